From an optimization exercise on the open Yosys and OpenROAD flow, aimed at small area, a short achievable clock period and few clock cycles; shortcuts taken in it are not production practice. Function was checked by simulation only, so behaviour that the tests miss may differ from the original. Runs are listed by start time; runs that overlapped did not see each other's results, and the first one shown may already differ from the original design. Some runs may be left out. An edit can pass the tests and still lose a function that they never use. No activity file was given, so power comes from the tool's default toggle rates.

==> design.v <==
module rcb_a2l (
    input  wire [31:0] angle,
    input  wire [5:0]  n,
    output wire [24:0] norm_q16,
    output wire [31:0] led_q16,
    output wire [4:0]  idx,
    output wire [24:0] rem
);
    wire [16:0] int_biased = {angle[31], angle[31:16]} + 17'd33120;
    wire [8:0]  int_mod    = int_biased % 17'd360;
    assign norm_q16 = {int_mod, angle[15:0]};
    wire [30:0] prod = n * norm_q16;
    assign led_q16 = prod / 31'd360;
    assign idx     = led_q16[20:16];
    assign rem     = prod - idx * 31'd23592960;
endmodule
module rcb_canvas (
    input  wire        clk,
    input  wire        rst,
    input  wire        cmd_valid,
    output wire        cmd_ready,
    input  wire [3:0]  cmd_op,
    input  wire [31:0] cmd_a,
    input  wire [31:0] cmd_b,
    input  wire        cmd_flag,
    input  wire [31:0] cmd_color,
    output reg         rsp_valid,
    output reg  [1:0]  rsp_code,
    output reg  [31:0] rsp_data
);
    localparam NMAX = 32;
    localparam OP_NOP   = 4'd0;
    localparam OP_CLEAR = 4'd1;
    localparam OP_ARC   = 4'd2;
    localparam OP_FILL  = 4'd3;
    localparam OP_DECAY = 4'd4;
    localparam OP_A2L   = 4'd5;
    localparam OP_RDPIX = 4'd6;
    localparam OP_WRPIX = 4'd7;
    localparam OP_SETN  = 4'd8;
    localparam RSP_OK     = 2'd0;
    localparam RSP_RANGE  = 2'd2;
    localparam RSP_BADOPC = 2'd3;
    localparam S_IDLE      = 3'd0;
    localparam S_FILL      = 3'd1;
    localparam S_DECAY     = 3'd2;
    localparam S_ARC_SETUP = 3'd3;
    localparam S_ARC_WHOLE = 3'd4;
    localparam S_ARC_EDGE  = 3'd5;
    reg [2:0]  state;
    reg [5:0]  n_q;             
    reg [31:0] ring [0:NMAX-1];
    reg [31:0] a_q, b_q, color_q;
    reg        flag_q;
    reg [4:0]  idx_q;           
    reg [5:0]  cnt_q;           
    reg [4:0]  edge_idx_q;      
    reg [31:0] edge_col_q;      
    assign cmd_ready = (state == S_IDLE);
    wire accept = cmd_valid && cmd_ready;
    wire [24:0] from_norm, to_norm;
    wire [31:0] from_led,  to_led;
    wire [4:0]  from_idx,  to_idx;
    wire [24:0] from_rem,  to_rem;
    wire [31:0] from_angle = (state == S_IDLE) ? cmd_a : a_q;
    rcb_a2l u_a2l_from (
        .angle(from_angle), .n(n_q),
        .norm_q16(from_norm), .led_q16(from_led), .idx(from_idx), .rem(from_rem)
    );
    rcb_a2l u_a2l_to (
        .angle(b_q), .n(n_q),
        .norm_q16(to_norm), .led_q16(to_led), .idx(to_idx), .rem(to_rem)
    );
    reg [5:0] arc_count;
    reg [4:0] arc_edge;
    always @(*) begin
        if (flag_q) begin
            if (to_norm >= from_norm)
                arc_count = {1'b0, to_idx} - {1'b0, from_idx} + 6'd1;
            else
                arc_count = n_q - {1'b0, from_idx} + {1'b0, to_idx} + 6'd1;
            arc_edge = ({1'b0, to_idx} + 6'd1 == n_q) ? 5'd0 : to_idx + 5'd1;
        end else begin
            if (to_norm <= from_norm)
                arc_count = {1'b0, from_idx} - {1'b0, to_idx} + 6'd1;
            else
                arc_count = {1'b0, from_idx} + n_q - {1'b0, to_idx} + 6'd1;
            arc_edge = (to_idx == 5'd0) ? n_q[4:0] - 5'd1 : to_idx - 5'd1;
        end
    end
    reg [31:0] arc_edge_col;
    integer ch;
    reg [32:0] edge_prod;
    reg [16:0] edge_hi;
    always @(*) begin
        for (ch = 0; ch < 4; ch = ch + 1) begin
            edge_prod = color_q[ch*8 +: 8] * to_rem;
            edge_hi   = edge_prod[32:16];
            arc_edge_col[ch*8 +: 8] = edge_hi / 17'd720;
        end
    end
    reg [31:0] fill_t;
    reg [24:0] fill_prod;
    always @(*) begin
        for (ch = 0; ch < 4; ch = ch + 1) begin
            fill_prod = color_q[ch*8 +: 8] * a_q[16:0];
            fill_t[ch*8 +: 8] = fill_prod[23:16];
        end
    end
    wire [31:0] cur_pix = ring[idx_q];
    reg  [31:0] decay_pix;
    reg  signed [41:0] dec_v;
    always @(*) begin
        for (ch = 0; ch < 4; ch = ch + 1) begin
            dec_v = $signed({1'b0, cur_pix[ch*8 +: 8]}) * $signed(a_q) + $signed(b_q);
            if (dec_v < 0)
                decay_pix[ch*8 +: 8] = 8'd0;
            else if (dec_v[41:16] > 26'd255)
                decay_pix[ch*8 +: 8] = 8'd255;
            else
                decay_pix[ch*8 +: 8] = dec_v[23:16];
        end
    end
    reg [31:0] fill_pix;
    always @(*) begin
        for (ch = 0; ch < 4; ch = ch + 1)
            fill_pix[ch*8 +: 8] = (cur_pix[ch*8 +: 8] > fill_t[ch*8 +: 8]) ?
                                  cur_pix[ch*8 +: 8] : fill_t[ch*8 +: 8];
    end
    wire last_pix = ({1'b0, idx_q} + 6'd1 == n_q);
    wire [4:0] next_cw  = last_pix ? 5'd0 : idx_q + 5'd1;
    wire [4:0] next_ccw = (idx_q == 5'd0) ? n_q[4:0] - 5'd1 : idx_q - 5'd1;
    integer i;
    always @(posedge clk) begin
        if (rst) begin
            state     <= S_IDLE;
            n_q       <= 6'd32;
            rsp_valid <= 1'b0;
            rsp_code  <= RSP_OK;
            rsp_data  <= 32'd0;
            a_q       <= 32'd0;
            b_q       <= 32'd0;
            color_q   <= 32'd0;
            flag_q    <= 1'b0;
            idx_q     <= 5'd0;
            cnt_q     <= 6'd0;
            edge_idx_q <= 5'd0;
            edge_col_q <= 32'd0;
            for (i = 0; i < NMAX; i = i + 1)
                ring[i] <= 32'd0;
        end else begin
            rsp_valid <= 1'b0;
            case (state)
            S_IDLE: if (accept) begin
                a_q     <= cmd_a;
                b_q     <= cmd_b;
                color_q <= cmd_color;
                flag_q  <= cmd_flag;
                idx_q   <= 5'd0;
                rsp_code <= RSP_OK;
                rsp_data <= 32'd0;
                case (cmd_op)
                OP_NOP: rsp_valid <= 1'b1;
                OP_CLEAR: begin
                    for (i = 0; i < NMAX; i = i + 1)
                        ring[i] <= 32'd0;
                    rsp_valid <= 1'b1;
                end
                OP_ARC:   state <= S_ARC_SETUP;
                OP_FILL: begin
                    if ($signed(cmd_a) < 0 || $signed(cmd_a) > 32'sh0001_0000) begin
                        rsp_code  <= RSP_RANGE;
                        rsp_valid <= 1'b1;
                    end else
                        state <= S_FILL;
                end
                OP_DECAY: state <= S_DECAY;
                OP_A2L: begin
                    rsp_data  <= from_led;
                    rsp_valid <= 1'b1;
                end
                OP_RDPIX: begin
                    if (cmd_a >= {26'd0, n_q})
                        rsp_code <= RSP_RANGE;
                    else
                        rsp_data <= ring[cmd_a[4:0]];
                    rsp_valid <= 1'b1;
                end
                OP_WRPIX: begin
                    if (cmd_a >= {26'd0, n_q})
                        rsp_code <= RSP_RANGE;
                    else
                        ring[cmd_a[4:0]] <= cmd_color;
                    rsp_valid <= 1'b1;
                end
                OP_SETN: begin
                    if (cmd_a == 32'd0 || cmd_a > NMAX)
                        rsp_code <= RSP_RANGE;
                    else begin
                        n_q <= cmd_a[5:0];
                        for (i = 0; i < NMAX; i = i + 1)
                            ring[i] <= 32'd0;
                    end
                    rsp_valid <= 1'b1;
                end
                default: begin
                    rsp_code  <= RSP_BADOPC;
                    rsp_valid <= 1'b1;
                end
                endcase
            end
            S_FILL, S_DECAY: begin
                ring[idx_q] <= (state == S_FILL) ? fill_pix : decay_pix;
                idx_q <= idx_q + 5'd1;
                if (last_pix) begin
                    state     <= S_IDLE;
                    rsp_valid <= 1'b1;
                end
            end
            S_ARC_SETUP: begin
                idx_q      <= from_idx;
                cnt_q      <= arc_count;
                edge_idx_q <= arc_edge;
                edge_col_q <= arc_edge_col;
                state      <= S_ARC_WHOLE;
            end
            S_ARC_WHOLE: begin
                ring[idx_q] <= color_q;
                idx_q <= flag_q ? next_cw : next_ccw;
                cnt_q <= cnt_q - 6'd1;
                if (cnt_q == 6'd1)
                    state <= S_ARC_EDGE;
            end
            S_ARC_EDGE: begin
                ring[edge_idx_q] <= edge_col_q;
                state     <= S_IDLE;
                rsp_valid <= 1'b1;
            end
            default: state <= S_IDLE;
            endcase
        end
    end
endmodule
==> run.sh <==
#!/bin/bash
# synth_recipe.tcl (not shown) runs the flow's synth.tcl, then flattens the netlist and writes it again
# the make line also repeats each setting of config.mk as NAME=value (left out here)
make -C /OpenROAD-flow-scripts/flow DESIGN_CONFIG=/design/flow/config.mk WORK_HOME=/design/flow/orfs CLKGATE_MAP_FILE= SYNTH_SCRIPT=/design/flow/synth_recipe.tcl finish
==> config.mk <==
export PLATFORM = sky130hd
export DESIGN_NAME = rcb_canvas
export DESIGN_NICKNAME = rcb_canvas
export VERILOG_FILES = /design/flow/design.v
export SDC_FILE = /design/flow/constraint.sdc
export NUM_CORES = 4
export LEC_CHECK = 0
export CAP_MARGIN = 20
export CORE_MARGIN = 2
export CORE_UTILIZATION = 35
export PLACE_DENSITY = 0.5
export SLEW_MARGIN = 20
==> constraint.sdc <==
create_clock -name core_clock -period 45.0 [get_ports {clk}]
set_input_delay 9.0000 -clock core_clock [delete_from_list [all_inputs] [get_ports {clk}]]
set_output_delay 9.0000 -clock core_clock [all_outputs]
set_load 0.01 [all_outputs]
==> impl_metrics.ini, run 1 <==
[worst_setup_path]
r2r-end = edge_col_q[24]$_SDFFE_PP0P_
cp-start-kind = input pin
reg2regPathDepth = 166
critPathKind = input pin to flop
cp-endpoint = rsp_data[1]$_SDFFE_PP0P_
cp-end-kind = flop
r2r_setup_slack_ps = 3510
r2r_start = b_q[22]$_SDFFE_PP0P_
critical_path_arrival_ps = 42970
worstPathRequired_ps = 45690
startpoint = cmd_a[21]
cpPeakStageDelay_ps = 600
cp_slowest_cell = mux2i_1
cpMostUsedCell = nor2_1
crit_fanout = 18

[logic_synthesis]
post-synth-top-area-cell = fa_1
syn-num-nets = 19800
synth_edf_count = 1024
netlist_instances = 16700
yosysTopAreaCellShare = 0.253
ys_top_cells_by_area = fa_1 25%, edfxtp_1 19%, mux4_2 8.9%, ha_1 7.0%, inv_1 5.3%
ys_seq_area_frac = 0.214
synth_area_sq_um = 162000
ys_seq_elements = 1218
yosysWarnings = 1
syn_area_per_cell_sq_um = 9.69
yosysUniqueCellTypes = 165
synthArstFlopShare = 0
ys.flop_type = edfxtp_1

[route]
wirelength_microns = 580000
viasPerCell = 5.44
drt_iter0_drc = 10300
drc = 0
ant_nets = 0
wl_per_cell_microns = 25.7
vias = 123000
dr.pass1.iters = 6

[clock_network]
hold_buffers = 0
cts_buffers = 151
cts_root_buf = clkbuf_16
clkSinkCount = 1218
cts_tree = built
clkTransAtPathRegs_ps = 60
worst_skew_pair.late_latency_ps = 890
clockBufferDepth = 4
htreeDepth = 4

[die]
die_area_sq_um = 468000
rows = 249
initial_utilization = 0.352
ios = 140
core-area_sq_um = 460000
die_y_microns = 684
die_w_microns = 684

[grt]
grt_remaining_overflow = 0
grt_max_degree = 116
grt_usage = 0.247
grt_pass1_wl_microns = 859000
grt_pass1_vias = 125000
antenna_found_initial = 21

[place]
dp_cells = 22300
dpl.hpwl_microns = 403000
portBuffers = 139
gp_congestion = 0.893

[timing]
drv_slew = 0
hold_ws_ps = 449
rsz0062_at_grt = yes
slew_headroom = 0.179
period_share = 0.940
setup_tns_ps = 0
fmax_mhz = 23.7
finalHoldViolCount = 0
post-route-min-period_ps = 42280
skew_ps = 106
setup_violations = 0
tightest_slew_ps = 1220

[final_layout]
syn_to_final_growth_pct = 8.39
final_common_cell = inv_1
final_core_util = 0.381
nNetsFinal = 19400
final_cell_mix = 2305 x inv_1, 2044 x fa_1, 1976 x nand2_1, 1608 x nor2_1, 1024 x edfxtp_1
final_cell_count_no_fill = 22600
drive_above_1_share = 0.111

[job]
maxCapViolations = 0

[hold_path]
hold_path_class = flop to flop
holdPathStages = 2

[run_status]
status = finished clean
[through the flow]
stage | cell area [sq um] | setup slack (ps)
floorplan | 162000 | 7380
global placement | 171000 | 170
detailed placement | 171000 | 134
CTS | 175000 | 819
global route | 176000 | -63.7
finish | 176000 | 2720
[worst min-delay path by stage]
stage,from,end
after CTS,color_q[31]$_SDFFE_PP0P_,color_q[31]$_SDFFE_PP0P_
after global routing,color_q[3]$_SDFFE_PP0P_,color_q[3]$_SDFFE_PP0P_
after global placement,color_q[31]$_SDFFE_PP0P_,color_q[31]$_SDFFE_PP0P_
after floorplan,edge_col_q[15]$_SDFFE_PP0P_,edge_col_q[15]$_SDFFE_PP0P_
after detailed placement,color_q[10]$_SDFFE_PP0P_,color_q[10]$_SDFFE_PP0P_
final,color_q[27]$_SDFFE_PP0P_,color_q[27]$_SDFFE_PP0P_
[kinds of logic (layout without fill, tap and decap cells)]
family | count (synthesis) | in the layout | share of synthesized area
XOR/XNOR | 492 | 492 | 0.0273
adder cells (fa/ha/maj) | 2970 | 2970 | 0.324
buffers and inverters | 3417 | 3124 | 0.0818
multiplexers | 900 | 900 | 0.106
flip-flops | 1218 | 1218 | 0.214
AND/OR/NAND/NOR | 5840 | 5840 | 0.168
other | 0 | 6 | 0
AO/OA/AOI/OAI | 1886 | 1887 | 0.0792
[cell usage after synthesis (all sizes together) (37+ instances only)]
| cell type | count |
|---|---|
| nand3 | 157 |
| nand2 | 2045 |
| clkbuf | 966 |
| and3 | 66 |
| nor4 | 48 |
| o31ai | 37 |
| dfxtp | 194 |
| a211oi | 81 |
| and2 | 611 |
| fa | 2044 |
| mux4 | 642 |
| xnor2 | 338 |
| xor2 | 153 |
| inv | 2308 |
| a21o | 162 |
| mux2i | 198 |
| nor2b | 744 |
| nand2b | 141 |
| nand4 | 39 |
| o21ai | 390 |
| nor3 | 168 |
| a311oi | 38 |
| o22ai | 56 |
| edfxtp | 1024 |
| ha | 906 |
| o21a | 66 |
| o21bai | 43 |
| o211ai | 88 |
| or3 | 43 |
| buf | 140 |
| nor2 | 1630 |
| a21oi | 520 |
| mux2 | 60 |
| a22oi | 59 |
| or2 | 43 |
| a31oi | 57 |
[cell type report]
class,instances,area (sq um)
repair buffers,546,4560
clock inverters,82,721
fillers,46300,285000
clock buffers,188,4010
inverters,2308,8670
well taps,6149,7690
multi-input cells,12100,115000
flip-flops and latches,1218,34700
diodes,6,15.0
[routing by layer]
layer / wire, microns / part of all wire / track usage
met3: 38500 / 0.066 / 0.0359
met2: 270000 / 0.47 / 0.406
met4: 28600 / 0.049 / 0.0993
met5: 75 / 0.00013 / 0
met1: 242000 / 0.42 / 0.327
[critical path, delay by kind of cell]
family / cells / cell delay [ps]
simple gates: 36 / 7350
mux: 9 / 2090
compound gates: 68 / 18580
buf+inv: 11 / 1950
xor+xnor: 8 / 2030
fa+ha+maj: 4 / 1950
[what timing repair did]
item	in CTS	in global routing
gates resized for setup	0	39
endpoints found under the hold margin	0	0
endpoints found under the setup margin	0	14
setup buffers	0	7
[flip-flops by register name (all words and copies together), names as in the netlist, 3 cells and up, named ones only]
register,count
rsp_data,32
edge_idx_q,5
n_q,6
b_q,32
state,3
cnt_q,6
color_q,32
ring,1024
edge_col_q,32
a_q,32
idx_q,5
Testbench counts, summed over its fixed seeds: cycles 14,526.
Power of run 1 is not shown: default switching activity piles up to over one toggle a cycle in this logic, so the estimate is an artifact.
==> inputs of run 2 (changes only) <==
==> design.v (replaced) <==
module rcb_a2l (
    input  wire [31:0] angle,
    input  wire [5:0]  n,
    output wire [24:0] norm,
    output wire [4:0]  idx,
    output wire [8:0]  r360,
    output wire [15:0] flo
);
    wire [16:0] ub   = {angle[31], angle[31:16]} + 17'd33120;
    wire [24:0] q2p  = ub[16:3] * 12'd2913;
    wire [7:0]  q2   = q2p[24:17];
    wire [16:0] imf  = ub - q2 * 9'd360;
    wire [8:0]  imod = imf[8:0];
    wire [13:0] p1 = n * imod;              
    wire [20:0] p2 = n * angle[15:0];       
    wire [13:0] t  = p1 + p2[20:16];        
    wire [20:0] qp = t[13:3] * 11'd1457;
    assign idx  = qp[20:16];
    wire [13:0] rf = t - idx * 9'd360;
    assign r360 = rf[8:0];
    assign flo  = p2[15:0];
    assign norm = {imod, angle[15:0]};
endmodule
module rcb_canvas (
    input  wire        clk,
    input  wire        rst,
    input  wire        cmd_valid,
    output wire        cmd_ready,
    input  wire [3:0]  cmd_op,
    input  wire [31:0] cmd_a,
    input  wire [31:0] cmd_b,
    input  wire        cmd_flag,
    input  wire [31:0] cmd_color,
    output reg         rsp_valid,
    output reg  [1:0]  rsp_code,
    output reg  [31:0] rsp_data
);
    localparam OP_NOP   = 4'd0;
    localparam OP_CLEAR = 4'd1;
    localparam OP_ARC   = 4'd2;
    localparam OP_FILL  = 4'd3;
    localparam OP_DECAY = 4'd4;
    localparam OP_A2L   = 4'd5;
    localparam OP_RDPIX = 4'd6;
    localparam OP_WRPIX = 4'd7;
    localparam OP_SETN  = 4'd8;
    localparam RSP_OK     = 2'd0;
    localparam RSP_RANGE  = 2'd2;
    localparam RSP_BADOPC = 2'd3;
    reg        rdy;                  
    reg        c_v;                  
    reg [3:0]  c_op;
    reg [31:0] c_a, c_b, c_col;
    reg        c_fl;
    reg        c_ph;                 
    reg [3:0]  c_cnt;                
    reg [8:0]  c_r;                  
    reg [5:0]  n_q;                  
    reg [4:0]  h;                    
    reg [31:0] P [0:31];
    reg        clr_al; reg [4:0] clr_st;
    reg        d_al;   reg [4:0] d_st;  reg [31:0] d_m, d_b;
    reg        a1_al;  reg [4:0] a1_st, a1_lo, a1_hi, a1_e; reg a1_nw, a1_ee;
    reg [31:0] a1_c, a1_ec;
    reg        a2_al;  reg [4:0] a2_st, a2_lo, a2_hi, a2_e; reg a2_nw, a2_ee;
    reg [31:0] a2_c, a2_ec;
    reg        f_al;   reg [4:0] f_st;  reg [31:0] f_t;
    assign cmd_ready = rdy;
    wire accept = cmd_valid & rdy;
    wire go     = c_v & rdy;
    wire op_nop   = (c_op == OP_NOP);
    wire op_clear = (c_op == OP_CLEAR);
    wire op_arc   = (c_op == OP_ARC);
    wire op_fill  = (c_op == OP_FILL);
    wire op_decay = (c_op == OP_DECAY);
    wire op_a2l   = (c_op == OP_A2L);
    wire op_rdpix = (c_op == OP_RDPIX);
    wire op_wrpix = (c_op == OP_WRPIX);
    wire op_setn  = (c_op == OP_SETN);
    wire a_ge_n   = (c_a[31:6] != 26'd0) || (c_a[5:0] >= n_q);
    wire fill_rng = c_a[31] || (c_a[30:0] > 31'h0001_0000);
    wire setn_rng = (c_a == 32'd0) || (c_a > 32'd32);
    wire at_head  = (c_a[4:0] == h);
    wire a_slot_ok = !a2_al && !f_al;
    wire d_slot_ok = !d_al && !a1_al && !a2_al && !f_al;
    wire tgt2      = a1_al;
    wire [24:0] normF, normT;
    wire [4:0]  iF, iT;
    wire [8:0]  rF, rT;
    wire [15:0] loF, loT;
    rcb_a2l u_from (.angle(c_a), .n(n_q), .norm(normF), .idx(iF), .r360(rF), .flo(loF));
    rcb_a2l u_to   (.angle(c_b), .n(n_q), .norm(normT), .idx(iT), .r360(rT), .flo(loT));
    wire arc_nw = c_fl ? (normT >= normF) : (normT <= normF);
    wire [4:0] arc_lo = c_fl ? iF : iT;
    wire [4:0] arc_hi = c_fl ? iT : iF;
    wire dp_alt = go & (op_arc | op_fill);    
    wire [31:0] base = clr_al ? 32'd0 : P[0];
    wire [31:0] dp_v = dp_alt ? c_col : base;
    wire [31:0] dp_m = dp_alt ? c_a   : d_m;
    wire [31:0] dp_b = dp_alt ? 32'd0 : d_b;
    reg  [31:0] dp_clamp, dp_edge;
    reg  signed [40:0] dp_x;
    reg  [25:0] dp_q;
    integer ch;
    always @(*) begin
        for (ch = 0; ch < 4; ch = ch + 1) begin
            dp_x = $signed({1'b0, dp_v[ch*8 +: 8]}) * $signed(dp_m) + $signed(dp_b);
            if (dp_x[40])
                dp_clamp[ch*8 +: 8] = 8'd0;
            else if (dp_x[39:24] != 16'd0)
                dp_clamp[ch*8 +: 8] = 8'd255;
            else
                dp_clamp[ch*8 +: 8] = dp_x[23:16];
            dp_q = dp_x[32:20] * 13'd2913;
            dp_edge[ch*8 +: 8] = {1'b0, dp_q[23:17]};
        end
    end
    wire ins1 = a1_nw ? (h >= a1_lo && h <= a1_hi) : (h >= a1_lo || h <= a1_hi);
    wire ins2 = a2_nw ? (h >= a2_lo && h <= a2_hi) : (h >= a2_lo || h <= a2_hi);
    wire edg1 = a1_ee && (h == a1_e);
    wire edg2 = a2_ee && (h == a2_e);
    wire [31:0] vD = d_al ? dp_clamp : base;
    wire [31:0] v1 = !a1_al ? vD : edg1 ? a1_ec : ins1 ? a1_c : vD;
    wire [31:0] v2 = !a2_al ? v1 : edg2 ? a2_ec : ins2 ? a2_c : v1;
    reg  [31:0] vF;
    always @(*) begin
        for (ch = 0; ch < 4; ch = ch + 1)
            vF[ch*8 +: 8] = (f_al && f_t[ch*8 +: 8] > v2[ch*8 +: 8]) ?
                            f_t[ch*8 +: 8] : v2[ch*8 +: 8];
    end
    wire step = c_v & (
          op_rdpix & !a_ge_n & (go | !at_head)
        | !go & op_wrpix & !a_ge_n & !a_slot_ok
        | !go & op_decay & !d_slot_ok
        | !go & op_fill & !fill_rng & f_al
        | !go & op_arc & !c_ph & !a_slot_ok);
    wire [4:0] h_nx = step ? h + 5'd1 : h;
    wire arc_p0   = c_v & op_arc & !c_ph & a_slot_ok;     
    wire a2l_p0   = c_v & op_a2l & !c_ph;
    wire a2l_it   = c_v & op_a2l & c_ph;
    wire do_clr   = go & (op_clear | op_setn & !setn_rng);
    wire ins_d    = go & op_decay;
    wire ins_f    = go & op_fill & !fill_rng;
    wire ins_w    = go & op_wrpix & !a_ge_n;
    wire ins_a    = go & op_arc;
    wire ins_any  = ins_w | ins_a;
    wire clr_al_nx = do_clr | clr_al & !(step & (h_nx == clr_st));
    wire d_al_nx   = !do_clr & (ins_d | d_al & !(step & (h_nx == d_st)));
    wire a1_al_nx  = !do_clr & (ins_any & !tgt2 | a1_al & !(step & (h_nx == a1_st)));
    wire a2_al_nx  = !do_clr & (ins_any & tgt2 | a2_al & !(step & (h_nx == a2_st)));
    wire f_al_nx   = !do_clr & (ins_f | f_al & !(step & (h_nx == f_st)));
    wire a_ok_nx = !a2_al_nx & !f_al_nx;
    wire d_ok_nx = !d_al_nx & !a1_al_nx & !a2_al_nx & !f_al_nx;
    wire [4:0] t_lo = tgt2 ? a2_lo : a1_lo;
    wire [4:0] t_hi = tgt2 ? a2_hi : a1_hi;
    wire [4:0] arc_e = c_fl ? (({1'b0, t_hi} + 6'd1 == n_q) ? 5'd0 : t_hi + 5'd1)
                            : ((t_lo == 5'd0) ? n_q[4:0] - 5'd1 : t_lo - 5'd1);
    wire [9:0] a2l_r2 = {c_r, rsp_data[15]};
    wire       a2l_qb = (a2l_r2 >= 10'd360);
    wire [9:0] a2l_rn = a2l_qb ? a2l_r2 - 10'd360 : a2l_r2;
    wire c_v_nx   = accept | c_v & !go;
    wire c_ph_nx  = c_ph | arc_p0 | a2l_p0;
    wire [3:0] cnt_nx = a2l_p0 ? 4'd0 : a2l_it ? c_cnt + 4'd1 : c_cnt;
    reg  pred_in, pred_held;
    always @(*) begin
        case (cmd_op)
        OP_ARC, OP_A2L: pred_in = 1'b0;
        OP_RDPIX:       pred_in = (cmd_a[4:0] == h_nx);
        OP_WRPIX:       pred_in = a_ok_nx;
        OP_DECAY:       pred_in = d_ok_nx;
        OP_FILL:        pred_in = !f_al_nx;
        default:        pred_in = 1'b1;
        endcase
        case (c_op)
        OP_ARC:   pred_held = c_ph_nx;
        OP_A2L:   pred_held = c_ph_nx & (cnt_nx == 4'd15);
        OP_RDPIX: pred_held = a_ge_n | (c_a[4:0] == h_nx);
        OP_WRPIX: pred_held = a_ge_n | a_ok_nx;
        OP_DECAY: pred_held = d_ok_nx;
        OP_FILL:  pred_held = fill_rng | !f_al_nx;
        default:  pred_held = 1'b1;
        endcase
    end
    wire rdy_nx = accept ? pred_in : (c_v & !go) ? pred_held : 1'b1;
    integer k;
    always @(posedge clk) begin
        if (step) begin
            for (k = 0; k < 31; k = k + 1)
                P[k] <= P[k + 1];
            P[31] <= vF;
        end
    end
    always @(posedge clk) begin
        if (rdy) begin
            c_op  <= cmd_op;
            c_a   <= cmd_a;
            c_b   <= cmd_b;
            c_col <= cmd_color;
            c_fl  <= cmd_flag;
        end else if (arc_p0) begin
            c_a   <= {7'd0, rT, loT};       
        end
        c_cnt <= cnt_nx;
        if (a2l_p0)
            c_r <= rF;
        else if (a2l_it)
            c_r <= a2l_rn[8:0];
        if (ins_d) begin
            d_m <= c_a;
            d_b <= c_b;
            d_st <= h;
        end
        if (ins_f) begin
            f_t  <= dp_clamp;
            f_st <= h;
        end
        if (arc_p0 & !tgt2) begin
            a1_lo <= arc_lo; a1_hi <= arc_hi; a1_nw <= arc_nw; a1_ee <= 1'b1;
            a1_c  <= c_col;
        end
        if (arc_p0 & tgt2) begin
            a2_lo <= arc_lo; a2_hi <= arc_hi; a2_nw <= arc_nw; a2_ee <= 1'b1;
            a2_c  <= c_col;
        end
        if (ins_a & !tgt2) begin
            a1_e <= arc_e; a1_ec <= dp_edge; a1_st <= h;
        end
        if (ins_a & tgt2) begin
            a2_e <= arc_e; a2_ec <= dp_edge; a2_st <= h;
        end
        if (ins_w & !tgt2) begin
            a1_lo <= c_a[4:0]; a1_hi <= c_a[4:0]; a1_nw <= 1'b1; a1_ee <= 1'b0;
            a1_c  <= c_col; a1_st <= h;
        end
        if (ins_w & tgt2) begin
            a2_lo <= c_a[4:0]; a2_hi <= c_a[4:0]; a2_nw <= 1'b1; a2_ee <= 1'b0;
            a2_c  <= c_col; a2_st <= h;
        end
        if (do_clr)
            clr_st <= h;
        if (go) begin
            rsp_code <= RSP_OK;
            if (op_rdpix)
                rsp_data <= vF;
            if (op_rdpix & a_ge_n | op_wrpix & a_ge_n | op_fill & fill_rng
                | op_setn & setn_rng)
                rsp_code <= RSP_RANGE;
            if (c_op > OP_SETN)
                rsp_code <= RSP_BADOPC;
        end
        if (a2l_p0)
            rsp_data <= {11'd0, iF, loF};
        else if (a2l_it)
            rsp_data[15:0] <= {rsp_data[14:0], a2l_qb};
        if (rst) begin
            rdy       <= 1'b1;
            c_v       <= 1'b0;
            c_ph      <= 1'b0;
            rsp_valid <= 1'b0;
            n_q       <= 6'd32;
            h         <= 5'd0;
            clr_al    <= 1'b1;
            clr_st    <= 5'd0;
            d_al      <= 1'b0;
            a1_al     <= 1'b0;
            a2_al     <= 1'b0;
            f_al      <= 1'b0;
        end else begin
            rdy       <= rdy_nx;
            c_v       <= c_v_nx;
            c_ph      <= go ? 1'b0 : c_ph_nx;
            rsp_valid <= go;
            if (go & op_setn & !setn_rng)
                n_q   <= c_a[5:0];
            h         <= h_nx;
            clr_al    <= clr_al_nx;
            d_al      <= d_al_nx;
            a1_al     <= a1_al_nx;
            a2_al     <= a2_al_nx;
            f_al      <= f_al_nx;
        end
    end
endmodule
==> impl_metrics.ini, run 2 <==
[run_status]
status = finished clean

[final_layout]
final_cell_count_no_fill = 15100
drive_above_1_share = 0.0589
nNetsFinal = 13200
nFillCells = 32000
top_register = P
final_cell_mix = 1696 x inv_1, 1423 x edfxtp_1, 1366 x fa_1, 1129 x ha_1, 1013 x nor2_1
syn_to_final_growth_pct = 10.9
multi_input_area_sq_um = 66200
final_common_cell = inv_1
final-seq-area_sq_um = 43600
largest_register_ffs = 1024

[place]
portBuffers = 139
dpl.hpwl_microns = 261000
dp_cells = 14800
gp_congestion = 0.922

[logic_synthesis]
synth-adder-area-share = 0.354
yosysMostFrequentCell = inv_1
synth.area.mux_share = 0.00849
ys_seq_area_frac = 0.372
netlist_instances = 10500
synth_area_sq_um = 117000
synth-compound-area-share = 0.0679
syn-num-nets = 13100
synth_common_cells = 1697 x inv_1, 1423 x edfxtp_1, 1366 x fa_1
yosysUniqueCellTypes = 100
ys_seq_elements = 1467
synth_edf_count = 1423
syn_area_per_cell_sq_um = 11.2
ys_top_cells_by_area = edfxtp_1 36%, fa_1 23%, ha_1 12%, inv_1 5.4%, nor2_1 3.3%
synthSimpleGateAreaFrac = 0.100
ys.flop_type = edfxtp_1
yosysTopAreaCellShare = 0.364
synthXorXnorAreaFrac = 0.0304
post-synth-top-area-cell = edfxtp_1
synthArstFlopShare = 0
synth_comb_area_leader = adder cells
yosysWarnings = 2

[route]
wl_met3_microns = 22700
dr.pass1.iters = 6
viasPerCell = 5.11
dr.max_layer_used = met5
drt_iter0_drc = 5910
m1WireLength_microns = 148000
dr_wl_met2_microns = 158000
ant_nets = 0
wl_per_cell_microns = 22.6
wirelength_microns = 341000
vias = 77200
drc = 0

[worst_setup_path]
cpMostUsedCell = ha_1
cp-start-kind = flop
cpPeakStageDelay_ps = 770
cp_slowest_cell = xnor2_1
worstPathRequired_ps = 45540
cp-end-kind = flop
critical_path_arrival_ps = 20080
critPathKind = flop to flop
crit_fanout = 5

[die]
rows = 212
die_w_microns = 583
core-area_sq_um = 333000
initial_utilization = 0.352
die_y_microns = 583
ios = 140
die_area_sq_um = 340000

[timing]
period_share = 0.434
hold_ws_ps = 386
setup_tns_ps = 0
post-route-min-period_ps = 19540
finalHoldViolCount = 0
fmax_mhz = 51.2
skew_ps = 111
tightest_slew_ps = 1170
drv_slew = 0
setup_violations = 0
rsz0062_at_grt = no
slew_headroom = 0.208

[clock_network]
clkTransAtPathRegs_ps = 60
clockBufferDepth = 4
htreeDepth = 4
hold_buffers = 0
cts_setup_buffers = 0
worst_skew_pair.late_latency_ps = 870
ctsResizeCount = 0
clkSinkCount = 1467
cts_tree = built
cts_buffers = 165
cts_root_buf = clkbuf_16

[job]
maxCapViolations = 0

[hold_path]
hold_path_class = flop to flop

[grt]
grt_pass1_wl_microns = 519000
grt_usage = 0.203
antenna_found_initial = 26
grt_max_degree = 178
grt_remaining_overflow = 0
grt_pass1_vias = 82200
-- run 2: kinds of logic after synthesis --
| group | after synthesis |
|---|---|
| AND/OR/NAND/NOR | 2667 |
| adder cells (fa/ha/maj) | 2498 |
| buffers and inverters | 2088 |
| flip-flops | 1467 |
| AO/OA/AOI/OAI | 1236 |
| XOR/XNOR | 402 |
| multiplexers | 95 |
-- run 2: critical path: cells and delay by family, from the launching register on --
| family | cells | cell delay (ps) |
|---|---|---|
| buffers and inverters | 14 | 940 |
| AO/OA/AOI/OAI | 11 | 1520 |
| XOR/XNOR | 16 | 4450 |
| AND/OR/NAND/NOR | 10 | 1540 |
| adder cells (fa/ha/maj) | 27 | 10150 |
| flip-flops | 1 | 600 |
-- run 2: path summary, 6_finish.rpt --
kind                                           to              start  depth (start not counted)  slack [ps]
worst max-delay path             c_r[8]$_DFFE_PP_  c_a[22]$_DFFE_PP_                         78       25460
worst min-delay path            P[8][3]$_DFFE_PP_  P[9][3]$_DFFE_PP_                          0         390
worst max register to register   c_r[8]$_DFFE_PP_  c_a[22]$_DFFE_PP_                         78       25460
worst min register to register  P[8][3]$_DFFE_PP_  P[9][3]$_DFFE_PP_                          0         390
-- run 2: routing by layer --
| metal | up-vias | track usage |
|---|---|---|
| met5 | - | 0 |
| met4 | 2 | 0.0685 |
| met3 | 486 | 0.0317 |
| met2 | 2378 | 0.328 |
| met1 | 39500 | 0.277 |
| li1 | 34800 | - |
-- run 2: stage by stage --
stage / setup WS (ps) / cell area (sq um) / utilization
after floorplan: 9400 / 117000 / -
after global placement: 25040 / 125000 / 0.374
after detailed placement: 25250 / 125000 / 0.374
after CTS: 25160 / 130000 / 0.390
after global routing: 24120 / 130000 / 0.390
final: 25460 / 130000 / 0.390
-- run 2: final cells by class --
cell class / count / share of cell area
multi-input cells: 6898 / 0.509
flip-flops and latches: 1467 / 0.335
inverters: 1701 / 0.0491
well taps: 4387 / 0.0422
clock buffers: 215 / 0.0342
repair buffers: 348 / 0.0231
clock inverters: 78 / 0.00666
diodes: 6 / 0.000115
Testbench counts for the RTL of run 2, summed over its fixed seeds: cycles 4,842.
Power of run 2 is left out for the same reason.
==> inputs of run 3 (changes only) <==
--- a/design.v
+++ b/design.v
@@ -1,5 +1,12 @@
+module rcb_norm (
+    input  wire [31:0] angle,
+    output wire [8:0]  imod
+);
+    wire [16:0] ub = {angle[31], angle[31:16]} + 17'd33120;
+    wire [16:0] m  = ub % 17'd360;
+    assign imod = m[8:0];
+endmodule
 module rcb_a2l (
-    input  wire [31:0] angle,
+    input  wire [24:0] norm,
     input  wire [5:0]  n,
-    output wire [24:0] norm,
     output wire [4:0]  idx,
@@ -8,16 +15,9 @@
 );
-    wire [16:0] ub   = {angle[31], angle[31:16]} + 17'd33120;
-    wire [24:0] q2p  = ub[16:3] * 12'd2913;
-    wire [7:0]  q2   = q2p[24:17];
-    wire [16:0] imf  = ub - q2 * 9'd360;
-    wire [8:0]  imod = imf[8:0];
-    wire [13:0] p1 = n * imod;              
-    wire [20:0] p2 = n * angle[15:0];       
-    wire [13:0] t  = p1 + p2[20:16];        
-    wire [20:0] qp = t[13:3] * 11'd1457;
-    assign idx  = qp[20:16];
-    wire [13:0] rf = t - idx * 9'd360;
-    assign r360 = rf[8:0];
-    assign flo  = p2[15:0];
-    assign norm = {imod, angle[15:0]};
+    wire [29:0] u = n * norm;
+    wire [13:0] t = u[29:16];
+    wire [13:0] q = t / 14'd360;
+    wire [13:0] r = t % 14'd360;
+    assign idx  = q[4:0];
+    assign r360 = r[8:0];
+    assign flo  = u[15:0];
 endmodule
@@ -54,3 +54,3 @@
     reg        c_fl;
-    reg        c_ph;                 
+    reg [1:0]  c_ph;                 
     reg [3:0]  c_cnt;                
@@ -60,2 +60,3 @@
     reg [31:0] P [0:31];
+    reg [31:0] dreg;                 
     reg        clr_al; reg [4:0] clr_st;
@@ -70,3 +71,2 @@
     wire go     = c_v & rdy;
-    wire op_nop   = (c_op == OP_NOP);
     wire op_clear = (c_op == OP_CLEAR);
@@ -86,3 +86,5 @@
     wire tgt2      = a1_al;
-    wire [24:0] normF, normT;
+    wire [8:0]  imF, imT;
+    rcb_norm u_nF (.angle(c_a), .imod(imF));
+    rcb_norm u_nT (.angle(c_b), .imod(imT));
     wire [4:0]  iF, iT;
@@ -90,15 +92,15 @@
     wire [15:0] loF, loT;
-    rcb_a2l u_from (.angle(c_a), .n(n_q), .norm(normF), .idx(iF), .r360(rF), .flo(loF));
-    rcb_a2l u_to   (.angle(c_b), .n(n_q), .norm(normT), .idx(iT), .r360(rT), .flo(loT));
-    wire arc_nw = c_fl ? (normT >= normF) : (normT <= normF);
+    rcb_a2l u_from (.norm(c_a[24:0]), .n(n_q), .idx(iF), .r360(rF), .flo(loF));
+    rcb_a2l u_to   (.norm(c_b[24:0]), .n(n_q), .idx(iT), .r360(rT), .flo(loT));
+    wire arc_nw = c_fl ? (c_b[24:0] >= c_a[24:0]) : (c_b[24:0] <= c_a[24:0]);
     wire [4:0] arc_lo = c_fl ? iF : iT;
     wire [4:0] arc_hi = c_fl ? iT : iF;
-    wire dp_alt = go & (op_arc | op_fill);    
-    wire [31:0] base = clr_al ? 32'd0 : P[0];
-    wire [31:0] dp_v = dp_alt ? c_col : base;
-    wire [31:0] dp_m = dp_alt ? c_a   : d_m;
-    wire [31:0] dp_b = dp_alt ? 32'd0 : d_b;
+    wire alt_use = c_v & (op_fill & !f_al | op_arc & c_ph[1]);   
+    wire d_use   = c_v & op_decay & d_slot_ok;                   
+    wire [31:0] dp_v = alt_use ? c_col : d_use ? P[0] : P[1];
+    wire [31:0] dp_m = (alt_use | d_use) ? c_a : d_m;
+    wire [31:0] dp_b = alt_use ? 32'd0 : d_use ? c_b : d_b;
     reg  [31:0] dp_clamp, dp_edge;
     reg  signed [40:0] dp_x;
-    reg  [25:0] dp_q;
+    reg  [12:0] dp_y;
     integer ch;
@@ -113,6 +115,7 @@
                 dp_clamp[ch*8 +: 8] = dp_x[23:16];
-            dp_q = dp_x[32:20] * 13'd2913;
-            dp_edge[ch*8 +: 8] = {1'b0, dp_q[23:17]};
-        end
-    end
+            dp_y = dp_x[32:20] / 13'd45;
+            dp_edge[ch*8 +: 8] = {1'b0, dp_y[6:0]};
+        end
+    end
+    wire [7:0]  dec0c = d_b[31] ? 8'd0 : (d_b[30:24] != 7'd0) ? 8'd255 : d_b[23:16];
     wire ins1 = a1_nw ? (h >= a1_lo && h <= a1_hi) : (h >= a1_lo || h <= a1_hi);
@@ -121,3 +124,3 @@
     wire edg2 = a2_ee && (h == a2_e);
-    wire [31:0] vD = d_al ? dp_clamp : base;
+    wire [31:0] vD = d_al ? (clr_al ? {4{dec0c}} : dreg) : (clr_al ? 32'd0 : P[0]);
     wire [31:0] v1 = !a1_al ? vD : edg1 ? a1_ec : ins1 ? a1_c : vD;
@@ -135,7 +138,9 @@
         | !go & op_fill & !fill_rng & f_al
-        | !go & op_arc & !c_ph & !a_slot_ok);
+        | !go & op_arc & (c_ph == 2'd0) & !a_slot_ok);
     wire [4:0] h_nx = step ? h + 5'd1 : h;
-    wire arc_p0   = c_v & op_arc & !c_ph & a_slot_ok;     
-    wire a2l_p0   = c_v & op_a2l & !c_ph;
-    wire a2l_it   = c_v & op_a2l & c_ph;
+    wire arc_p0   = c_v & op_arc & (c_ph == 2'd0) & a_slot_ok;    
+    wire arc_p1   = c_v & op_arc & (c_ph == 2'd1);                
+    wire a2l_p0   = c_v & op_a2l & (c_ph == 2'd0);
+    wire a2l_p1   = c_v & op_a2l & (c_ph == 2'd1);
+    wire a2l_it   = c_v & op_a2l & c_ph[1];
     wire do_clr   = go & (op_clear | op_setn & !setn_rng);
@@ -160,5 +165,4 @@
     wire [9:0] a2l_rn = a2l_qb ? a2l_r2 - 10'd360 : a2l_r2;
-    wire c_v_nx   = accept | c_v & !go;
-    wire c_ph_nx  = c_ph | arc_p0 | a2l_p0;
-    wire [3:0] cnt_nx = a2l_p0 ? 4'd0 : a2l_it ? c_cnt + 4'd1 : c_cnt;
+    wire [1:0] c_ph_nx = (arc_p0 | a2l_p0) ? 2'd1 : (arc_p1 | a2l_p1) ? 2'd2 : c_ph;
+    wire [3:0] cnt_nx  = a2l_p1 ? 4'd0 : a2l_it ? c_cnt + 4'd1 : c_cnt;
     reg  pred_in, pred_held;
@@ -174,4 +178,4 @@
         case (c_op)
-        OP_ARC:   pred_held = c_ph_nx;
-        OP_A2L:   pred_held = c_ph_nx & (cnt_nx == 4'd15);
+        OP_ARC:   pred_held = c_ph_nx[1];
+        OP_A2L:   pred_held = c_ph_nx[1] & (cnt_nx == 4'd15);
         OP_RDPIX: pred_held = a_ge_n | (c_a[4:0] == h_nx);
@@ -191,2 +195,4 @@
         end
+        if (step | ins_d)
+            dreg <= dp_clamp;
     end
@@ -199,7 +205,10 @@
             c_fl  <= cmd_flag;
-        end else if (arc_p0) begin
-            c_a   <= {7'd0, rT, loT};       
+        end else if (arc_p0 | a2l_p0) begin
+            c_a   <= {7'd0, imF, c_a[15:0]};    
+            c_b   <= {7'd0, imT, c_b[15:0]};
+        end else if (arc_p1) begin
+            c_a   <= {7'd0, rT, loT};           
         end
         c_cnt <= cnt_nx;
-        if (a2l_p0)
+        if (a2l_p1)
             c_r <= rF;
@@ -216,3 +225,3 @@
         end
-        if (arc_p0 & !tgt2) begin
+        if (arc_p1 & !tgt2) begin
             a1_lo <= arc_lo; a1_hi <= arc_hi; a1_nw <= arc_nw; a1_ee <= 1'b1;
@@ -220,3 +229,3 @@
         end
-        if (arc_p0 & tgt2) begin
+        if (arc_p1 & tgt2) begin
             a2_lo <= arc_lo; a2_hi <= arc_hi; a2_nw <= arc_nw; a2_ee <= 1'b1;
@@ -250,3 +259,3 @@
         end
-        if (a2l_p0)
+        if (a2l_p1)
             rsp_data <= {11'd0, iF, loF};
@@ -257,3 +266,3 @@
             c_v       <= 1'b0;
-            c_ph      <= 1'b0;
+            c_ph      <= 2'd0;
             rsp_valid <= 1'b0;
@@ -269,4 +278,4 @@
             rdy       <= rdy_nx;
-            c_v       <= c_v_nx;
-            c_ph      <= go ? 1'b0 : c_ph_nx;
+            c_v       <= accept | c_v & !go;
+            c_ph      <= go ? 2'd0 : c_ph_nx;
             rsp_valid <= go;
==> impl_metrics.ini, run 3 <==
[die]
rows = 211
die_w_microns = 581
ios = 140
die_area_sq_um = 338000
core-area_sq_um = 331000
initial_utilization = 0.352
die_y_microns = 581

[timing]
skew_ps = 98.7
tightest_slew_ps = 1260
post-route-min-period_ps = 16290
rsz0062_at_grt = no
slew_headroom = 0.161
finalHoldViolCount = 0
fmax_mhz = 61.4
hold_ws_ps = 403
drv_slew = 0
setup_tns_ps = 0
period_share = 0.362
setup_violations = 0

[place]
gp_congestion = 0.919
portBuffers = 139
dpl.hpwl_microns = 275000
place_area_sq_um = 124000

[grt]
antenna_found_initial = 26
grt_usage = 0.214
grt_remaining_overflow = 0
grt_pass1_vias = 87800
grt_pass1_wl_microns = 552000
grt_max_degree = 200

[final_layout]
drive_above_1_share = 0.0754
design_area_sq_um = 129000
top_register = P
final_cell_mix = 1455 x edfxtp_1, 1418 x inv_1, 1133 x nand2_1, 1130 x nor2_1, 1116 x fa_1
final_common_cell = edfxtp_1
largest_register_ffs = 1024
syn_to_final_growth_pct = 10.6
nNetsFinal = 13000

[worst_setup_path]
cp-start-kind = flop
crit_family = compound AO/OA/AOI/OAI gates
crit_fanout = 38
worstPathRequired_ps = 45640
critical_path_arrival_ps = 16940
cpMostUsedCell = fa_1
cp.buffers_inverters = 3
critPathKind = flop to flop
cpPeakStageDelay_ps = 830
cp-end-kind = flop
cp_slowest_cell = dfxtp_1

[clock_network]
clockBufferDepth = 4
clkSinkCount = 1500
cts_buffers = 163
cts_root_buf = clkbuf_16
clkTransAtPathRegs_ps = 60
htreeDepth = 4
hold_buffers = 0
cts_setup_buffers = 0
cts_tree = built
ctsResizeCount = 0
worst_skew_pair.late_latency_ps = 860

[logic_synthesis]
synth_area_sq_um = 117000
syn-num-nets = 13000
yosysMostFrequentCell = edfxtp_1
ys_top_cells_by_area = edfxtp_1 37%, fa_1 19%, ha_1 5.7%, inv_1 4.6%, nand2_1 3.7%
post-synth-top-area-cell = edfxtp_1
synthArstFlopShare = 0
yosysWarnings = 2
ys_seq_area_frac = 0.383
yosysUniqueCellTypes = 144
yosysTopAreaCellShare = 0.375
ys.flop_type = edfxtp_1
synth_edf_count = 1455
ys_seq_elements = 1500
synth_common_cells = 1455 x edfxtp_1, 1420 x inv_1, 1135 x nand2_1
netlist_instances = 11200
syn_area_per_cell_sq_um = 10.4

[run_status]
status = finished clean

[route]
ant_nets = 0
viasPerCell = 5.42
vias = 85300
wirelength_microns = 366000
dr.pass1.iters = 8
wl_per_cell_microns = 23.2
drc = 0
drt_iter0_drc = 7465

[job]
maxCapViolations = 0

[hold_path]
hold_path_class = flop to flop
-- run 3: cell types whose count changed after synthesis, moves of 88 or more --
cell / change
ha_1: -601
fa_1: -250
nor3_1: +88
nor2_1: +114
o21ai_0: +165
a21oi_1: +180
nand2_1: +217
clkbuf_1: +99
inv_1: -277
and2_1: +113
-- run 3: per-layer routing --
layer | wire, microns | GRT usage | vias up
met5 | 112 | 0 | -
met4 | 14500 | 0.0763 | 16
met3 | 25500 | 0.0372 | 562
met2 | 169000 | 0.347 | 2893
met1 | 157000 | 0.288 | 43400
li1 | - | - | 38400
-- run 3: final timing paths --
path	from	end	slack, ps	depth (start not counted)
hold reg to reg	P[21][15]$_DFFE_PP_	P[20][15]$_DFFE_PP_	400	0
hold / removal	P[21][15]$_DFFE_PP_	P[20][15]$_DFFE_PP_	400	0
setup reg to reg	f_al$_SDFF_PP0_	a2_ec[8]$_DFFE_PP_	28710	47
setup / recovery	f_al$_SDFF_PP0_	a2_ec[8]$_DFFE_PP_	28710	47
-- run 3: stage by stage --
| stage | worst slack, ps | util | cells |
|---|---|---|---|
| CTS | 28800 | 0.389 | 15700 |
| global route | 27960 | 0.390 | 15700 |
| detailed placement | 28860 | 0.374 | 15400 |
| global placement | 28870 | 0.374 | 15400 |
| finish | 28710 | 0.390 | 15700 |
| floorplan | 17470 | - | 11200 |
-- run 3: kinds of logic (layout without fill, tap and decap cells) --
logic type,count (synthesis),count (layout),share of synthesized area
compound gates,2068,2068,0.121
xor+xnor,352,352,0.0270
fa+ha+maj,1654,1654,0.249
buf+inv,1972,2100,0.0644
flops,1500,1500,0.383
mux,205,205,0.0184
other cells,0,12,0
simple gates,3485,3485,0.138
-- run 3: layout make-up --
type                            instances  area (sq um)
Inverter                             1434          5390
Timing Repair Buffer                  380          3250
Clock inverter                         85           861
Fill cell                           32200        202000
Sequential cell                      1500         44600
Tap cell                             4366          5460
Clock buffer                          201          4290
Antenna cell                           12          30.0
Multi-Input combinational cell       7764         65000
Testbench counts for the RTL of run 3, summed over its fixed seeds: cycles 5,110.
Power of run 3 is left out for the same reason.
==> inputs of run 4 (changes only) <==
==> design.v (replaced) <==
module rcb_norm (
    input  wire [31:0] angle,
    output wire [8:0]  imod
);
    wire [16:0] ub = {angle[31], angle[31:16]} + 17'd33120;
    wire [16:0] m  = ub % 17'd360;
    assign imod = m[8:0];
endmodule
module rcb_a2l (
    input  wire [24:0] norm,
    input  wire [5:0]  n,
    output wire [4:0]  idx,
    output wire [8:0]  r360,
    output wire [15:0] flo
);
    wire [29:0] u = n * norm;
    wire [13:0] t = u[29:16];
    wire [13:0] q = t / 14'd360;
    wire [13:0] r = t % 14'd360;
    assign idx  = q[4:0];
    assign r360 = r[8:0];
    assign flo  = u[15:0];
endmodule
module rcb_canvas (
    input  wire        clk,
    input  wire        rst,
    input  wire        cmd_valid,
    output wire        cmd_ready,
    input  wire [3:0]  cmd_op,
    input  wire [31:0] cmd_a,
    input  wire [31:0] cmd_b,
    input  wire        cmd_flag,
    input  wire [31:0] cmd_color,
    output reg         rsp_valid,
    output reg  [1:0]  rsp_code,
    output reg  [31:0] rsp_data
);
    localparam OP_NOP   = 4'd0;
    localparam OP_CLEAR = 4'd1;
    localparam OP_ARC   = 4'd2;
    localparam OP_FILL  = 4'd3;
    localparam OP_DECAY = 4'd4;
    localparam OP_A2L   = 4'd5;
    localparam OP_RDPIX = 4'd6;
    localparam OP_WRPIX = 4'd7;
    localparam OP_SETN  = 4'd8;
    localparam RSP_OK     = 2'd0;
    localparam RSP_RANGE  = 2'd2;
    localparam RSP_BADOPC = 2'd3;
    reg        rdy;                  
    reg        p_v;                  
    reg [3:0]  p_op;
    reg [31:0] p_a, p_b, p_col;
    reg        p_fl;
    reg        c_v;                  
    reg        c_go;                 
    reg [3:0]  c_op;
    reg [31:0] c_a, c_b, c_col;
    reg        c_fl;
    reg        c_ph;                 
    reg [3:0]  c_cnt;                
    reg [8:0]  c_r;                  
    reg        stale;                
    reg [5:0]  n_q;                  
    reg [4:0]  h;                    
    reg [31:0] P [0:31];
    reg [51:0] dreg;                 
    reg        clr_al; reg [4:0] clr_st;
    reg        d_al;   reg [4:0] d_st;  reg [31:0] d_m, d_b;
    reg        a1_al;  reg [4:0] a1_st, a1_lo, a1_hi; reg a1_nw, a1_ee, a1_cw;
    reg [31:0] a1_c;   reg [24:0] a1_rem;
    reg        a2_al;  reg [4:0] a2_st, a2_lo, a2_hi; reg a2_nw, a2_ee, a2_cw;
    reg [31:0] a2_c;   reg [24:0] a2_rem;
    reg        f_al;   reg [4:0] f_st;  reg [31:0] f_t;
    assign cmd_ready = rdy;
    wire accept = cmd_valid & rdy;
    wire go     = c_v & c_go & !stale;
    wire act    = c_v & !stale;      
    wire move   = p_v & (!c_v | go);
    wire op_clear = (c_op == OP_CLEAR);
    wire op_arc   = (c_op == OP_ARC);
    wire op_fill  = (c_op == OP_FILL);
    wire op_decay = (c_op == OP_DECAY);
    wire op_a2l   = (c_op == OP_A2L);
    wire op_rdpix = (c_op == OP_RDPIX);
    wire op_wrpix = (c_op == OP_WRPIX);
    wire op_setn  = (c_op == OP_SETN);
    wire a_ge_n   = (c_a[31:6] != 26'd0) || (c_a[5:0] >= n_q);
    wire fill_rng = c_a[31] || (c_a[30:0] > 31'h0001_0000);
    wire setn_rng = (c_a == 32'd0) || (c_a > 32'd32);
    wire at_head  = (c_a[4:0] == h);
    wire a_slot_ok = !a2_al && !f_al;
    wire d_slot_ok = !d_al && !a1_al && !a2_al && !f_al;
    wire tgt2      = a1_al;
    wire [8:0]  imF, imT;
    rcb_norm u_nF (.angle(p_a), .imod(imF));
    rcb_norm u_nT (.angle(p_b), .imod(imT));
    wire [4:0]  iF, iT;
    wire [8:0]  rF, rT;
    wire [15:0] loF, loT;
    rcb_a2l u_from (.norm(c_a[24:0]), .n(n_q), .idx(iF), .r360(rF), .flo(loF));
    rcb_a2l u_to   (.norm(c_b[24:0]), .n(n_q), .idx(iT), .r360(rT), .flo(loT));
    wire arc_nw = c_fl ? (c_b[24:0] >= c_a[24:0]) : (c_b[24:0] <= c_a[24:0]);
    wire [4:0] arc_lo = c_fl ? iF : iT;
    wire [4:0] arc_hi = c_fl ? iT : iF;
    wire [4:0] h1    = h + 5'd1;
    wire [4:0] hm1_0 = (h == 5'd0) ? n_q[4:0] - 5'd1 : h - 5'd1;
    wire [4:0] hp1_0 = ({1'b0, h} + 6'd1 == n_q) ? 5'd0 : h + 5'd1;
    wire [4:0] hm1_1 = (h1 == 5'd0) ? n_q[4:0] - 5'd1 : h;
    wire [4:0] hp1_1 = ({1'b0, h1} + 6'd1 == n_q) ? 5'd0 : h1 + 5'd1;
    wire a1_in0 = a1_nw ? (h >= a1_lo && h <= a1_hi) : (h >= a1_lo || h <= a1_hi);
    wire a2_in0 = a2_nw ? (h >= a2_lo && h <= a2_hi) : (h >= a2_lo || h <= a2_hi);
    wire a1_in1 = a1_nw ? (h1 >= a1_lo && h1 <= a1_hi) : (h1 >= a1_lo || h1 <= a1_hi);
    wire a2_in1 = a2_nw ? (h1 >= a2_lo && h1 <= a2_hi) : (h1 >= a2_lo || h1 <= a2_hi);
    wire [4:0] a1_iT = a1_cw ? a1_hi : a1_lo;
    wire [4:0] a2_iT = a2_cw ? a2_hi : a2_lo;
    wire a1_ed0 = a1_ee && ((a1_cw ? hm1_0 : hp1_0) == a1_iT);
    wire a2_ed0 = a2_ee && ((a2_cw ? hm1_0 : hp1_0) == a2_iT);
    wire a1_ed1 = a1_ee && ((a1_cw ? hm1_1 : hp1_1) == a1_iT);
    wire a2_ed1 = a2_ee && ((a2_cw ? hm1_1 : hp1_1) == a2_iT);
    wire E2_0 = a2_al & a2_ed0;
    wire I2_0 = a2_al & a2_in0;
    wire E1_0 = a1_al & a1_ed0;
    wire I1_0 = a1_al & a1_in0;
    wire E2_1 = a2_al & (h1 != a2_st) & a2_ed1;
    wire I2_1 = a2_al & (h1 != a2_st) & a2_in1;
    wire E1_1 = a1_al & (h1 != a1_st) & a1_ed1;
    wire u_fill = c_v & op_fill & !f_al;             
    wire u_dec  = c_v & op_decay & d_slot_ok;        
    wire e2_sel = stale ? E2_0 : E2_1;
    wire e1_sel = stale ? (!E2_0 & !I2_0 & E1_0) : (!E2_1 & !I2_1 & E1_1);
    reg  [31:0] dp_v, dp_m, dp_b;
    always @(*) begin
        if (!stale & u_fill) begin
            dp_v = c_col; dp_m = c_a; dp_b = 32'd0;
        end else if (!stale & u_dec) begin
            dp_v = P[0];  dp_m = c_a; dp_b = c_b;
        end else if (e2_sel) begin
            dp_v = a2_c;  dp_m = {7'd0, a2_rem}; dp_b = 32'd0;
        end else if (e1_sel) begin
            dp_v = a1_c;  dp_m = {7'd0, a1_rem}; dp_b = 32'd0;
        end else begin
            dp_v = stale ? P[0] : P[1]; dp_m = d_m; dp_b = d_b;
        end
    end
    wire dp_edge = e2_sel | e1_sel;
    reg  [31:0] dp_clamp;
    reg  [51:0] dp_out;
    reg  signed [40:0] dp_x;
    integer ch;
    always @(*) begin
        for (ch = 0; ch < 4; ch = ch + 1) begin
            dp_x = $signed({1'b0, dp_v[ch*8 +: 8]}) * $signed(dp_m) + $signed(dp_b);
            if (dp_x[40])
                dp_clamp[ch*8 +: 8] = 8'd0;
            else if (dp_x[39:24] != 16'd0)
                dp_clamp[ch*8 +: 8] = 8'd255;
            else
                dp_clamp[ch*8 +: 8] = dp_x[23:16];
            dp_out[ch*13 +: 13] = dp_edge ? dp_x[32:20] : {5'd0, dp_clamp[ch*8 +: 8]};
        end
    end
    wire [7:0]  dec0c = d_b[31] ? 8'd0 : (d_b[30:24] != 7'd0) ? 8'd255 : d_b[23:16];
    reg  [31:0] dq, eq;              
    reg  [12:0] eq_t;
    always @(*) begin
        for (ch = 0; ch < 4; ch = ch + 1) begin
            dq[ch*8 +: 8] = dreg[ch*13 +: 8];
            eq_t = dreg[ch*13 +: 13] / 13'd45;
            eq[ch*8 +: 8] = {1'b0, eq_t[6:0]};
        end
    end
    wire [31:0] vD = d_al ? (clr_al ? {4{dec0c}} : dq) : (clr_al ? 32'd0 : P[0]);
    wire [31:0] vA = E2_0 ? eq : I2_0 ? a2_c : E1_0 ? eq : I1_0 ? a1_c : vD;
    reg  [31:0] vF;
    always @(*) begin
        for (ch = 0; ch < 4; ch = ch + 1)
            vF[ch*8 +: 8] = (f_al && f_t[ch*8 +: 8] > vA[ch*8 +: 8]) ?
                            f_t[ch*8 +: 8] : vA[ch*8 +: 8];
    end
    wire step = act & (
          op_rdpix & !a_ge_n & (c_go | !at_head)
        | !c_go & op_wrpix & !a_ge_n & !a_slot_ok
        | !c_go & op_decay & !d_slot_ok
        | !c_go & op_fill & !fill_rng & f_al
        | !c_go & op_arc & !a_slot_ok);
    wire a2l_p0   = act & op_a2l & !c_ph;
    wire a2l_it   = act & op_a2l & c_ph;
    wire do_clr   = go & (op_clear | op_setn & !setn_rng);
    wire ins_d    = go & op_decay;
    wire ins_f    = go & op_fill & !fill_rng;
    wire ins_w    = go & op_wrpix & !a_ge_n;
    wire ins_a    = go & op_arc;
    wire ins_any  = ins_w | ins_a;
    wire [4:0] h_nx = do_clr ? 5'd0 : step ? h1 : h;
    wire [5:0] n_nx = (go & op_setn & !setn_rng) ? c_a[5:0] : n_q;
    wire clr_al_nx = do_clr | clr_al & !(step & (h1 == clr_st));
    wire d_al_nx   = !do_clr & (ins_d | d_al & !(step & (h1 == d_st)));
    wire a1_al_nx  = !do_clr & (ins_any & !tgt2 | a1_al & !(step & (h1 == a1_st)));
    wire a2_al_nx  = !do_clr & (ins_any & tgt2 | a2_al & !(step & (h1 == a2_st)));
    wire f_al_nx   = !do_clr & (ins_f | f_al & !(step & (h1 == f_st)));
    wire a_ok_nx = !a2_al_nx & !f_al_nx;
    wire d_ok_nx = !d_al_nx & !a1_al_nx & !a2_al_nx & !f_al_nx;
    wire stale_nx = ins_a & ((c_fl ? hm1_0 : hp1_0) == iT);
    wire [9:0] a2l_r2 = {c_r, rsp_data[15]};
    wire       a2l_qb = (a2l_r2 >= 10'd360);
    wire [9:0] a2l_rn = a2l_qb ? a2l_r2 - 10'd360 : a2l_r2;
    wire       c_v_nx   = move | c_v & !go;
    wire [3:0] op_nx    = move ? p_op : c_op;
    wire [31:0] a_nx    = move ? p_a : c_a;
    wire       c_ph_nx  = !move & (c_ph | a2l_p0);
    wire [3:0] cnt_nx   = a2l_p0 ? 4'd0 : a2l_it ? c_cnt + 4'd1 : c_cnt;
    wire a_ge_n_nx = (a_nx[31:6] != 26'd0) || (a_nx[5:0] >= n_nx);
    wire fill_rng_nx = a_nx[31] || (a_nx[30:0] > 31'h0001_0000);
    reg  pred;
    always @(*) begin
        case (op_nx)
        OP_ARC:   pred = a_ok_nx;
        OP_A2L:   pred = c_ph_nx & (cnt_nx == 4'd15);
        OP_RDPIX: pred = a_ge_n_nx | (a_nx[4:0] == h_nx);
        OP_WRPIX: pred = a_ge_n_nx | a_ok_nx;
        OP_DECAY: pred = d_ok_nx;
        OP_FILL:  pred = fill_rng_nx | !f_al_nx;
        default:  pred = 1'b1;
        endcase
    end
    wire p_v_nx = accept | p_v & !move;
    wire c_go_nx = pred & !stale_nx;
    wire rdy_nx  = (!p_v_nx | !c_v_nx | c_go_nx) & !stale_nx;
    integer k;
    always @(posedge clk) begin
        if (step) begin
            for (k = 0; k < 31; k = k + 1)
                P[k] <= P[k + 1];
            P[31] <= vF;
        end
        if (step | ins_d | stale)
            dreg <= dp_out;
    end
    always @(posedge clk) begin
        if (rdy) begin
            p_op  <= cmd_op;
            p_a   <= cmd_a;
            p_b   <= cmd_b;
            p_col <= cmd_color;
            p_fl  <= cmd_flag;
        end
        if (move) begin
            c_op  <= p_op;
            c_a   <= (p_op == OP_ARC || p_op == OP_A2L) ? {7'd0, imF, p_a[15:0]} : p_a;
            c_b   <= (p_op == OP_ARC) ? {7'd0, imT, p_b[15:0]} : p_b;
            c_col <= p_col;
            c_fl  <= p_fl;
        end
        c_cnt <= cnt_nx;
        if (a2l_p0)
            c_r <= rF;
        else if (a2l_it)
            c_r <= a2l_rn[8:0];
        if (ins_d) begin
            d_m <= c_a;
            d_b <= c_b;
            d_st <= h;
        end
        if (ins_f) begin
            f_t  <= dp_clamp;
            f_st <= h;
        end
        if (ins_a & !tgt2) begin
            a1_lo <= arc_lo; a1_hi <= arc_hi; a1_nw <= arc_nw; a1_ee <= 1'b1;
            a1_cw <= c_fl; a1_c <= c_col; a1_rem <= {rT, loT}; a1_st <= h;
        end
        if (ins_a & tgt2) begin
            a2_lo <= arc_lo; a2_hi <= arc_hi; a2_nw <= arc_nw; a2_ee <= 1'b1;
            a2_cw <= c_fl; a2_c <= c_col; a2_rem <= {rT, loT}; a2_st <= h;
        end
        if (ins_w & !tgt2) begin
            a1_lo <= c_a[4:0]; a1_hi <= c_a[4:0]; a1_nw <= 1'b1; a1_ee <= 1'b0;
            a1_c  <= c_col; a1_st <= h;
        end
        if (ins_w & tgt2) begin
            a2_lo <= c_a[4:0]; a2_hi <= c_a[4:0]; a2_nw <= 1'b1; a2_ee <= 1'b0;
            a2_c  <= c_col; a2_st <= h;
        end
        if (go) begin
            rsp_code <= RSP_OK;
            if (op_rdpix)
                rsp_data <= vF;
            if (op_rdpix & a_ge_n | op_wrpix & a_ge_n | op_fill & fill_rng
                | op_setn & setn_rng)
                rsp_code <= RSP_RANGE;
            if (c_op > OP_SETN)
                rsp_code <= RSP_BADOPC;
        end
        if (a2l_p0)
            rsp_data <= {11'd0, iF, loF};
        else if (a2l_it)
            rsp_data[15:0] <= {rsp_data[14:0], a2l_qb};
        if (rst) begin
            rdy       <= 1'b1;
            p_v       <= 1'b0;
            c_v       <= 1'b0;
            c_go      <= 1'b0;
            c_ph      <= 1'b0;
            stale     <= 1'b0;
            rsp_valid <= 1'b0;
            n_q       <= 6'd32;
            h         <= 5'd0;
            clr_al    <= 1'b1;
            clr_st    <= 5'd0;
            d_al      <= 1'b0;
            a1_al     <= 1'b0;
            a2_al     <= 1'b0;
            f_al      <= 1'b0;
        end else begin
            rdy       <= rdy_nx;
            p_v       <= p_v_nx;
            c_v       <= c_v_nx;
            c_go      <= c_go_nx;
            c_ph      <= c_ph_nx;
            stale     <= stale_nx;
            rsp_valid <= go;
            n_q       <= n_nx;
            h         <= h_nx;
            if (do_clr)
                clr_st <= 5'd0;
            clr_al    <= clr_al_nx;
            d_al      <= d_al_nx;
            a1_al     <= a1_al_nx;
            a2_al     <= a2_al_nx;
            f_al      <= f_al_nx;
        end
    end
endmodule
==> impl_metrics.ini, run 4 <==
[die]
die_y_microns = 588
ios = 140
die_area_sq_um = 345000
core-area_sq_um = 340000
initial_utilization = 0.351
die_w_microns = 588
rows = 214

[timing]
slew_headroom = 0.185
drv_slew = 0
setup_tns_ps = 0
rsz0062_at_grt = no
skew_ps = 87.1
fmax_mhz = 60.2
tightest_slew_ps = 1210
post-route-min-period_ps = 16610
fin_ws_ps = 28390
setup_violations = 0
period_share = 0.369
finalHoldViolCount = 0

[final_layout]
top_register = P
design_area_sq_um = 132000
top_regs = P x1024, dreg x52
drive_above_1_share = 0.0688
final-seq-area_sq_um = 47700
final_cell_mix = 1558 x edfxtp_1, 1409 x inv_1, 1272 x nor2_1, 1116 x fa_1, 1094 x nand2_1
multi_input_area_sq_um = 64500
final_core_util = 0.389
largest_register_ffs = 1024
final_common_cell = edfxtp_1
nFillCells = 33300
nNetsFinal = 13100
syn_to_final_growth_pct = 10.9

[clock_network]
cts_setup_buffers = 0
clkTransAtPathRegs_ps = 70
htreeDepth = 4
cts_root_buf = clkbuf_16
clockBufferDepth = 4
cts_buffers = 180
clkSinkCount = 1604
worst_skew_pair.late_latency_ps = 910
cts_tree = built
hold_buffers = 0
ctsResizeCount = 0

[route]
dr.pass1.iters = 6
viasPerCell = 5.39
ant_nets = 0
vias = 86100
wirelength_microns = 386000
wl_per_cell_microns = 24.2
drc = 0
drt_iter0_drc = 7106

[grt]
grt_pass1_wl_microns = 575000
grt_remaining_overflow = 0
grt_pass1_vias = 87200
grt_usage = 0.221
antenna_found_initial = 18
grt_max_degree = 182

[hold_path]
hold_path_class = flop to flop

[run_status]
status = finished clean

[worst_setup_path]
worstPathRequired_ps = 45580
r2r_setup_slack_ps = 28390
critical_path_arrival_ps = 17190
cpPeakStageDelay_ps = 870
cp-end-kind = flop
cp-start-kind = flop
critPathKind = flop to flop
cp_slowest_cell = ha_1
crit_fanout = 55

[logic_synthesis]
yosysWarnings = 2
ys.flop_type = edfxtp_1
syn-num-nets = 13100
syn_area_per_cell_sq_um = 10.6
ys_seq_elements = 1604
netlist_instances = 11300
synth_area_sq_um = 119000
synth_edf_count = 1558
ys_seq_area_frac = 0.400
synth_common_cells = 1558 x edfxtp_1, 1410 x inv_1, 1277 x nor2_1
yosysTopAreaCellShare = 0.392
yosysMostFrequentCell = edfxtp_1
ys_top_cells_by_area = edfxtp_1 39%, fa_1 19%, ha_1 5.8%, inv_1 4.4%, nor2_1 4.0%
post-synth-top-area-cell = edfxtp_1
yosysUniqueCellTypes = 130
synthArstFlopShare = 0

[place]
place_area_sq_um = 126000
place_ws_ps = 28630
dpl.hpwl_microns = 285000
portBuffers = 139
gp_congestion = 0.926

[pwr]
pwr-share-clk = 0.204
p_sw_uw = 3160
power.density_nw_per_um2 = 54.9
leakagePower_uw = 0.0536
p_comb_frac = 0.551
sw_frac_of_total = 0.436
p_seq_frac = 0.246
ir_drop_uv = 48.1
internal_power_uw = 4090
p_total_uw = 7250

[job]
maxCapViolations = 0
==> run 4: cell types whose count changed after synthesis, moves of 31 or more <==
cell,delta
nor2_1,+144
and2_1,-129
edfxtp_1,+103
xnor2_1,+62
a21oi_1,-48
o21a_1,+43
nand2_1,-39
o21ai_0,-38
a21o_1,-33
mux2i_1,+33
nand4_1,-31
==> run 4: worst paths after layout <==
| path | to | cells past startpoint | from |
|---|---|---|---|
| worst max-delay path | dreg[7]$_DFFE_PP_ | 53 | h[0]$_SDFF_PP0_ |
| worst max register to register | dreg[7]$_DFFE_PP_ | 53 | h[0]$_SDFF_PP0_ |
| worst min-delay path | P[15][13]$_DFFE_PP_ | 0 | P[16][13]$_DFFE_PP_ |
| worst min register to register | P[15][13]$_DFFE_PP_ | 0 | P[16][13]$_DFFE_PP_ |
==> run 4: metrics by stage <==
step,std cells,hold slack (ps)
6_report,16000,379
3_5_place_dp,15700,405
4_1_cts,16000,375
5_1_grt,16000,372
2_1_floorplan,11300,400
3_3_place_gp,15600,400
==> run 4: worst max-delay path, delay by kind of cell, from the launching register on <==
| family | cells | cell delay (ps) |
|---|---|---|
| AO/OA/AOI/OAI | 23 | 5970 |
| adder cells (fa/ha/maj) | 7 | 3780 |
| buffers and inverters | 9 | 2680 |
| AND/OR/NAND/NOR | 12 | 2460 |
| XOR/XNOR | 2 | 1010 |
| flip-flops | 1 | 310 |
==> run 4: kinds of logic after synthesis <==
group,after synthesis,synth area share
AOI/OAI and AO/OA,1964,0.111
xor gates and xnor gates,406,0.0305
adders and majority gates,1686,0.247
buffers and inverters,1959,0.0625
DFF,1604,0.400
muxes,223,0.0195
and+or+nand+nor,3450,0.129
==> run 4: area by class of cell <==
class                   count  area share
repair buffers            365      0.0236
inverters                1416      0.0402
flip-flops and latches   1604       0.361
clock buffers             226      0.0361
well taps                4536      0.0429
diodes                      8    0.000151
clock inverters           100     0.00807
multi-input cells        7729       0.488
==> run 4: power groups by stage <==
stage / combinational, uW / sequential, uW / clock, uW
2_1_floorplan: 2780 / 1790 / 0
3_3_place_gp: 3900 / 1810 / 0
3_5_place_dp: 3940 / 1810 / 0
4_1_cts: 3970 / 1780 / 1520
5_1_grt: 4430 / 1780 / 1570
6_report: 3990 / 1780 / 1480
==> run 4: per-layer routing <==
layer  wire [microns]  global-route usage  up-vias
met5               57                   0        -
met4            16500              0.0845        8
met3            24200              0.0327      609
met2           174000               0.346     2805
met1           172000               0.308    44100
li1                 -                   -    38600
Testbench counts for the RTL of run 4, summed over its fixed seeds: cycles 4,545.
==> inputs of run 5 (changes only) <==
--- a/design.v
+++ b/design.v
@@ -2,3 +2,6 @@
     input  wire [31:0] angle,
-    output wire [8:0]  imod
+    input  wire [5:0]  n,
+    output wire [8:0]  imod,
+    output wire [4:0]  cf,
+    output wire [15:0] flo
 );
@@ -7,12 +10,15 @@
     assign imod = m[8:0];
+    wire [20:0] p = n * angle[15:0];       
+    assign cf  = p[20:16];
+    assign flo = p[15:0];
 endmodule
 module rcb_a2l (
-    input  wire [24:0] norm,
+    input  wire [8:0]  imod,
+    input  wire [4:0]  cf,
     input  wire [5:0]  n,
+    output wire [13:0] t,
     output wire [4:0]  idx,
-    output wire [8:0]  r360,
-    output wire [15:0] flo
+    output wire [8:0]  r360
 );
-    wire [29:0] u = n * norm;
-    wire [13:0] t = u[29:16];
+    assign t = n * imod + cf;
     wire [13:0] q = t / 14'd360;
@@ -21,3 +27,2 @@
     assign r360 = r[8:0];
-    assign flo  = u[15:0];
 endmodule
@@ -59,2 +64,5 @@
     reg        c_fl;
+    reg        c_ge;                 
+    reg        c_frng;               
+    reg        c_srng;               
     reg        c_ph;                 
@@ -62,16 +70,22 @@
     reg [8:0]  c_r;                  
-    reg        stale;                
+    reg        stale1;               
+    reg        stale2;               
+    reg        st_head;              
+    reg        sel_fill, sel_dec, sel_e2, sel_e1;    
+    reg [4:0]  hm1_2, hp1_2;         
     reg [5:0]  n_q;                  
     reg [4:0]  h;                    
+    reg [4:0]  hm1_0, hp1_0, hm1_1, hp1_1;
     reg [31:0] P [0:31];
     reg [51:0] dreg;                 
-    reg        clr_al; reg [4:0] clr_st;
-    reg        d_al;   reg [4:0] d_st;  reg [31:0] d_m, d_b;
-    reg        a1_al;  reg [4:0] a1_st, a1_lo, a1_hi; reg a1_nw, a1_ee, a1_cw;
+    reg        clr_al; reg [4:0] clr_sp;
+    reg        d_al;   reg [4:0] d_sp;  reg [31:0] d_m, d_b;
+    reg        a1_al;  reg [4:0] a1_sp, a1_lo, a1_hi, a1_iT; reg a1_nw, a1_ee, a1_cw;
     reg [31:0] a1_c;   reg [24:0] a1_rem;
-    reg        a2_al;  reg [4:0] a2_st, a2_lo, a2_hi; reg a2_nw, a2_ee, a2_cw;
+    reg        a2_al;  reg [4:0] a2_sp, a2_lo, a2_hi, a2_iT; reg a2_nw, a2_ee, a2_cw;
     reg [31:0] a2_c;   reg [24:0] a2_rem;
-    reg        f_al;   reg [4:0] f_st;  reg [31:0] f_t;
+    reg        f_al;   reg [4:0] f_sp;  reg [31:0] f_t;
     assign cmd_ready = rdy;
     wire accept = cmd_valid & rdy;
+    wire stale  = stale1 | stale2;
     wire go     = c_v & c_go & !stale;
@@ -87,5 +101,5 @@
     wire op_setn  = (c_op == OP_SETN);
-    wire a_ge_n   = (c_a[31:6] != 26'd0) || (c_a[5:0] >= n_q);
-    wire fill_rng = c_a[31] || (c_a[30:0] > 31'h0001_0000);
-    wire setn_rng = (c_a == 32'd0) || (c_a > 32'd32);
+    wire a_ge_n   = c_ge;
+    wire fill_rng = c_frng;
+    wire setn_rng = c_srng;
     wire at_head  = (c_a[4:0] == h);
@@ -94,11 +108,16 @@
     wire tgt2      = a1_al;
+    wire [5:0]  n_nx;
     wire [8:0]  imF, imT;
-    rcb_norm u_nF (.angle(p_a), .imod(imF));
-    rcb_norm u_nT (.angle(p_b), .imod(imT));
+    wire [4:0]  cfF, cfT;
+    wire [15:0] pfF, pfT;
+    rcb_norm u_nF (.angle(p_a), .n(n_nx), .imod(imF), .cf(cfF), .flo(pfF));
+    rcb_norm u_nT (.angle(p_b), .n(n_nx), .imod(imT), .cf(cfT), .flo(pfT));
+    wire [13:0] tF, tT;
     wire [4:0]  iF, iT;
     wire [8:0]  rF, rT;
-    wire [15:0] loF, loT;
-    rcb_a2l u_from (.norm(c_a[24:0]), .n(n_q), .idx(iF), .r360(rF), .flo(loF));
-    rcb_a2l u_to   (.norm(c_b[24:0]), .n(n_q), .idx(iT), .r360(rT), .flo(loT));
-    wire arc_nw = c_fl ? (c_b[24:0] >= c_a[24:0]) : (c_b[24:0] <= c_a[24:0]);
+    wire [15:0] loF = c_a[15:0];
+    wire [15:0] loT = c_b[15:0];
+    rcb_a2l u_from (.imod(c_a[29:21]), .cf(c_a[20:16]), .n(n_q), .t(tF), .idx(iF), .r360(rF));
+    rcb_a2l u_to   (.imod(c_b[29:21]), .cf(c_b[20:16]), .n(n_q), .t(tT), .idx(iT), .r360(rT));
+    wire arc_nw = c_fl ? (c_b[29:0] >= c_a[29:0]) : (c_b[29:0] <= c_a[29:0]);
     wire [4:0] arc_lo = c_fl ? iF : iT;
@@ -106,16 +125,8 @@
     wire [4:0] h1    = h + 5'd1;
-    wire [4:0] hm1_0 = (h == 5'd0) ? n_q[4:0] - 5'd1 : h - 5'd1;
-    wire [4:0] hp1_0 = ({1'b0, h} + 6'd1 == n_q) ? 5'd0 : h + 5'd1;
-    wire [4:0] hm1_1 = (h1 == 5'd0) ? n_q[4:0] - 5'd1 : h;
-    wire [4:0] hp1_1 = ({1'b0, h1} + 6'd1 == n_q) ? 5'd0 : h1 + 5'd1;
     wire a1_in0 = a1_nw ? (h >= a1_lo && h <= a1_hi) : (h >= a1_lo || h <= a1_hi);
     wire a2_in0 = a2_nw ? (h >= a2_lo && h <= a2_hi) : (h >= a2_lo || h <= a2_hi);
-    wire a1_in1 = a1_nw ? (h1 >= a1_lo && h1 <= a1_hi) : (h1 >= a1_lo || h1 <= a1_hi);
-    wire a2_in1 = a2_nw ? (h1 >= a2_lo && h1 <= a2_hi) : (h1 >= a2_lo || h1 <= a2_hi);
-    wire [4:0] a1_iT = a1_cw ? a1_hi : a1_lo;
-    wire [4:0] a2_iT = a2_cw ? a2_hi : a2_lo;
-    wire a1_ed0 = a1_ee && ((a1_cw ? hm1_0 : hp1_0) == a1_iT);
-    wire a2_ed0 = a2_ee && ((a2_cw ? hm1_0 : hp1_0) == a2_iT);
-    wire a1_ed1 = a1_ee && ((a1_cw ? hm1_1 : hp1_1) == a1_iT);
-    wire a2_ed1 = a2_ee && ((a2_cw ? hm1_1 : hp1_1) == a2_iT);
+    wire a1_ed0 = a1_ee && (a1_cw ? (hm1_0 == a1_iT) : (hp1_0 == a1_iT));
+    wire a2_ed0 = a2_ee && (a2_cw ? (hm1_0 == a2_iT) : (hp1_0 == a2_iT));
+    wire a1_ed1 = a1_ee && (a1_cw ? (hm1_1 == a1_iT) : (hp1_1 == a1_iT));
+    wire a2_ed1 = a2_ee && (a2_cw ? (hm1_1 == a2_iT) : (hp1_1 == a2_iT));
     wire E2_0 = a2_al & a2_ed0;
@@ -124,24 +135,19 @@
     wire I1_0 = a1_al & a1_in0;
-    wire E2_1 = a2_al & (h1 != a2_st) & a2_ed1;
-    wire I2_1 = a2_al & (h1 != a2_st) & a2_in1;
-    wire E1_1 = a1_al & (h1 != a1_st) & a1_ed1;
-    wire u_fill = c_v & op_fill & !f_al;             
-    wire u_dec  = c_v & op_decay & d_slot_ok;        
-    wire e2_sel = stale ? E2_0 : E2_1;
-    wire e1_sel = stale ? (!E2_0 & !I2_0 & E1_0) : (!E2_1 & !I2_1 & E1_1);
+    wire E2_1 = a2_al & (h != a2_sp) & a2_ed1;
+    wire E1_1 = a1_al & (h != a1_sp) & a1_ed1;
     reg  [31:0] dp_v, dp_m, dp_b;
     always @(*) begin
-        if (!stale & u_fill) begin
+        if (sel_fill) begin
             dp_v = c_col; dp_m = c_a; dp_b = 32'd0;
-        end else if (!stale & u_dec) begin
+        end else if (sel_dec) begin
             dp_v = P[0];  dp_m = c_a; dp_b = c_b;
-        end else if (e2_sel) begin
+        end else if (sel_e2) begin
             dp_v = a2_c;  dp_m = {7'd0, a2_rem}; dp_b = 32'd0;
-        end else if (e1_sel) begin
+        end else if (sel_e1) begin
             dp_v = a1_c;  dp_m = {7'd0, a1_rem}; dp_b = 32'd0;
         end else begin
-            dp_v = stale ? P[0] : P[1]; dp_m = d_m; dp_b = d_b;
+            dp_v = stale2 ? P[0] : P[1]; dp_m = d_m; dp_b = d_b;
         end
     end
-    wire dp_edge = e2_sel | e1_sel;
+    wire dp_edge = sel_e2 | sel_e1;
     reg  [31:0] dp_clamp;
@@ -195,11 +201,33 @@
     wire [4:0] h_nx = do_clr ? 5'd0 : step ? h1 : h;
-    wire [5:0] n_nx = (go & op_setn & !setn_rng) ? c_a[5:0] : n_q;
-    wire clr_al_nx = do_clr | clr_al & !(step & (h1 == clr_st));
-    wire d_al_nx   = !do_clr & (ins_d | d_al & !(step & (h1 == d_st)));
-    wire a1_al_nx  = !do_clr & (ins_any & !tgt2 | a1_al & !(step & (h1 == a1_st)));
-    wire a2_al_nx  = !do_clr & (ins_any & tgt2 | a2_al & !(step & (h1 == a2_st)));
-    wire f_al_nx   = !do_clr & (ins_f | f_al & !(step & (h1 == f_st)));
+    assign     n_nx = (go & op_setn & !setn_rng) ? c_a[5:0] : n_q;
+    wire [4:0] h1_nx = h_nx + 5'd1;
+    wire [4:0] h2_nx = h_nx + 5'd2;
+    wire       c_v_nx_w = move | c_v & !go;
+    wire clr_al_nx = do_clr | clr_al & !(step & (h == clr_sp));
+    wire d_al_nx   = !do_clr & (ins_d | d_al & !(step & (h == d_sp)));
+    wire a1_al_nx  = !do_clr & (ins_any & !tgt2 | a1_al & !(step & (h == a1_sp)));
+    wire a2_al_nx  = !do_clr & (ins_any & tgt2 | a2_al & !(step & (h == a2_sp)));
+    wire f_al_nx   = !do_clr & (ins_f | f_al & !(step & (h == f_sp)));
     wire a_ok_nx = !a2_al_nx & !f_al_nx;
     wire d_ok_nx = !d_al_nx & !a1_al_nx & !a2_al_nx & !f_al_nx;
-    wire stale_nx = ins_a & ((c_fl ? hm1_0 : hp1_0) == iT);
+    wire [4:0]  st_x0  = c_fl ? hm1_0 : hp1_0;
+    wire [4:0]  st_x1  = c_fl ? hm1_1 : hp1_1;
+    wire [13:0] st_l0  = st_x0 * 9'd360;
+    wire [13:0] st_l1  = st_x1 * 9'd360;
+    wire st_h0 = (tT >= st_l0) & (tT < st_l0 + 14'd360);
+    wire st_h1 = (tT >= st_l1) & (tT < st_l1 + 14'd360);
+    wire stale1_nx = ins_a & (st_h0 | st_h1);
+    wire stale2_nx = stale1 & st_head;
+    wire stale_nx  = stale1_nx | stale2_nx;
+    wire       arc2_nx = a2_al_nx & !(ins_any & tgt2);
+    wire       arc1_nx = a1_al_nx & !(ins_any & !tgt2);
+    wire a2_e_s = a2_ee & (a2_cw ? (hm1_2 == a2_iT) : (hp1_2 == a2_iT));   
+    wire a1_e_s = a1_ee & (a1_cw ? (hm1_2 == a1_iT) : (hp1_2 == a1_iT));
+    wire E2_n = arc2_nx & (step ? (a2_e_s & (h1 != a2_sp)) : (a2_ed1 & (h != a2_sp)));
+    wire E1_n = arc1_nx & (step ? (a1_e_s & (h1 != a1_sp)) : (a1_ed1 & (h != a1_sp)));
+    wire [3:0] op_nx_w = move ? p_op : c_op;
+    wire sel_fill_nx = !stale2_nx & c_v_nx_w & (op_nx_w == OP_FILL) & !f_al_nx;
+    wire sel_dec_nx  = !stale2_nx & c_v_nx_w & (op_nx_w == OP_DECAY) & d_ok_nx;
+    wire sel_e2_nx   = stale2_nx ? E2_0 : E2_n;
+    wire sel_e1_nx   = stale2_nx ? (!E2_0 & E1_0) : (!E2_n & E1_n);
     wire [9:0] a2l_r2 = {c_r, rsp_data[15]};
@@ -207,3 +235,3 @@
     wire [9:0] a2l_rn = a2l_qb ? a2l_r2 - 10'd360 : a2l_r2;
-    wire       c_v_nx   = move | c_v & !go;
+    wire       c_v_nx   = c_v_nx_w;
     wire [3:0] op_nx    = move ? p_op : c_op;
@@ -212,4 +240,7 @@
     wire [3:0] cnt_nx   = a2l_p0 ? 4'd0 : a2l_it ? c_cnt + 4'd1 : c_cnt;
-    wire a_ge_n_nx = (a_nx[31:6] != 26'd0) || (a_nx[5:0] >= n_nx);
-    wire fill_rng_nx = a_nx[31] || (a_nx[30:0] > 31'h0001_0000);
+    wire p_ge   = (p_a[31:6] != 26'd0) || (p_a[5:0] >= n_nx);
+    wire p_frng = p_a[31] || (p_a[30:0] > 31'h0001_0000);
+    wire p_srng = (p_a == 32'd0) || (p_a > 32'd32);
+    wire a_ge_n_nx   = move ? p_ge : c_ge;
+    wire fill_rng_nx = move ? p_frng : c_frng;
     reg  pred;
@@ -236,3 +267,3 @@
         end
-        if (step | ins_d | stale)
+        if (step | ins_d | stale2)
             dreg <= dp_out;
@@ -249,4 +280,7 @@
             c_op  <= p_op;
-            c_a   <= (p_op == OP_ARC || p_op == OP_A2L) ? {7'd0, imF, p_a[15:0]} : p_a;
-            c_b   <= (p_op == OP_ARC) ? {7'd0, imT, p_b[15:0]} : p_b;
+            c_a   <= (p_op == OP_ARC || p_op == OP_A2L) ? {2'd0, imF, cfF, pfF} : p_a;
+            c_b   <= (p_op == OP_ARC) ? {2'd0, imT, cfT, pfT} : p_b;
+            c_ge  <= p_ge;
+            c_frng <= p_frng;
+            c_srng <= p_srng;
             c_col <= p_col;
@@ -262,3 +296,3 @@
             d_b <= c_b;
-            d_st <= h;
+            d_sp <= h - 5'd1;
         end
@@ -266,3 +300,3 @@
             f_t  <= dp_clamp;
-            f_st <= h;
+            f_sp <= h - 5'd1;
         end
@@ -270,3 +304,4 @@
             a1_lo <= arc_lo; a1_hi <= arc_hi; a1_nw <= arc_nw; a1_ee <= 1'b1;
-            a1_cw <= c_fl; a1_c <= c_col; a1_rem <= {rT, loT}; a1_st <= h;
+            a1_cw <= c_fl; a1_iT <= iT; a1_c <= c_col; a1_rem <= {rT, loT};
+            a1_sp <= h - 5'd1;
         end
@@ -274,3 +309,4 @@
             a2_lo <= arc_lo; a2_hi <= arc_hi; a2_nw <= arc_nw; a2_ee <= 1'b1;
-            a2_cw <= c_fl; a2_c <= c_col; a2_rem <= {rT, loT}; a2_st <= h;
+            a2_cw <= c_fl; a2_iT <= iT; a2_c <= c_col; a2_rem <= {rT, loT};
+            a2_sp <= h - 5'd1;
         end
@@ -278,3 +314,3 @@
             a1_lo <= c_a[4:0]; a1_hi <= c_a[4:0]; a1_nw <= 1'b1; a1_ee <= 1'b0;
-            a1_c  <= c_col; a1_st <= h;
+            a1_c  <= c_col; a1_sp <= h - 5'd1;
         end
@@ -282,4 +318,12 @@
             a2_lo <= c_a[4:0]; a2_hi <= c_a[4:0]; a2_nw <= 1'b1; a2_ee <= 1'b0;
-            a2_c  <= c_col; a2_st <= h;
+            a2_c  <= c_col; a2_sp <= h - 5'd1;
         end
+        hm1_0 <= (h_nx == 5'd0) ? n_nx[4:0] - 5'd1 : h_nx - 5'd1;
+        hp1_0 <= ({1'b0, h_nx} + 6'd1 == n_nx) ? 5'd0 : h_nx + 5'd1;
+        hm1_1 <= (h1_nx == 5'd0) ? n_nx[4:0] - 5'd1 : h_nx;
+        hp1_1 <= ({1'b0, h1_nx} + 6'd1 == n_nx) ? 5'd0 : h1_nx + 5'd1;
+        hm1_2 <= (h2_nx == 5'd0) ? n_nx[4:0] - 5'd1 : h1_nx;
+        hp1_2 <= ({1'b0, h2_nx} + 6'd1 == n_nx) ? 5'd0 : h2_nx + 5'd1;
+        if (ins_a)
+            st_head <= st_h0;
         if (go) begin
@@ -304,3 +348,8 @@
             c_ph      <= 1'b0;
-            stale     <= 1'b0;
+            stale1    <= 1'b0;
+            stale2    <= 1'b0;
+            sel_fill  <= 1'b0;
+            sel_dec   <= 1'b0;
+            sel_e2    <= 1'b0;
+            sel_e1    <= 1'b0;
             rsp_valid <= 1'b0;
@@ -309,3 +358,9 @@
             clr_al    <= 1'b1;
-            clr_st    <= 5'd0;
+            clr_sp    <= 5'd31;
+            hm1_0     <= 5'd31;
+            hp1_0     <= 5'd1;
+            hm1_1     <= 5'd0;
+            hp1_1     <= 5'd2;
+            hm1_2     <= 5'd1;
+            hp1_2     <= 5'd3;
             d_al      <= 1'b0;
@@ -320,3 +375,8 @@
             c_ph      <= c_ph_nx;
-            stale     <= stale_nx;
+            stale1    <= stale1_nx;
+            stale2    <= stale2_nx;
+            sel_fill  <= sel_fill_nx;
+            sel_dec   <= sel_dec_nx;
+            sel_e2    <= sel_e2_nx;
+            sel_e1    <= sel_e1_nx;
             rsp_valid <= go;
@@ -325,3 +385,3 @@
             if (do_clr)
-                clr_st <= 5'd0;
+                clr_sp <= 5'd31;
             clr_al    <= clr_al_nx;
==> impl_metrics.ini, run 5 <==
[logic_synthesis]
ys_seq_area_frac = 0.400
netlist_instances = 11500
syn-num-nets = 13400
synthArstFlopShare = 0
yosysWarnings = 2
synth_common_cells = 1570 x edfxtp_1, 1465 x inv_1, 1191 x nand2_1
ys_seq_elements = 1653
yosysTopAreaCellShare = 0.387
ys_top_cells_by_area = edfxtp_1 39%, fa_1 18%, ha_1 7.1%, inv_1 4.5%, nand2_1 3.7%
post-synth-top-area-cell = edfxtp_1
syn_area_per_cell_sq_um = 10.6
yosysMostFrequentCell = edfxtp_1
ys.flop_type = edfxtp_1
synth_edf_count = 1570
yosysUniqueCellTypes = 127
synth_area_sq_um = 122000

[timing]
period_share = 0.283
drv_slew = 0
setup_violations = 0
finalHoldViolCount = 0
slew_headroom = 0.122
setup_tns_ps = 0
fin_ws_ps = 32250
post-route-min-period_ps = 12750
fmax_mhz = 78.4
tightest_slew_ps = 1300
rsz0062_at_grt = no
skew_ps = 95.7

[worst_setup_path]
crit_fanout = 22
cpPeakStageDelay_ps = 850
crit_family = compound AO/OA/AOI/OAI gates
worstPathRequired_ps = 45550
critical_path_arrival_ps = 13300
cp.buffers_inverters = 5
cp_slowest_cell = dfxtp_1
cp-start-kind = flop
cp-end-kind = flop
critPathKind = flop to flop

[final_layout]
final_common_cell = edfxtp_1
top_regs = P x1024, dreg x52
syn_to_final_growth_pct = 10.5
top_register = P
drive_above_1_share = 0.0658
largest_register_ffs = 1024
final_cell_mix = 1570 x edfxtp_1, 1464 x inv_1, 1190 x nand2_1, 1171 x nor2_1, 1110 x fa_1
nNetsFinal = 13400
nFillCells = 33700

[die]
ios = 140
die_w_microns = 594
core-area_sq_um = 346000
die_area_sq_um = 353000
initial_utilization = 0.352
rows = 216
die_y_microns = 594

[route]
viasPerCell = 5.32
drc = 0
drt_iter0_drc = 7790
ant_nets = 0
wirelength_microns = 379000
dr.pass1.iters = 9
vias = 86200
wl_per_cell_microns = 23.4

[pwr]
leakagePower_uw = 0.0556
power.density_nw_per_um2 = 58.0
ir_drop_uv = 53.6
p_total_uw = 7820

[place]
gp_congestion = 0.930
place_ws_ps = 32430
dpl.hpwl_microns = 283000
portBuffers = 139

[clock_network]
clockBufferDepth = 4
cts_tree = built
clkTransAtPathRegs_ps = 60
worst_skew_pair.late_latency_ps = 890
cts_buffers = 180
cts_root_buf = clkbuf_16
cts_setup_buffers = 0
htreeDepth = 4
hold_buffers = 0
ctsResizeCount = 0
clkSinkCount = 1653

[grt]
grt_usage = 0.212
grtUsageMet2 = 0.339
grt_pass1_wl_microns = 567000
grt_pass1_vias = 87900
met3_usage = 0.0306
grt_remaining_overflow = 0
met1_usage = 0.285
antenna_found_initial = 26
top_usage_layer = met2
grt_max_degree = 206

[job]
maxCapViolations = 0

[run_status]
status = finished clean

[hold_path]
hold_path_class = flop to flop
[run 5: layout make-up]
type | instances | area, sq um | area share
multi-input cells | 7818 | 65700 | 0.488
inverters | 1478 | 5560 | 0.0413
diodes | 4 | 10.0 | 0.0000743
clock buffers | 203 | 4600 | 0.0342
clock inverters | 114 | 1250 | 0.00932
repair buffers | 355 | 3050 | 0.0226
well taps | 4578 | 5730 | 0.0425
flip-flops and latches | 1653 | 48800 | 0.362
[run 5: worst paths after layout]
kind,from,endpoint,slack [ps],cells after the start
setup / recovery,n_q[2]$_SDFF_PP0_,a1_rem[21]$_DFFE_PP_,32250,38
hold / removal,P[22][24]$_DFFE_PP_,P[21][24]$_DFFE_PP_,350,0
setup reg to reg,n_q[2]$_SDFF_PP0_,a1_rem[21]$_DFFE_PP_,32250,38
hold reg to reg,P[22][24]$_DFFE_PP_,P[21][24]$_DFFE_PP_,350,0
[run 5: power by group]
part           switching (uW)  internal, uW  leakage, uW  total [uW]
sequential               49.2          1810       0.0150        1860
clock                     631           870      0.00283        1500
combinational            2820          1640       0.0377        4460
total                    3500          4320       0.0556        7820
[run 5: kinds of logic (layout without fill, tap and decap cells)]
logic type,Yosys count,count (layout),share of synthesized area
mux,235,235,0.0200
fa+ha+maj,1808,1808,0.254
other cells,0,4,0
xor+xnor,484,484,0.0351
compound gates,1856,1856,0.102
buf+inv,2000,2150,0.0624
flops,1653,1653,0.400
simple gates,3435,3435,0.126
[run 5: worst reg2reg max path, delay by kind of cell, from the launching register on]
family,cells,cell delay [ps]
AO/OA/AOI/OAI,18,5790
multiplexers,2,540
XOR/XNOR,2,720
flip-flops,1,850
buffers and inverters,5,1120
adder cells (fa/ha/maj),5,1970
AND/OR/NAND/NOR,6,1510
[run 5: stage by stage]
stage | hold WS [ps] | util | area, sq um | cells
floorplan | 400 | - | 122000 | 11500
global placement | 400 | 0.372 | 129000 | 15900
finish | 352 | 0.389 | 135000 | 16200
detailed placement | 405 | 0.372 | 129000 | 15900
global route | 360 | 0.389 | 135000 | 16200
CTS | 352 | 0.389 | 135000 | 16200
[run 5: metal layers]
metal,vias up,wire [microns]
met5,-,110
met4,12,20200
met1,43600,164000
met2,2881,172000
met3,647,22700
li1,39000,-
Testbench counts for the RTL of run 5, summed over its fixed seeds: cycles 4,562.
==> inputs of run 6 (changes only) <==
==> flow/run.sh (new file) <==
#!/bin/bash
# Own layout flow: the standard ORFS flow (standard.sh, with its standard
# synthesis), with the timing repair asked to leave a setup margin, so that the
# resizer sizes and buffers the longest paths. Same clock, constraints and
# steps as the standard flow. Each step's full output goes to a log here.
set -euo pipefail
cd "$(dirname "$0")/.."
bash standard.sh SETUP_SLACK_MARGIN=${MARGIN:-34} finish > standard_flow.log 2>&1
==> standard.sh (new file) <==
#!/bin/bash
# synth_recipe.tcl (not shown) runs the flow's synth.tcl, then flattens the netlist and writes it again
# the make line also repeats each setting of config.mk as NAME=value (left out here)
make -C /OpenROAD-flow-scripts/flow DESIGN_CONFIG=/design/flow/config.mk WORK_HOME=/design/flow/orfs CLKGATE_MAP_FILE= SYNTH_SCRIPT=/design/flow/synth_recipe.tcl "${@:-finish}"
removed: run.sh
==> impl_metrics.ini, run 6 <==
[run_status]
status = finished clean

[pwr]
internal_power_uw = 4350
sw_frac_of_total = 0.447
p_sw_uw = 3520
ir_drop_uv = 75.6
p_comb_frac = 0.578
p_seq_frac = 0.236
leakagePower_uw = 0.0561
power.density_nw_per_um2 = 57.9
pwr-share-clk = 0.186

[place]
gp_congestion = 0.924
place_ws_ps = 32560
dpl.hpwl_microns = 286000
place_area_sq_um = 129000
portBuffers = 139

[logic_synthesis]
synth_edf_count = 1570
synth.area.mux_share = 0.0200
ys_seq_area_frac = 0.400
synth-adder-area-share = 0.254
post-synth-top-area-cell = edfxtp_1
yosysTopAreaCellShare = 0.387
ys.flop_type = edfxtp_1
synth_comb_area_leader = adder cells
syn-num-nets = 13400
synth_area_sq_um = 122000
yosysUniqueCellTypes = 127
synth_common_cells = 1570 x edfxtp_1, 1465 x inv_1, 1191 x nand2_1
synthArstFlopShare = 0
yosysMostFrequentCell = edfxtp_1
yosysWarnings = 2
synthSimpleGateAreaFrac = 0.126
synthXorXnorAreaFrac = 0.0351
syn_area_per_cell_sq_um = 10.6
netlist_instances = 11500
synth-compound-area-share = 0.102
ys_top_cells_by_area = edfxtp_1 39%, fa_1 18%, ha_1 7.1%, inv_1 4.5%, nand2_1 3.7%
ys_seq_elements = 1653

[clock_network]
clkSinkCount = 1653
cts_tree = built
clkTransAtPathRegs_ps = 60
hold_buffers = 0
cts_buffers = 178
clockBufferDepth = 4
htreeDepth = 4
worst_skew_pair.late_latency_ps = 880
cts_root_buf = clkbuf_16

[route]
viasPerCell = 5.33
vias = 86700
drt_iter0_drc = 8085
wirelength_microns = 380000
drc = 0
dr.pass1.iters = 10
ant_nets = 0
wl_per_cell_microns = 23.4

[final_layout]
design_area_sq_um = 136000
final_core_util = 0.393
nNetsFinal = 13500
largest_register_ffs = 1024
final_common_cell = edfxtp_1
top_register = P
drive_above_1_share = 0.0789
top_regs = P x1024, dreg x52
syn_to_final_growth_pct = 11.6
final_cell_mix = 1570 x edfxtp_1, 1462 x inv_1, 1183 x nand2_1, 1173 x nor2_1, 1110 x fa_1

[worst_setup_path]
cp-end-kind = output pin
crit_fanout = 2
critical_path_arrival_ps = 1920
critPathKind = flop to output pin
cp-start-kind = flop
worstPathRequired_ps = 36000
r2r_setup_slack_ps = 34420

[timing]
fmax_mhz = 91.5
tightest_slew_ps = 1170
fin_ws_ps = 34080
skew_ps = 107
drv_slew = 0
post-route-min-period_ps = 10920
rsz0062_at_grt = no
setup_violations = 0
hold_ws_ps = 350
setup_tns_ps = 0
period_share = 0.243
slew_headroom = 0.218
finalHoldViolCount = 0

[die]
die_w_microns = 594
die_area_sq_um = 353000
die_y_microns = 594
initial_utilization = 0.352
rows = 216
ios = 140
core-area_sq_um = 346000

[grt]
grt_max_degree = 203
grt_pass1_wl_microns = 570000
grt_pass1_vias = 88000
grt_remaining_overflow = 0
antenna_found_initial = 19
grt_usage = 0.213

[job]
maxCapViolations = 0

[hold_path]
hold_path_class = flop to flop
## run 6: timing repair
action | 4_1_cts | 5_1_grt
pin swaps | 2 | 12
setup endpoints to repair | 167 | 157
setup buffers | 13 | 51
gates resized for setup | 91 | 123
## run 6: critical path, cell delays in order (launching register included)
cell and delay (ps):
edfxtp_1 370, buf_12 150, clkdlybuf4s50_1 560
## run 6: layout make-up
| class | instances | area [sq um] |
|---|---|---|
| Inverter | 1478 | 5590 |
| Fill cell | 33600 | 210000 |
| Tap cell | 4578 | 5730 |
| Timing Repair Buffer | 429 | 3740 |
| Antenna cell | 2 | 5.00 |
| Clock inverter | 98 | 997 |
| Clock buffer | 217 | 4740 |
| Multi-Input combinational cell | 7818 | 66400 |
| Sequential cell | 1653 | 48800 |
## run 6: routing by layer
layer / part of all wire / GRT usage / up-vias
met5: 0.00013 / 0 / -
met1: 0.43 / 0.290 / 43900
met2: 0.46 / 0.343 / 3017
li1: - / - / 39100
met4: 0.046 / 0.0861 / 8
met3: 0.061 / 0.0271 / 633
## run 6: cell families (layout without fill, tap and decap cells)
group	Yosys count	after routing
AND/OR/NAND/NOR	3435	3435
buffers and inverters	2000	2222
AO/OA/AOI/OAI	1856	1856
adder cells (fa/ha/maj)	1808	1808
flip-flops	1653	1653
XOR/XNOR	484	484
multiplexers	235	235
other	0	2
## run 6: through the flow
| step | power, uW | cells |
|---|---|---|
| finish | 7870 | 16300 |
| floorplan | 4910 | 11500 |
| global route | 8400 | 16300 |
| CTS | 7840 | 16200 |
| detailed placement | 6290 | 15900 |
| global placement | 6230 | 15900 |
## run 6: final timing paths
kind | startpoint | to | depth (start not counted)
setup reg to reg | sel_e2$_SDFF_PP0_ | dreg[13]$_DFFE_PP_ | 35
hold reg to reg | P[23][19]$_DFFE_PP_ | P[22][19]$_DFFE_PP_ | 0
setup / recovery | rsp_data[15]$_DFFE_PP_ | rsp_data[15] | 2
hold / removal | P[23][19]$_DFFE_PP_ | P[22][19]$_DFFE_PP_ | 0
## run 6: power by group through the flow
stage / clock, uW / sequential (uW) / combinational, uW
global placement: 0 / 1890 / 4340
global route: 1560 / 1860 / 4980
floorplan: 0 / 1860 / 3050
detailed placement: 0 / 1890 / 4400
finish: 1460 / 1860 / 4550
CTS: 1500 / 1860 / 4480
==> inputs of run 7 (changes only) <==
--- a/config.mk
+++ b/config.mk
@@ -9,4 +9,4 @@
 export CORE_MARGIN = 2
-export CORE_UTILIZATION = 35
-export PLACE_DENSITY = 0.5
+export CORE_UTILIZATION = 60
+export PLACE_DENSITY = 0.7
 export SLEW_MARGIN = 20
==> impl_metrics.ini, run 7 <==
[worst_setup_path]
worstPathRequired_ps = 36000
crit_fanout = 2
cp_slowest_cell = clkdlybuf4s50_1
critical_path_arrival_ps = 1960
r2r_setup_slack_ps = 34280
cp-end-kind = output pin
critPathKind = flop to output pin
reg2regPathDepth = 37
crit_path_cell_trace = buf_12 > clkdlybuf4s50_1
cp-start-kind = flop
cpPeakStageDelay_ps = 540
r2r_start = sel_e1$_SDFF_PP0_
r2r-end = dreg[7]$_DFFE_PP_

[final_layout]
nFillCells = 15600
nNetsFinal = 13400
final-seq-area_sq_um = 48800
top_register = P
final_common_cell = edfxtp_1
multi_input_area_sq_um = 66300
largest_register_ffs = 1024
top_regs = P x1024, dreg x52
final_cell_mix = 1570 x edfxtp_1, 1463 x inv_1, 1187 x nand2_1, 1175 x nor2_1, 1110 x fa_1
design_area_sq_um = 133000
drive_above_1_share = 0.0742
final_cell_count_no_fill = 14300
syn_to_final_growth_pct = 9.30

[route]
drt_iter0_drc = 9250
wirelength_microns = 357000
wl_per_cell_microns = 24.9
ant_nets = 0
dr.pass1.iters = 8
drc = 0
vias = 88100
viasPerCell = 6.15

[place]
portBuffers = 139
dp_cells = 14000
dpl.hpwl_microns = 263000
place_area_sq_um = 126000
place_ws_ps = 32470
gp_congestion = 0.996

[clock_network]
htreeDepth = 4
worst_skew_pair.late_latency_ps = 880
clkSinkCount = 1653
cts_tree = built
cts_buffers = 171
cts_root_buf = clkbuf_16
clkTransAtPathRegs_ps = 60
clockBufferDepth = 3

[pwr]
leakagePower_uw = 0.0558
p_total_uw = 7820
ir_drop_uv = 90.6
power.density_nw_per_um2 = 58.7

[logic_synthesis]
synthArstFlopShare = 0
synth_common_cells = 1570 x edfxtp_1, 1465 x inv_1, 1191 x nand2_1
netlist_instances = 11500
ys_seq_area_frac = 0.400
ys_top_cells_by_area = edfxtp_1 39%, fa_1 18%, ha_1 7.1%, inv_1 4.5%, nand2_1 3.7%
yosysUniqueCellTypes = 127
ys_seq_elements = 1653
synth_area_sq_um = 122000
yosysTopAreaCellShare = 0.387
post-synth-top-area-cell = edfxtp_1
syn-num-nets = 13400
yosysMostFrequentCell = edfxtp_1
yosysWarnings = 2
synth_edf_count = 1570
syn_area_per_cell_sq_um = 10.6
ys.flop_type = edfxtp_1

[timing]
period_share = 0.244
drv_slew = 0
setup_violations = 0
fin_ws_ps = 34040
skew_ps = 97.0
post-route-min-period_ps = 10960
fmax_mhz = 91.2
finalHoldViolCount = 0
tightest_slew_ps = 1150
setup_tns_ps = 0
slew_headroom = 0.235
rsz0062_at_grt = no

[die]
rows = 165
die_area_sq_um = 207000
die_w_microns = 455
initial_utilization = 0.603
die_y_microns = 455
ios = 140
core-area_sq_um = 202000

[hold_path]
hold_end = P[23][26]$_DFFE_PP_
worstHoldStart = P[24][26]$_DFFE_PP_
hold_path_class = flop to flop
holdPathStages = 0

[grt]
grt_remaining_overflow = 0
antenna_found_initial = 11
grt_pass1_wl_microns = 539000
grt_pass1_vias = 88500
grt_max_degree = 199
grt_usage = 0.347

[job]
maxCapViolations = 0

[run_status]
status = finished clean
==> run 7: cell counts after synthesis <==
No cell type changed its count.
==> run 7: worst max-delay path by stage <==
stage / depth (start not counted) / end / from / slack (ps)
2_1_floorplan: 0 / cmd_ready / rdy$_SDFF_PP1_ / 34500
3_3_place_gp: 38 / a1_rem[21]$_DFFE_PP_ / n_q[2]$_SDFF_PP0_ / 32860
3_5_place_dp: 38 / a2_rem[21]$_DFFE_PP_ / n_q[2]$_SDFF_PP0_ / 32470
4_1_cts: 34 / a1_rem[21]$_DFFE_PP_ / c_b[24]$_DFFE_PP_ / 33980
5_1_grt: 40 / rsp_data[0]$_DFFE_PP_ / dreg[7]$_DFFE_PP_ / 33910
6_report: 2 / rsp_data[15] / rsp_data[15]$_DFFE_PP_ / 34040
==> run 7: per-stage QoR <==
stage / utilization / hold slack, ps
finish: 0.659 / 336
global route: 0.659 / 341
CTS: 0.655 / 339
detailed placement: 0.625 / 405
global placement: 0.625 / 400
floorplan: - / 400
==> run 7: layout make-up <==
cell class | count | area share
inverters | 1478 | 0.0420
repair buffers | 379 | 0.0252
clock inverters | 104 | 0.00976
diodes | 5 | 0.0000939
flip-flops and latches | 1653 | 0.367
multi-input cells | 7818 | 0.498
well taps | 2672 | 0.0251
clock buffers | 212 | 0.0338
==> run 7: repair_timing <==
| item | CTS | global route |
|---|---|---|
| hold buffers | 0 | 0 |
| pin swaps | 0 | 10 |
| endpoints found under the hold margin | 0 | 0 |
| setup buffers | 11 | 30 |
| gates cloned | 0 | 0 |
| endpoints found under the setup margin | 138 | 154 |
| gates resized for setup | 49 | 120 |
==> run 7: kinds of logic after synthesis <==
kind of cell,count (synthesis),share of synthesized area
fa+ha+maj,1808,0.254
flops,1653,0.400
mux,235,0.0200
compound gates,1856,0.102
simple gates,3435,0.126
xor+xnor,484,0.0351
buf+inv,2000,0.0624
==> run 7: layer usage <==
| metal | vias to the layer above | routed length (microns) | GRT usage |
|---|---|---|---|
| met5 | - | 82 | 0 |
| met4 | 14 | 23400 | 0.189 |
| met3 | 924 | 33100 | 0.0797 |
| met2 | 4111 | 161000 | 0.538 |
| met1 | 44000 | 139000 | 0.454 |
| li1 | 39000 | - | - |
==> run 7: power by group <==
part / internal (uW) / switching [uW]
sequential: 1810 / 46.4
combinational: 1710 / 2810
clock: 812 / 639
==> run 7: critical path: cells and delay by family, from the launching register on <==
family | cells | cell delay, ps
flip-flops | 1 | 400
buffers and inverters | 2 | 720
==> inputs of run 8 (changes only) <==
--- a/design.v
+++ b/design.v
@@ -154,3 +154,8 @@
     reg  [51:0] dp_out;
-    reg  signed [40:0] dp_x;
+    reg  [40:0] dp_x;
+    wire [40:0] dp_xc [0:3];
+    genvar gch;
+    generate for (gch = 0; gch < 4; gch = gch + 1) begin : g_mac
+        rcb_mac u_mac (.v(dp_v[gch*8 +: 8]), .m(dp_m), .b(dp_b), .x(dp_xc[gch]));
+    end endgenerate
     integer ch;
@@ -158,3 +163,3 @@
         for (ch = 0; ch < 4; ch = ch + 1) begin
-            dp_x = $signed({1'b0, dp_v[ch*8 +: 8]}) * $signed(dp_m) + $signed(dp_b);
+            dp_x = dp_xc[ch];
             if (dp_x[40])
@@ -394 +399,25 @@
 endmodule
+module rcb_mac (
+    input  wire [7:0]  v,
+    input  wire [31:0] m,
+    input  wire [31:0] b,
+    output wire [40:0] x
+);
+    wire [40:0] pp [0:8];
+    genvar j;
+    generate for (j = 0; j < 8; j = j + 1) begin : g_pp
+        assign pp[j] = v[j] ? ({{9{m[31]}}, m} << j) : 41'd0;
+    end endgenerate
+    assign pp[8] = {{9{b[31]}}, b};
+    function [81:0] csa(input [40:0] p, input [40:0] q, input [40:0] r);
+        csa = {((p & q) | (p & r) | (q & r)) << 1, p ^ q ^ r};
+    endfunction
+    wire [81:0] l1a = csa(pp[0], pp[1], pp[2]);
+    wire [81:0] l1b = csa(pp[3], pp[4], pp[5]);
+    wire [81:0] l1c = csa(pp[6], pp[7], pp[8]);
+    wire [81:0] l2a = csa(l1a[40:0], l1a[81:41], l1b[40:0]);
+    wire [81:0] l2b = csa(l1b[81:41], l1c[40:0], l1c[81:41]);
+    wire [81:0] l3a = csa(l2a[40:0], l2a[81:41], l2b[40:0]);
+    wire [81:0] l4a = csa(l3a[40:0], l3a[81:41], l2b[81:41]);
+    assign x = l4a[40:0] + l4a[81:41];
+endmodule
==> flow/run.sh (replaced) <==
#!/bin/bash
# Own layout flow: the standard ORFS flow (standard.sh, with its standard
# synthesis and the design's clock and constraints), with two layout choices:
#  - the timing repair is asked to leave a setup margin, so that the resizer
#    sizes and buffers the longest paths;
#  - the port buffers that the standard flow inserts on every input and
#    output are buf_4 cells instead of the platform's delay buffers.
# Each step's full output goes to standard_flow.log here.
set -euo pipefail
cd "$(dirname "$0")/.."
bash standard.sh SETUP_SLACK_MARGIN=34.6 \
    "BUFFER_PORTS_ARGS=-buffer_cell sky130_fd_sc_hd__buf_4" finish > standard_flow.log 2>&1
--- a/config.mk
+++ b/config.mk
@@ -9,4 +9,4 @@
 export CORE_MARGIN = 2
-export CORE_UTILIZATION = 60
-export PLACE_DENSITY = 0.7
+export CORE_UTILIZATION = 35
+export PLACE_DENSITY = 0.5
 export SLEW_MARGIN = 20
==> impl_metrics.ini, run 8 <==
[final_layout]
nNetsFinal = 13200
final_common_cell = edfxtp_1
top_regs = P x1024, dreg x52
final_cell_mix = 1570 x edfxtp_1, 1564 x inv_1, 1236 x nand2_1, 1114 x fa_1, 1050 x nor2_1
nFillCells = 32800
largest_register_ffs = 1024
top_register = P
drive_above_1_share = 0.106
syn_to_final_growth_pct = 13.0
final_cell_count_no_fill = 16100

[timing]
skew_ps = 81.9
tightest_slew_ps = 1230
hold_ws_ps = 372
rsz0062_at_grt = yes
post-route-min-period_ps = 10690
period_share = 0.238
slew_headroom = 0.173
finalHoldViolCount = 0
setup_violations = 0
fmax_mhz = 93.6
drv_slew = 0
setup_tns_ps = 0

[logic_synthesis]
ys_seq_elements = 1653
syn-num-nets = 13000
ys_seq_area_frac = 0.407
yosysUniqueCellTypes = 127
synthArstFlopShare = 0
ys.flop_type = edfxtp_1
syn_area_per_cell_sq_um = 10.6
yosysMostFrequentCell = edfxtp_1
post-synth-top-area-cell = edfxtp_1
synth_area_sq_um = 120000
yosysTopAreaCellShare = 0.393
ys_top_cells_by_area = edfxtp_1 39%, fa_1 19%, ha_1 5.6%, inv_1 4.9%, nand2_1 3.9%
synth_edf_count = 1570
synth_common_cells = 1570 x edfxtp_1, 1565 x inv_1, 1242 x nand2_1
yosysWarnings = 4
netlist_instances = 11300

[die]
initial_utilization = 0.352
rows = 214
die_area_sq_um = 347000
ios = 140
die_y_microns = 589
core-area_sq_um = 340000
die_w_microns = 589

[clock_network]
clockBufferDepth = 4
cts_buffers = 191
clkSinkCount = 1653
cts_tree = built
clkTransAtPathRegs_ps = 60
htreeDepth = 4
cts_root_buf = clkbuf_16
hold_buffers = 0
worst_skew_pair.late_latency_ps = 890

[grt]
antenna_found_initial = 28
grt_pass1_wl_microns = 570000
grt_max_degree = 199
grt_pass1_vias = 86500
grt_remaining_overflow = 0
grt_usage = 0.219

[job]
maxCapViolations = 0

[hold_path]
hold_end = P[26][8]$_DFFE_PP_
holdPathStages = 0
worstHoldStart = P[27][8]$_DFFE_PP_
hold_path_class = flop to flop

[worst_setup_path]
r2r-end = dreg[15]$_DFFE_PP_
cp_slowest_cell = edfxtp_1
cp-end-kind = output pin
r2r_start = stale2$_SDFF_PP0_
crit_path_cell_trace = buf_6
reg2regPathDepth = 38
critical_path_arrival_ps = 1690
critPathKind = flop to output pin
crit_fanout = 1
r2r_setup_slack_ps = 34910
crit_family = flip-flops
worstPathRequired_ps = 36000
cp-start-kind = flop
cp.buffers_inverters = 1
cpPeakStageDelay_ps = 600

[pwr]
power.density_nw_per_um2 = 53.7
leakagePower_uw = 0.0552
p_total_uw = 7270
ir_drop_uv = 59.5

[route]
wl_per_cell_microns = 23.8
ant_nets = 0
drt_iter0_drc = 7698
wirelength_microns = 385000
vias = 85600
viasPerCell = 5.31
dr.pass1.iters = 7
drc = 0

[place]
portBuffers = 139
gp_congestion = 0.954
dpl.hpwl_microns = 285000
dp_cells = 15600

[run_status]
status = finished clean
[run 8: layout make-up]
class,instances,area (sq um),share of cell area
Clock inverter,113,1480,0.0109
Timing Repair Buffer,458,3940,0.0290
Inverter,1573,5910,0.0436
Multi-Input combinational cell,7552,64600,0.477
Sequential cell,1653,48900,0.361
Clock buffer,236,5000,0.0369
Antenna cell,16,40.0,0.000296
Tap cell,4536,5680,0.0419
[run 8: logic make-up (layout without fill, tap and decap cells)]
family | Yosys count | count (layout) | share of synthesized area
adders and majority gates | 1662 | 1662 | 0.243
buffers and inverters | 2070 | 2380 | 0.0655
xor gates and xnor gates | 443 | 443 | 0.0327
DFF | 1653 | 1653 | 0.407
AOI/OAI and AO/OA | 1849 | 1852 | 0.104
other | 0 | 16 | 0
and+or+nand+nor | 3322 | 3324 | 0.124
muxes | 271 | 271 | 0.0241
[run 8: per-layer routing]
layer,GRT usage,up-vias,wire [microns]
met2,0.341,3047,171000
met1,0.295,43500,164000
met4,0.101,10,20100
met3,0.0420,639,29500
li1,-,38500,-
met5,0,-,76
[run 8: power breakdown]
group / switching (uW) / internal, uW
logic: 2370 / 1470
clock network: 666 / 946
registers: 41.7 / 1780
total: 3080 / 4190
[run 8: worst max-delay path by stage]
stage	endpoint	cells past startpoint	start	slack (ps)
2_1_floorplan	dreg[13]$_DFFE_PP_	44	sel_e1$_SDFF_PP0_	34720
3_3_place_gp	dreg[7]$_DFFE_PP_	38	sel_fill$_SDFF_PP0_	33100
3_5_place_dp	a1_rem[22]$_DFFE_PP_	36	n_q[2]$_SDFF_PP0_	32850
4_1_cts	rsp_data[18]	1	rsp_data[18]$_DFFE_PP_	34270
5_1_grt	rsp_data[18]	1	rsp_data[18]$_DFFE_PP_	34290
6_report	rsp_data[17]	1	rsp_data[17]$_DFFE_PP_	34310
[run 8: repair_timing]
| action | 4_1_cts | 5_1_grt |
|---|---|---|
| setup endpoints to repair | 175 | 187 |
| cloned | 3 | 3 |
| setup buffers | 60 | 62 |
| gates resized for setup | 153 | 134 |
| hold endpoints to repair | 0 | 0 |
| pin swaps | 8 | 20 |
[run 8: worst reg2reg max path: cells and delay by family, from the launching register on]
family | cells | cell delay [ps]
adder cells (fa/ha/maj) | 5 | 2390
flip-flops | 1 | 380
multiplexers | 1 | 290
buffers and inverters | 6 | 960
AND/OR/NAND/NOR | 5 | 1000
AO/OA/AOI/OAI | 21 | 4790
[run 8: per-stage QoR]
stage	cell area, sq um	setup slack (ps)	utilization
floorplan	120000	34720	-
global placement	127000	33100	0.372
detailed placement	127000	32850	0.372
CTS	134000	34270	0.395
global route	135000	34290	0.398
finish	135000	34310	0.398
Testbench counts for the RTL of run 8, summed over its fixed seeds: cycles 4,562.
==> inputs of run 9 (changes only) <==
--- a/design.v
+++ b/design.v
@@ -82,5 +82,5 @@
     reg        d_al;   reg [4:0] d_sp;  reg [31:0] d_m, d_b;
-    reg        a1_al;  reg [4:0] a1_sp, a1_lo, a1_hi, a1_iT; reg a1_nw, a1_ee, a1_cw;
+    reg        a1_al;  reg [4:0] a1_sp, a1_lo, a1_hi; reg a1_nw, a1_ee, a1_cw;
     reg [31:0] a1_c;   reg [24:0] a1_rem;
-    reg        a2_al;  reg [4:0] a2_sp, a2_lo, a2_hi, a2_iT; reg a2_nw, a2_ee, a2_cw;
+    reg        a2_al;  reg [4:0] a2_sp, a2_lo, a2_hi; reg a2_nw, a2_ee, a2_cw;
     reg [31:0] a2_c;   reg [24:0] a2_rem;
@@ -125,2 +125,4 @@
     wire [4:0] h1    = h + 5'd1;
+    wire [4:0] a1_iT = a1_cw ? a1_hi : a1_lo;
+    wire [4:0] a2_iT = a2_cw ? a2_hi : a2_lo;
     wire a1_in0 = a1_nw ? (h >= a1_lo && h <= a1_hi) : (h >= a1_lo || h <= a1_hi);
@@ -309,3 +311,3 @@
             a1_lo <= arc_lo; a1_hi <= arc_hi; a1_nw <= arc_nw; a1_ee <= 1'b1;
-            a1_cw <= c_fl; a1_iT <= iT; a1_c <= c_col; a1_rem <= {rT, loT};
+            a1_cw <= c_fl; a1_c <= c_col; a1_rem <= {rT, loT};
             a1_sp <= h - 5'd1;
@@ -314,3 +316,3 @@
             a2_lo <= arc_lo; a2_hi <= arc_hi; a2_nw <= arc_nw; a2_ee <= 1'b1;
-            a2_cw <= c_fl; a2_iT <= iT; a2_c <= c_col; a2_rem <= {rT, loT};
+            a2_cw <= c_fl; a2_c <= c_col; a2_rem <= {rT, loT};
             a2_sp <= h - 5'd1;
@@ -333,12 +335,5 @@
             st_head <= st_h0;
-        if (go) begin
-            rsp_code <= RSP_OK;
-            if (op_rdpix)
-                rsp_data <= vF;
-            if (op_rdpix & a_ge_n | op_wrpix & a_ge_n | op_fill & fill_rng
-                | op_setn & setn_rng)
-                rsp_code <= RSP_RANGE;
-            if (c_op > OP_SETN)
-                rsp_code <= RSP_BADOPC;
-        end
+        rsp_code <= (c_op > OP_SETN) ? RSP_BADOPC :
+                    (op_rdpix & a_ge_n | op_wrpix & a_ge_n | op_fill & fill_rng
+                     | op_setn & setn_rng) ? RSP_RANGE : RSP_OK;
         if (a2l_p0)
@@ -346,3 +341,5 @@
         else if (a2l_it)
-            rsp_data[15:0] <= {rsp_data[14:0], a2l_qb};
+            rsp_data <= {11'd0, iF, rsp_data[14:0], a2l_qb};
+        else
+            rsp_data <= vF;
         if (rst) begin
--- a/flow/run.sh
+++ b/flow/run.sh
@@ -10,3 +10,3 @@
 cd "$(dirname "$0")/.."
-bash standard.sh SETUP_SLACK_MARGIN=34.6 \
+bash standard.sh SETUP_SLACK_MARGIN=34.9 \
     "BUFFER_PORTS_ARGS=-buffer_cell sky130_fd_sc_hd__buf_4" finish > standard_flow.log 2>&1
==> impl_metrics.ini, run 9 <==
[run_status]
status = finished clean

[worst_setup_path]
cp_slowest_cell = dfxtp_4
worstPathRequired_ps = 36000
crit_path_cell_trace = buf_6
cp-start-kind = flop
cp.buffers_inverters = 1
crit_fanout = 2
critPathKind = flop to output pin
crit_family = flip-flops
cpPeakStageDelay_ps = 430
cp-end-kind = output pin
critical_path_arrival_ps = 1450

[pwr]
pwr-share-clk = 0.221
p_comb_frac = 0.526
internal_power_uw = 4110
ir_drop_uv = 49.7
leakagePower_uw = 0.0553
p_sw_uw = 3000
power.density_nw_per_um2 = 52.4
sw_frac_of_total = 0.422
p_seq_frac = 0.254

[logic_synthesis]
syn_area_per_cell_sq_um = 10.5
ys_seq_elements = 1643
ys.flop_type = edfxtp_1
netlist_instances = 11300
yosysTopAreaCellShare = 0.387
ys_top_cells_by_area = edfxtp_1 39%, fa_1 19%, ha_1 5.7%, inv_1 5.0%, nand2_1 4.0%
syn-num-nets = 13100
synth_area_sq_um = 119000
synthArstFlopShare = 0
yosysWarnings = 4
yosysMostFrequentCell = inv_1
synth_common_cells = 1582 x inv_1, 1537 x edfxtp_1, 1276 x nand2_1
ys_seq_area_frac = 0.405
synth_edf_count = 1537
yosysUniqueCellTypes = 125
post-synth-top-area-cell = edfxtp_1

[clock_network]
clkSinkCount = 1643
cts_buffers = 186
hold_buffers = 0
htreeDepth = 4
clkTransAtPathRegs_ps = 60
cts_root_buf = clkbuf_16
clockBufferDepth = 4
worst_skew_pair.late_latency_ps = 920
cts_tree = built

[grt]
antenna_found_initial = 21
grt_usage = 0.211
grt_pass1_wl_microns = 553000
grt_pass1_vias = 87400
grt_remaining_overflow = 0
grt_max_degree = 211

[final_layout]
syn_to_final_growth_pct = 13.6
top_regs = P x1024, dreg x52
final_common_cell = inv_1
top_register = P
final_cell_mix = 1578 x inv_1, 1537 x edfxtp_1, 1270 x nand2_1, 1114 x fa_1, 1065 x nor2_1
design_area_sq_um = 136000
nNetsFinal = 13300
drive_above_1_share = 0.110
largest_register_ffs = 1024

[die]
ios = 140
die_area_sq_um = 345000
core-area_sq_um = 340000
rows = 214
die_y_microns = 588
die_w_microns = 588
initial_utilization = 0.351

[timing]
finalHoldViolCount = 0
setup_tns_ps = 0
post-route-min-period_ps = 10450
skew_ps = 84.5
setup_violations = 0
drv_slew = 0
slew_headroom = 0.198
rsz0062_at_grt = yes
tightest_slew_ps = 1200
fmax_mhz = 95.7
period_share = 0.232

[route]
drc = 0
dr.pass1.iters = 9
ant_nets = 0
wirelength_microns = 374000
wl_per_cell_microns = 23.0
viasPerCell = 5.28
drt_iter0_drc = 7338
vias = 85600

[place]
place_area_sq_um = 126000
gp_congestion = 0.941
dpl.hpwl_microns = 274000
portBuffers = 139

[hold_path]
hold_path_class = flop to flop

[job]
maxCapViolations = 0
run 9: cell types whose count changed in the layout (fill, tap and decap cells not counted), moves of 14 or more:
cell      delta
mux2i_1     -50
buf_4       +37
mux2_2      -34
nand2_1     +34
edfxtp_1    -33
xnor2_1     +32
a21oi_1     +17
o21a_1      -17
nor4_1      +16
nor2_1      +15
o211ai_1    +15
clkbuf_1    -14
inv_1       +14
run 9: cell type report:
class,count,area (sq um)
clock buffers,218,4850
inverters,1594,6000
clock inverters,121,1370
well taps,4536,5680
fillers,33000,204000
multi-input cells,7588,64700
flip-flops and latches,1643,48400
repair buffers,510,4500
diodes,6,15.0
run 9: worst paths after layout:
check | from | end | slack (ps) | depth (start not counted)
setup / recovery | rsp_data[14]$_DFF_P_ | rsp_data[14] | 34550 | 1
setup reg to reg | sel_e2$_SDFF_PP0_ | dreg[27]$_DFFE_PP_ | 35160 | 43
hold reg to reg | P[25][4]$_DFFE_PP_ | P[24][4]$_DFFE_PP_ | 340 | 0
hold / removal | P[25][4]$_DFFE_PP_ | P[24][4]$_DFFE_PP_ | 340 | 0
run 9: kinds of logic after synthesis:
logic type,after synthesis,synth area share
DFF,1643,0.405
AOI/OAI and AO/OA,1855,0.104
xor gates and xnor gates,502,0.0371
buffers and inverters,2096,0.0667
and+or+nand+nor,3363,0.126
muxes,196,0.0172
adders and majority gates,1668,0.245
run 9: layer usage:
metal,global-route usage,wire [microns],share of wire
met4,0.0833,17600,0.047
met2,0.348,175000,0.47
met5,0,48,0.00013
met1,0.276,156000,0.42
met3,0.0352,25100,0.067
run 9: what timing repair did:
item / CTS / global route
endpoints found under the hold margin: 0 / 0
setup buffers: 43 / 113
gates resized for setup: 228 / 199
pin swaps: 15 / 50
endpoints found under the setup margin: 201 / 202
cloned: 3 / 13
run 9: power by group through the flow:
stage | logic (uW) | registers [uW] | clock network (uW)
floorplan | 2530 | 1810 | 0
detailed placement | 3470 | 1840 | 0
finish | 3740 | 1800 | 1570
global placement | 3400 | 1840 | 0
CTS | 3580 | 1800 | 1610
global route | 4130 | 1810 | 1660
run 9: through the flow:
stage | total power, uW | hold WS, ps | utilization | worst slack, ps | instances
3_3_place_gp | 5240 | 400 | 0.371 | 33580 | 15700
3_5_place_dp | 5310 | 405 | 0.371 | 33550 | 15700
6_report | 7110 | 344 | 0.399 | 34550 | 16200
2_1_floorplan | 4340 | 400 | - | 34940 | 11300
4_1_cts | 7000 | 335 | 0.393 | 34490 | 16100
5_1_grt | 7600 | 348 | 0.399 | 34530 | 16200
Testbench counts for the RTL of run 9, summed over its fixed seeds: cycles 4,562.
==> inputs of run 10 (changes only) <==
--- a/config.mk
+++ b/config.mk
@@ -10,2 +10,4 @@
 export CORE_UTILIZATION = 35
+export CTS_BUF_LIST = sky130_fd_sc_hd__clkbuf_8
+export CTS_CLUSTER_SIZE = 30
 export PLACE_DENSITY = 0.5
==> impl_metrics.ini, run 10 <==
[die]
die_w_microns = 588
initial_utilization = 0.351
ios = 140
die_y_microns = 588
die_area_sq_um = 345000
core-area_sq_um = 340000
rows = 214

[timing]
fmax_mhz = 94.9
skew_ps = 132
setup_violations = 0
rsz0062_at_grt = yes
post-route-min-period_ps = 10540
finalHoldViolCount = 0
hold_ws_ps = 313
period_share = 0.234
setup_tns_ps = 0
tightest_slew_ps = 1230
slew_headroom = 0.180
drv_slew = 0

[worst_setup_path]
critical_path_arrival_ps = 1540
critPathKind = flop to output pin
cpPeakStageDelay_ps = 430
cp_slowest_cell = dfxtp_4
crit_path_cell_trace = buf_6
cp-end-kind = output pin
r2r_start = sel_e2$_SDFF_PP0_
cp-start-kind = flop
crit_fanout = 2
r2r_setup_slack_ps = 35130
worstPathRequired_ps = 36000
cp.buffers_inverters = 1
crit_family = flip-flops
startpoint = rsp_data[14]$_DFF_P_

[run_status]
status = finished clean

[pwr]
p_sw_uw = 3010
p_seq_frac = 0.261
sw_frac_of_total = 0.436
ir_drop_uv = 48.7
internal_power_uw = 3900
p_total_uw = 6910
pwr-share-clk = 0.196
leakagePower_uw = 0.0555
p_comb_frac = 0.543
power.density_nw_per_um2 = 51.2

[final_layout]
drive_above_1_share = 0.116
top_register = P
syn_to_final_growth_pct = 13.1
top_regs = P x1024, dreg x52
final_common_cell = inv_1
final_core_util = 0.397
final_cell_mix = 1692 x inv_1, 1537 x edfxtp_1, 1270 x nand2_1, 1114 x fa_1, 1066 x nor2_1
nNetsFinal = 13400
final_cell_count_no_fill = 16400
largest_register_ffs = 1024

[logic_synthesis]
synth_area_sq_um = 119000
ys.flop_type = edfxtp_1
yosysMostFrequentCell = inv_1
synth_edf_count = 1537
netlist_instances = 11300
ys_top_cells_by_area = edfxtp_1 39%, fa_1 19%, ha_1 5.7%, inv_1 5.0%, nand2_1 4.0%
ys_seq_area_frac = 0.405
post-synth-top-area-cell = edfxtp_1
syn-num-nets = 13100
syn_area_per_cell_sq_um = 10.5
ys_seq_elements = 1643
yosysWarnings = 4
yosysUniqueCellTypes = 125
synthArstFlopShare = 0
yosysTopAreaCellShare = 0.387
synth_common_cells = 1582 x inv_1, 1537 x edfxtp_1, 1276 x nand2_1

[route]
drt_iter0_drc = 7151
ant_nets = 0
vias = 86500
wirelength_microns = 375000
dr.pass1.iters = 6
wl_per_cell_microns = 22.9
drc = 0
viasPerCell = 5.27

[grt]
antenna_found_initial = 23
grt_pass1_wl_microns = 556000
grt_max_degree = 211
grt_usage = 0.211
grt_remaining_overflow = 0
grt_pass1_vias = 88400

[clock_network]
cts_tree = built
htreeDepth = 5
clkTransAtPathRegs_ps = 60
clkSinkCount = 1643
clockBufferDepth = 4
cts_buffers = 297
cts_root_buf = clkbuf_8
hold_buffers = 0
worst_skew_pair.late_latency_ps = 1090

[place]
dpl.hpwl_microns = 274000
portBuffers = 139
dp_cells = 15700
gp_congestion = 0.941

[hold_path]
hold_path_class = flop to flop
worstHoldStart = P[29][9]$_DFFE_PP_

[job]
maxCapViolations = 0
==> run 10: layout make-up <==
type	count	area [sq um]
Inverter	1594	6000
Sequential cell	1643	48400
Antenna cell	9	22.5
Multi-Input combinational cell	7587	64800
Tap cell	4536	5680
Clock inverter	219	1330
Fill cell	33200	205000
Clock buffer	309	4250
Timing Repair Buffer	509	4440
==> run 10: logic make-up (layout without fill, tap and decap cells) <==
kind of cell    count (synthesis)  after routing  synth area share
compound gates               1855           1856             0.104
simple gates                 3363           3365             0.126
flops                        1643           1643             0.405
mux                           196            196            0.0172
fa+ha+maj                    1668           1668             0.245
xor+xnor                      502            502            0.0371
other cells                     0              9                 0
buf+inv                      2096           2631            0.0667
==> run 10: routing by layer <==
layer	vias to the layer above	global-route usage	wire (microns)
li1	38900	-	-
met1	43800	0.275	157000
met2	3041	0.348	176000
met3	719	0.0368	24600
met4	6	0.0874	18000
met5	-	0	299
==> run 10: path summary, 6_finish.rpt <==
path | cells past startpoint | end
worst max-delay path | 1 | rsp_data[14]
worst min-delay path | 0 | P[28][9]$_DFFE_PP_
worst max register to register | 44 | dreg[26]$_DFFE_PP_
worst min register to register | 0 | P[28][9]$_DFFE_PP_
==> run 10: power by group through the flow <==
stage	Sequential [uW]	Clock, uW	Combinational, uW
2_1_floorplan	1810	0	2530
3_3_place_gp	1840	0	3400
3_5_place_dp	1840	0	3470
4_1_cts	1810	1400	3580
5_1_grt	1810	1470	4140
6_report	1800	1350	3750
==> run 10: stage by stage <==
stage,worst slack [ps],instance area (sq um)
2_1_floorplan,34940,119000
3_3_place_gp,33580,126000
3_5_place_dp,33550,126000
4_1_cts,34350,133000
5_1_grt,34380,135000
6_report,34460,135000
==> run 10: what timing repair did <==
| item | CTS | global route |
|---|---|---|
| resized for setup | 230 | 201 |
| hold endpoints to repair | 0 | 0 |
| endpoints found under the setup margin | 201 | 202 |
| pin swaps | 15 | 50 |
| setup buffers | 40 | 115 |
| gates cloned | 3 | 12 |

separate check: timing with driven ports:
In the flow no input, the clock included, has a driving cell. The finished layouts below were timed again as built, in two steps.
Step 1, drivers: a clkbuf_16 drives clk and a buf_2 each remaining input, both assumed.
Step 2 also shifts input and output timing later by t, the mid clock arrival at the registers, as if the neighbouring blocks saw the same clock.
a / b / c = ideal ports / drivers / drivers and shift; a / b = the first two.
run | shift t [ns] | slack for setup (ns) | worst setup path at the end | worst register clock-pin slew, ns | cell pins on the clock port's net
run 1 | 0.942 | 2.719 / 2.808 / 1.866 | input to register | 0.09 / 0.09 | 1
run 2 | 0.915 | 25.460 / 25.460 / 25.460 | register to register | 0.07 / 0.07 | 1
run 3 | 0.898 | 28.707 / 28.707 / 28.707 | register to register | 0.08 / 0.08 | 1
run 4 | 0.965 | 28.389 / 28.389 / 28.389 | register to register | 0.07 / 0.07 | 1
run 5 | 0.948 | 32.248 / 32.248 / 32.248 | register to register | 0.07 / 0.07 | 1
run 6 | 0.921 | 34.075 / 33.982 / 34.107 | input to register | 0.07 / 0.07 | 1
run 7 | 0.931 | 34.036 / 33.936 / 33.902 | input to register | 0.08 / 0.08 | 1
run 8 | 0.953 | 34.313 / 34.213 / 34.381 | input to register | 0.07 / 0.07 | 1
run 9 | 0.990 | 34.553 / 34.445 / 34.622 | input to register | 0.07 / 0.07 | 1
run 10 | 1.129 | 34.458 / 34.349 / 34.616 | input to register | 0.07 / 0.07 | 1
After both steps every run listed still meets setup and hold. The setup slack of run 1, which loses most, moves by +0.089 ns with the drivers and by -0.853 ns with both steps.
